What follows belongs to an exercise in optimizing a design on an open flow for small area, a short achievable clock period and few clock cycles; a production flow would make more cautious choices. Where RTL was checked, it was by simulation tests only, not by an equivalence proof against the original. Runs are listed by start time; runs that overlapped did not see each other's results, and the first one shown may already differ from the original design. Some runs may be left out. An edit can pass the tests and still lose a function that they never use. No functional check of the RTL was part of runs 1 and 2.

## design/flow/config.mk

```make
export PLATFORM = sky130hd
export DESIGN_NAME = perm_table
export DESIGN_NICKNAME = perm_table
export VERILOG_FILES = /design/flow/design.v
export SDC_FILE = /design/flow/constraint.sdc
export NUM_CORES = 8
export LEC_CHECK = 0
export CAP_MARGIN = 20
export CORE_MARGIN = 2
export CORE_UTILIZATION = 22
export PLACE_DENSITY = 0.4
export SLEW_MARGIN = 20
```

## design/flow/constraint.sdc

```tcl
create_clock -name core_clock -period 14.0 [get_ports {clk}]
set_input_delay 2.8000 -clock core_clock [delete_from_list [all_inputs] [get_ports {clk}]]
set_output_delay 2.8000 -clock core_clock [all_outputs]
set_load 0.01 [all_outputs]
```

## design/flow/design.v

```verilog
module perm_table (
    input  wire        clk,
    input  wire        rst,         
    input  wire        start,
    input  wire [63:0] seed,
    input  wire        wr_en,
    input  wire [7:0]  wr_index,
    input  wire [7:0]  wr_data,
    input  wire [8:0]  rd_index,
    output reg  [7:0]  rd_data,
    output wire        busy,
    output reg         done
);
    localparam [63:0] GAMMA = 64'h9E3779B97F4A7C15;
    localparam [63:0] MULT1 = 64'hBF58476D1CE4E5B9;
    localparam [63:0] MULT2 = 64'h94D049BB133111EB;
    localparam [2:0] S_IDLE = 3'd0,
                     S_MIX1 = 3'd1,
                     S_MIX2 = 3'd2,
                     S_IDX  = 3'd3,
                     S_SWAP = 3'd4;
    reg [2:0]  state;
    reg [63:0] rng_s;       
    reg [63:0] mix;         
    reg [7:0]  i_idx;       
    reg [7:0]  j_idx;       
    reg [2047:0] table_q;
    assign busy = (state != S_IDLE);
    wire [63:0] s_next  = rng_s + GAMMA;
    wire [63:0] mix1    = (s_next ^ (s_next >> 30)) * MULT1;
    wire [63:0] mix2    = (mix ^ (mix >> 27)) * MULT2;
    wire [63:0] rnd     = mix ^ (mix >> 31);
    wire [8:0]  i_plus1 = {1'b0, i_idx} + 9'd1;
    wire [72:0] prod_j  = rnd * i_plus1;
    wire [7:0]  j_draw  = prod_j[71:64];
    wire [7:0]  t_i = table_q[8*i_idx +: 8];
    wire [7:0]  t_j = table_q[8*j_idx +: 8];
    always @(posedge clk) begin
        if (rst) begin
            state <= S_IDLE;
            done  <= 1'b0;
            rng_s <= 64'd0;
            mix   <= 64'd0;
            i_idx <= 8'd0;
            j_idx <= 8'd0;
        end else begin
            done <= 1'b0;
            case (state)
                S_IDLE: begin
                    if (start) begin
                        rng_s <= seed;
                        i_idx <= 8'd255;
                        state <= S_MIX1;
                    end
                end
                S_MIX1: begin
                    rng_s <= s_next;
                    mix   <= mix1;
                    state <= S_MIX2;
                end
                S_MIX2: begin
                    mix   <= mix2;
                    state <= S_IDX;
                end
                S_IDX: begin
                    j_idx <= j_draw;
                    state <= S_SWAP;
                end
                S_SWAP: begin
                    if (i_idx == 8'd1) begin
                        state <= S_IDLE;
                        done  <= 1'b1;
                    end else begin
                        i_idx <= i_idx - 8'd1;
                        state <= S_MIX1;
                    end
                end
                default: state <= S_IDLE;
            endcase
        end
    end
    genvar g;
    generate
        for (g = 0; g < 256; g = g + 1) begin : g_entry
            always @(posedge clk) begin
                if (rst || (state == S_IDLE && start))
                    table_q[8*g +: 8] <= g;
                else if (state == S_SWAP && i_idx == g)
                    table_q[8*g +: 8] <= t_j;
                else if (state == S_SWAP && j_idx == g)
                    table_q[8*g +: 8] <= t_i;
                else if (state == S_IDLE && wr_en && wr_index == g)
                    table_q[8*g +: 8] <= wr_data;
            end
        end
    endgenerate
    always @(posedge clk) begin
        if (rd_index[8])
            rd_data <= table_q[7:0];
        else
            rd_data <= table_q[8*rd_index[7:0] +: 8];
    end
endmodule
```

## design/flow/run.sh

```bash
#!/bin/bash
# synth_recipe.tcl (not shown) runs the flow's synth.tcl, then flattens the netlist and writes it again
# the make line also repeats each setting of config.mk as NAME=value (left out here)
make -C /OpenROAD-flow-scripts/flow DESIGN_CONFIG=/design/flow/config.mk WORK_HOME=/design/flow/orfs CLKGATE_MAP_FILE= SYNTH_SCRIPT=/design/flow/synth_recipe.tcl finish
```

==> summary.txt, run 1 <==
Run status
  – Status: complete, no violations

Floorplanning
  – Die ar.: 1120000 sq um
  – Die width: 1.06 mm
  – Die Height: 1.06 mm
  – # rows: 386
  – I/O Pins: 103
  – Core box area: 1110000 sq um
  – Starting Density: 0.221

STA
  – FMAX: 0.0747 GHz
  – Setup Skew: 0.109 ns
  – # setup viols final: 0
  – Final Slew Violations: 0
  – Final period utilization: 0.956
  – Min Tclk post-route: 13.38 ns
  – Worst-Margin Slew: 1.36 ns
  – Hold WS: 0.481 ns
  – Final hold viol count: 0
  – Total negative slack: 0 ns
  – RSZ-0062 raised after global routing: no
  – Slew HR: 0.0902

Synthesis
  – Area contributors post-synth: mux4_2 18%, dfxtp_1 18%, fa_1 17%, o211ai_1 11%, ha_1 6.0%
  – Post-synthesis cell count: 26897
  – EDFF count, synth: 0
  – Yosys cell types: 98
  – Synthesized area: 244000 sq um
  – Post-synthesis sequential area ratio: 0.181
  – Yosys warns: 1
  – Syn nets: 30267
  – Ys flop type: dfxtp_1
  – Synth area leader: mux4_2
  – Synthesized area per cell: 9.07 sq um
  – Post-synth ARST share: 0
  – #FFs+latches synth: 2204
  – Top cell type's share of synthesized area: 0.181

Layout
  – Fill count: 118787
  – Nets@finish: 29015
  – Commonest non-fill, non-tap cells in the layout: 3757 x nand2_1, 3710 x o211ai_1, 2814 x inv_1
  – Most common cell after layout, fill and taps aside: nand2_1
  – Layout cell share with drive strength beyond 1: 0.139
  – Area Overhead vs Synth: 11.7%

Route
  – Routed vias/inst: 5.57
  – Antenna-violating nets left: 0
  – Average wire per standard cell: 33.6 um
  – # DRC: 0
  – Initial DRC Count: 28924
  – Drt total wl: 1370 mm
  – DRT Pass-1 Iters: 8
  – Via Count: 227103

Clocking
  – Postcts setup bufs: 0
  – Sink Count: 2204
  – Clock latency (worst-skew pair): 1.06 ns
  – H-tree levels: 5
  – CTS Hold Bufs: 0
  – Num CTS Buffers: 322
  – CTS tree: built
  – CTS resizes: 0
  – Bufs on Longest Clock Path: 5
  – Clock slew at reported path FFs: 0.06 ns
  – Root buffer cell: clkbuf_16

Run
  – Max-Cap Viols: 0

Place
  – PortBufs: 102
  – Hpwl dp: 958 mm
  – Final Wtd Congestion: 0.970

GRT
  – Antenna violations before repair: 177
  – Global Route Usage Sum: 0.237
  – Largest net degree at the start of global routing: 148
  – Vias in the first global route: 211475
  – GRT overflow: 0
  – Global-route wire length before repair: 1870 mm

Setup path
  – Crit start category: flop
  – Worst Path Max Fanout: 8
  – Setup crit end kind: flop
  – CP max stage cell: or4_4
  – R2R cell count: 43
  – Worst endpoint required time: 14.93 ns
  – CP most frequent cell: fa_1
  – Critical path's largest stage delay: 0.60 ns
  – CP Class: flop to flop
  – Critical Path AT: 14.31 ns

Min path
  – Worst Hold Class: flop to flop
  – Hold Path Depth: 2
[final timing paths]
kind | slack (ns) | from | endpoint
hold reg to reg | 0.48 | rng_s[50] | rng_s[50]
setup / recovery | 0.62 | rng_s[24] | mix[62]
setup reg to reg | 0.62 | rng_s[24] | mix[62]
hold / removal | 0.48 | rng_s[50] | rng_s[50]
[kinds of logic after synthesis]
group	synth area share
adders and majority gates	0.233
AOI/OAI and AO/OA	0.199
DFF	0.181
xor gates and xnor gates	0.0192
muxes	0.182
and+or+nand+nor	0.102
buffers and inverters	0.0834
[flip-flops by register name, summed over array words and instances (netlist names)]
register and cells:
done 1, j_idx 8, rng_s 64, state 3
i_idx 8, rd_data 8, mix 64, table_q 2048
[cells in the mapped netlist (40+ instances only)]
cell type	number
a21o_1	124
fa_1	2109
o21ai_1	1550
inv_1	2814
o21ai_0	564
ha_1	1168
nand2b_1	59
a22oi_1	132
nand3_1	79
buf_1	221
dfxtp_1	2204
nor3_1	108
a21oi_1	484
buf_2	208
nor2b_1	112
mux4_2	1961
nor2_1	1952
a2111oi_0	40
a211oi_1	119
nand2_1	3781
nand4_1	53
o211ai_1	3710
o221ai_1	316
clkbuf_1	2080
xor2_1	189
and2_1	40
xnor2_1	318
[metrics by stage]
| stage | instance area, sq um | worst slack (ns) | utilization | std cells |
|---|---|---|---|---|
| floorplan | 244000 | 2.25 | - | 26897 |
| global placement | 262000 | 0.662 | 0.237 | 40043 |
| detailed placement | 262000 | 0.601 | 0.237 | 40053 |
| CTS | 272000 | 0.655 | 0.246 | 40595 |
| global route | 272000 | 0.0210 | 0.246 | 40634 |
| finish | 273000 | 0.619 | 0.247 | 40781 |
[area by class of cell]
class,count,area [sq um],area share
flip-flops and latches,2204,44100,0.162
clock buffers,468,9300,0.0341
multi-input cells,19346,181000,0.663
repair buffers,937,8110,0.0298
diodes,174,435,0.00160
inverters,2834,10700,0.0391
clock inverters,74,711,0.00261
well taps,14744,18400,0.0677
[critical path, delay by kind of cell (launching register included)]
| family | cells | cell delay [ns] |
|---|---|---|
| buf+inv | 10 | 1.40 |
| fa+ha+maj | 11 | 5.08 |
| xor+xnor | 3 | 1.03 |
| simple gates | 8 | 2.06 |
| compound gates | 11 | 3.29 |
| flops | 1 | 0.38 |
[metal layers]
layer	track usage	up-vias	wire (um)
met5	0	-	575
met2	0.353	13602	591000
li1	-	93967	-
met1	0.310	116647	555000
met3	0.0665	2803	140000
met4	0.131	84	85000
Power of run 1 is left out: the tool's default activity adds up to more than one toggle a clock period on the data nets, which glitch-free logic cannot reach.
## Run 2: large edit since run 1, in outline
design/flow/design.v: 103 -> 5828 lines; modules unchanged: 0
  perm_table: edited, 103 -> 222 lines
  pt_mix1: new, 1485 lines, shown in part
  pt_mix2: new, 1375 lines, not shown
  pt_jdraw0: new, 655 lines, not shown
  pt_jdraw1: new, 781 lines, not shown
  pt_jdraw2: new, 655 lines, not shown
  pt_jdraw3: new, 655 lines, not shown
==> module perm_table as of run 2 <==
module perm_table (
    input  wire        clk,
    input  wire        rst,         
    input  wire        start,
    input  wire [63:0] seed,
    input  wire        wr_en,
    input  wire [7:0]  wr_index,
    input  wire [7:0]  wr_data,
    input  wire [8:0]  rd_index,
    output reg  [7:0]  rd_data,
    output wire        busy,
    output reg         done
);
    reg        busy_q;
    reg  [8:0] t;           
    reg        step_q;      
    reg [5:0] u;           
    assign busy = busy_q;
    wire go   = start & ~busy_q;
    wire init = rst | go;
    wire last = (t == 9'd69);
    wire step_next = busy_q & (t >= 9'd5) & (t <= 9'd68);
    always @(posedge clk) begin
        if (rst) begin
            busy_q  <= 1'b0;
            done    <= 1'b0;
            step_q  <= 1'b0;
        end else begin
            done    <= busy_q & last;
            busy_q  <= go | (busy_q & ~last);
            step_q  <= step_next;
        end
    end
    always @(posedge clk) begin
        t <= go ? 9'd1 : t + 9'd1;
        u <= go ? 6'd3 : u - 6'd1;
    end
    wire [2047:0] tq;
    reg  [63:0] s0;
    always @(posedge clk) s0 <= (go ? seed : s0) + (go ? 64'h9E3779B97F4A7C15 : 64'h78DDE6E5FD29F054);
    wire [63:0] x1_0 = s0 ^ (s0 >> 30);
    wire [63:0] m1a_0, m1b_0;
    pt_mix1 u_mix1_0 (.x(x1_0), .ya(m1a_0), .yb(m1b_0));
    reg [63:0] p1a_0, p1b_0;
    always @(posedge clk) begin p1a_0 <= m1a_0; p1b_0 <= m1b_0; end
    wire [63:0] z1_0 = p1a_0 + p1b_0;
    reg [63:0] z1r0;
    always @(posedge clk) z1r0 <= z1_0;
    wire [63:0] x2_0 = z1r0 ^ (z1r0 >> 27);
    wire [63:0] m2a_0, m2b_0;
    pt_mix2 u_mix2_0 (.x(x2_0), .ya(m2a_0), .yb(m2b_0));
    reg [63:0] p2a_0, p2b_0;
    always @(posedge clk) begin p2a_0 <= m2a_0; p2b_0 <= m2b_0; end
    wire [63:0] z2_0 = p2a_0 + p2b_0;
    reg [63:0] z2r0;
    always @(posedge clk) z2r0 <= z2_0;
    wire [63:0] r0 = z2r0 ^ (z2r0 >> 31);
    wire [7:0] jpn0;
    reg  [7:0] jp0;
    pt_jdraw0 u_jdraw0 (.r(r0), .u(u), .jp(jpn0));
    always @(posedge clk) jp0 <= jpn0;
    reg  [63:0] s1;
    always @(posedge clk) s1 <= (go ? seed : s1) + (go ? 64'h3C6EF372FE94F82A : 64'h78DDE6E5FD29F054);
    wire [63:0] x1_1 = s1 ^ (s1 >> 30);
    wire [63:0] m1a_1, m1b_1;
    pt_mix1 u_mix1_1 (.x(x1_1), .ya(m1a_1), .yb(m1b_1));
    reg [63:0] p1a_1, p1b_1;
    always @(posedge clk) begin p1a_1 <= m1a_1; p1b_1 <= m1b_1; end
    wire [63:0] z1_1 = p1a_1 + p1b_1;
    reg [63:0] z1r1;
    always @(posedge clk) z1r1 <= z1_1;
    wire [63:0] x2_1 = z1r1 ^ (z1r1 >> 27);
    wire [63:0] m2a_1, m2b_1;
    pt_mix2 u_mix2_1 (.x(x2_1), .ya(m2a_1), .yb(m2b_1));
    reg [63:0] p2a_1, p2b_1;
    always @(posedge clk) begin p2a_1 <= m2a_1; p2b_1 <= m2b_1; end
    wire [63:0] z2_1 = p2a_1 + p2b_1;
    reg [63:0] z2r1;
    always @(posedge clk) z2r1 <= z2_1;
    wire [63:0] r1 = z2r1 ^ (z2r1 >> 31);
    wire [7:0] jpn1;
    reg  [7:0] jp1;
    pt_jdraw1 u_jdraw1 (.r(r1), .u(u), .jp(jpn1));
    always @(posedge clk) jp1 <= jpn1;
    reg  [63:0] s2;
    always @(posedge clk) s2 <= (go ? seed : s2) + (go ? 64'hDAA66D2C7DDF743F : 64'h78DDE6E5FD29F054);
    wire [63:0] x1_2 = s2 ^ (s2 >> 30);
    wire [63:0] m1a_2, m1b_2;
    pt_mix1 u_mix1_2 (.x(x1_2), .ya(m1a_2), .yb(m1b_2));
    reg [63:0] p1a_2, p1b_2;
    always @(posedge clk) begin p1a_2 <= m1a_2; p1b_2 <= m1b_2; end
    wire [63:0] z1_2 = p1a_2 + p1b_2;
    reg [63:0] z1r2;
    always @(posedge clk) z1r2 <= z1_2;
    wire [63:0] x2_2 = z1r2 ^ (z1r2 >> 27);
    wire [63:0] m2a_2, m2b_2;
    pt_mix2 u_mix2_2 (.x(x2_2), .ya(m2a_2), .yb(m2b_2));
    reg [63:0] p2a_2, p2b_2;
    always @(posedge clk) begin p2a_2 <= m2a_2; p2b_2 <= m2b_2; end
    wire [63:0] z2_2 = p2a_2 + p2b_2;
    reg [63:0] z2r2;
    always @(posedge clk) z2r2 <= z2_2;
    wire [63:0] r2 = z2r2 ^ (z2r2 >> 31);
    wire [7:0] jpn2;
    reg  [7:0] jp2;
    pt_jdraw2 u_jdraw2 (.r(r2), .u(u), .jp(jpn2));
    always @(posedge clk) jp2 <= jpn2;
    reg  [63:0] s3;
    always @(posedge clk) s3 <= (go ? seed : s3) + (go ? 64'h78DDE6E5FD29F054 : 64'h78DDE6E5FD29F054);
    wire [63:0] x1_3 = s3 ^ (s3 >> 30);
    wire [63:0] m1a_3, m1b_3;
    pt_mix1 u_mix1_3 (.x(x1_3), .ya(m1a_3), .yb(m1b_3));
    reg [63:0] p1a_3, p1b_3;
    always @(posedge clk) begin p1a_3 <= m1a_3; p1b_3 <= m1b_3; end
    wire [63:0] z1_3 = p1a_3 + p1b_3;
    reg [63:0] z1r3;
    always @(posedge clk) z1r3 <= z1_3;
    wire [63:0] x2_3 = z1r3 ^ (z1r3 >> 27);
    wire [63:0] m2a_3, m2b_3;
    pt_mix2 u_mix2_3 (.x(x2_3), .ya(m2a_3), .yb(m2b_3));
    reg [63:0] p2a_3, p2b_3;
    always @(posedge clk) begin p2a_3 <= m2a_3; p2b_3 <= m2b_3; end
    wire [63:0] z2_3 = p2a_3 + p2b_3;
    reg [63:0] z2r3;
    always @(posedge clk) z2r3 <= z2_3;
    wire [63:0] r3 = z2r3 ^ (z2r3 >> 31);
    wire [7:0] jpn3;
    reg  [7:0] jp3;
    pt_jdraw3 u_jdraw3 (.r(r3), .u(u), .jp(jpn3));
    always @(posedge clk) jp3 <= jpn3;
    wire [7:0] A0 = tq[2047:2040];
    wire [7:0] A1 = tq[2039:2032];
    wire [7:0] A2 = tq[2031:2024];
    wire [7:0] A3 = tq[2023:2016];
    wire [7:0] rd_idx = busy_q ? jp0 : (rd_index[8] ? 8'd0 : rd_index[7:0]);
    wire [7:0] R0 = tq[8*rd_idx +: 8];
    wire [7:0] R1 = tq[8*jp1 +: 8];
    wire [7:0] R2 = tq[8*jp2 +: 8];
    wire [7:0] R3 = tq[8*jp3 +: 8];
    always @(posedge clk) rd_data <= R0;
    wire [7:0] V0 = A0;
    wire [7:0] V1 = ((jp0 == 8'd254) ? V0 : A1);
    wire [7:0] V2 = ((jp1 == 8'd253) ? V1 : ((jp0 == 8'd253) ? V0 : A2));
    wire [7:0] V3 = ((jp2 == 8'd252) ? V2 : ((jp1 == 8'd252) ? V1 : ((jp0 == 8'd252) ? V0 : A3)));
    wire [7:0] O0 = R0;
    wire [7:0] O1 = ((jp0 == jp1) ? V0 : R1);
    wire [7:0] O2 = ((jp1 == jp2) ? V1 : ((jp0 == jp2) ? V0 : R2));
    wire [7:0] O3 = ((jp2 == jp3) ? V2 : ((jp1 == jp3) ? V1 : ((jp0 == jp3) ? V0 : R3)));
    wire wv0 = step_q & (jp0 < 8'd252) & (jp0 != jp1) & (jp0 != jp2) & (jp0 != jp3);
    wire wv1 = step_q & (jp1 < 8'd252) & (jp1 != jp2) & (jp1 != jp3);
    wire wv2 = step_q & (jp2 < 8'd252) & (jp2 != jp3);
    wire wv3 = step_q & (jp3 < 8'd252);
    wire [7:0] wi0 = busy_q ? jp0 + 8'd4 : wr_index;
    wire we0 = busy_q ? wv0 : wr_en;
    wire [7:0] wb0 = busy_q ? V0 : wr_data;
    wire [7:0] wi1 = jp1 + 8'd4;
    wire we1 = wv1;
    wire [7:0] wb1 = V1;
    wire [7:0] wi2 = jp2 + 8'd4;
    wire we2 = wv2;
    wire [7:0] wb2 = V2;
    wire [7:0] wi3 = jp3 + 8'd4;
    wire we3 = wv3;
    wire [7:0] wb3 = V3;
    genvar g;
    wire [15:0] dlo0, dhi0;
    generate
        for (g = 0; g < 16; g = g + 1) begin : g_dec0
            assign dlo0[g] = (wi0[3:0] == g);
            assign dhi0[g] = we0 & (wi0[7:4] == g);
        end
    endgenerate
    wire [15:0] dlo1, dhi1;
    generate
        for (g = 0; g < 16; g = g + 1) begin : g_dec1
            assign dlo1[g] = (wi1[3:0] == g);
            assign dhi1[g] = we1 & (wi1[7:4] == g);
        end
    endgenerate
    wire [15:0] dlo2, dhi2;
    generate
        for (g = 0; g < 16; g = g + 1) begin : g_dec2
            assign dlo2[g] = (wi2[3:0] == g);
            assign dhi2[g] = we2 & (wi2[7:4] == g);
        end
    endgenerate
    wire [15:0] dlo3, dhi3;
    generate
        for (g = 0; g < 16; g = g + 1) begin : g_dec3
            assign dlo3[g] = (wi3[3:0] == g);
            assign dhi3[g] = we3 & (wi3[7:4] == g);
        end
    endgenerate
    wire ninit = ~init;
    wire sel_h = ninit & ~step_q;
    wire sel_n = ninit & step_q;
    generate
        for (g = 0; g < 256; g = g + 1) begin : g_entry
            reg  [7:0] e;
            assign tq[8*g +: 8] = e;
            wire h0 = dlo0[g % 16] & dhi0[g / 16], h1 = dlo1[g % 16] & dhi1[g / 16], h2 = dlo2[g % 16] & dhi2[g / 16], h3 = dlo3[g % 16] & dhi3[g / 16];
            wire ah = h0 | h1 | h2 | h3;
            if (g < 4) begin : g_out
                wire [7:0] ov;
                if (g == 0) begin : g_o0 assign ov = O3; end
                if (g == 1) begin : g_o1 assign ov = O2; end
                if (g == 2) begin : g_o2 assign ov = O1; end
                if (g == 3) begin : g_o3 assign ov = O0; end
                wire [7:0] y = ({8{ninit & step_q}} & ov)
                             | ({8{sel_h & h0}} & wb0)
                             | ({8{sel_h & ~h0}} & e);
                always @(posedge clk) e <= y | ({8{init}} & g);
            end else begin : g_norm
                wire [7:0] nbr = tq[8*(g-4)+7 -: 8];
                wire [7:0] y = ({8{ninit & h0}} & wb0) | ({8{ninit & h1}} & wb1) | ({8{ninit & h2}} & wb2) | ({8{ninit & h3}} & wb3)
                             | ({8{sel_n & ~ah}} & nbr)
                             | ({8{sel_h & ~ah}} & e);
                always @(posedge clk) e <= y | ({8{init}} & g);
            end
        end
    endgenerate
endmodule
==> module pt_mix1 as of run 2, first 41 of 1485 lines <==
module pt_mix1(input [63:0] x, output [63:0] ya, output [63:0] yb);
wire m1_1 = ~x[6];
wire m1_2 = m1_1 ^ x[0] ^ x[3];
wire m1_3 = (m1_1 & x[0]) | (m1_1 & x[3]) | (x[0] & x[3]);
wire m1_4 = ~x[7];
wire m1_5 = m1_4 ^ x[1] ^ x[4];
wire m1_6 = (m1_4 & x[1]) | (m1_4 & x[4]) | (x[1] & x[4]);
wire m1_7 = ~x[8];
wire m1_8 = m1_7 ^ x[2] ^ x[5];
wire m1_9 = (m1_7 & x[2]) | (m1_7 & x[5]) | (x[2] & x[5]);
wire m1_10 = x[0] ^ x[3] ^ x[6];
wire m1_11 = (x[0] & x[3]) | (x[0] & x[6]) | (x[3] & x[6]);
wire m1_12 = x[1] ^ x[4] ^ x[7];
wire m1_13 = (x[1] & x[4]) | (x[1] & x[7]) | (x[4] & x[7]);
wire m1_14 = x[2] ^ x[5] ^ x[8];
wire m1_15 = (x[2] & x[5]) | (x[2] & x[8]) | (x[5] & x[8]);
wire m1_16 = x[3] ^ x[6] ^ x[9];
wire m1_17 = (x[3] & x[6]) | (x[3] & x[9]) | (x[6] & x[9]);
wire m1_18 = x[0] ^ x[4] ^ x[7];
wire m1_19 = (x[0] & x[4]) | (x[0] & x[7]) | (x[4] & x[7]);
wire m1_20 = ~x[10];
wire m1_21 = m1_20 ^ x[2] ^ x[13];
wire m1_22 = (m1_20 & x[2]) | (m1_20 & x[13]) | (x[2] & x[13]);
wire m1_23 = x[1] ^ x[5] ^ x[8];
wire m1_24 = (x[1] & x[5]) | (x[1] & x[8]) | (x[5] & x[8]);
wire m1_25 = ~x[11];
wire m1_26 = m1_25 ^ x[3] ^ x[14];
wire m1_27 = (m1_25 & x[3]) | (m1_25 & x[14]) | (x[3] & x[14]);
wire m1_28 = x[2] ^ x[6] ^ x[9];
wire m1_29 = (x[2] & x[6]) | (x[2] & x[9]) | (x[6] & x[9]);
wire m1_30 = ~x[12];
wire m1_31 = m1_30 ^ x[4] ^ x[15];
wire m1_32 = (m1_30 & x[4]) | (m1_30 & x[15]) | (x[4] & x[15]);
wire m1_33 = x[0] ^ x[5] ^ x[16];
wire m1_34 = (x[0] & x[5]) | (x[0] & x[16]) | (x[5] & x[16]);
wire m1_35 = x[3] ^ x[7] ^ x[10];
wire m1_36 = (x[3] & x[7]) | (x[3] & x[10]) | (x[7] & x[10]);
wire m1_37 = x[1] ^ x[6] ^ x[17];
wire m1_38 = (x[1] & x[6]) | (x[1] & x[17]) | (x[6] & x[17]);
wire m1_39 = x[4] ^ x[8] ^ x[11];
wire m1_40 = (x[4] & x[8]) | (x[4] & x[11]) | (x[8] & x[11]);
removed: design/flow/run.sh
==> design/flow/flow/run.sh (new file) <==
#!/bin/bash
set -euo pipefail
M=$(cat flow/margin.txt)
bash standard.sh synth > synth.log 2>&1
bash standard.sh SETUP_SLACK_MARGIN=$M finish > layout.log 2>&1
==> design/flow/flow/margin.txt (new file) <==
9.0
==> design/flow/standard.sh (new file) <==
#!/bin/bash
# synth_recipe.tcl (not shown) runs the flow's synth.tcl, then flattens the netlist and writes it again
# the make line also repeats each setting of config.mk as NAME=value (left out here)
make -C /OpenROAD-flow-scripts/flow DESIGN_CONFIG=/design/flow/config.mk WORK_HOME=/design/flow/orfs CLKGATE_MAP_FILE= SYNTH_SCRIPT=/design/flow/synth_recipe.tcl "${@:-finish}"
--- a/design/flow/config.mk
+++ b/design/flow/config.mk
@@ -5,8 +5,9 @@
 export SDC_FILE = /design/flow/constraint.sdc
 export NUM_CORES = 8
 export LEC_CHECK = 0
+export ABC_CLOCK_PERIOD_IN_PS = 4500
 export CAP_MARGIN = 20
 export CORE_MARGIN = 2
-export CORE_UTILIZATION = 22
-export PLACE_DENSITY = 0.4
+export CORE_UTILIZATION = 35
+export PLACE_DENSITY = 0.55
 export SLEW_MARGIN = 20
==> summary.txt, run 2 <==
GRT
  – Largest net degree at the start of global routing: 116

Floorplanning
  – Die width: 1.10 mm
  – I/O Pins: 103
  – # rows: 402
  – Die Height: 1.10 mm
  – Starting Density: 0.351

Synthesis
  – Complex-gate fraction of the synthesized area: 0.184
  – Yosys warns: 1
  – Cell with the most instances after synthesis: inv_1
  – Yosys cell types: 110
  – Post-synthesis adder-cell area fraction: 0.316
  – Top cell type's share of synthesized area: 0.294
  – XOR/XNOR Fraction of Synth Area: 0.0313
  – Area contributors post-synth: fa_1 29%, dfxtp_1 18%, mux4_2 11%, inv_1 5.8%, a221o_1 5.5%
  – #FFs+latches synth: 3736
  – Post-synth ARST share: 0
  – Syn nets: 49837
  – Synthesized area: 421000 sq um
  – Simple-gate area share of the yosys netlist: 0.0927
  – EDFF count, synth: 4
  – Ys flop type: dfxtp_1
  – Synth top cells by count: 6464 x inv_1, 6176 x fa_1, 3945 x nand2_1
  – Largest family of logic cells by synthesized area: adder cells
  – Synthesized area per cell: 9.82 sq um
  – Post-synthesis cell count: 42833
  – Mux contribution to synthesized area: 0.114
  – Synth area leader: fa_1
  – Post-synthesis sequential area ratio: 0.178

Run status
  – Error Message: [ERROR GRT-0232] Routing congestion too high. Check the congestion heatmap in the GUI.
  – Fail Step: global routing
  – Status: stopped before the end

Place
  – Final Wtd Congestion: 1.30
  – PortBufs: 102
  – Hpwl dp: 2570 mm

Clocking
  – Num CTS Buffers: 545
  – Root buffer cell: clkbuf_16
  – Sink Count: 3736
  – H-tree levels: 6
  – Bufs on Longest Clock Path: 5
  – CTS Hold Bufs: 0
-- run 2: cell families after synthesis --
logic type	Yosys count
adders and majority gates	6911
and+or+nand+nor	8912
DFF	3736
buffers and inverters	9290
AOI/OAI and AO/OA	10217
xor gates and xnor gates	1500
muxes	2267
-- run 2: how the worst min path moves through the flow --
stage                         from  endpoint  slack (ns)  depth (start not counted)
after global placement    p1a_0[6]   z1r0[6]        0.31                          0
after detailed placement  p1a_2[6]   z1r2[6]        0.31                          0
after CTS                 p1a_1[2]   z1r1[2]        0.32                          0
after floorplan           p1a_0[0]   z1r0[0]        0.31                          0
-- run 2: through the flow --
| stage | hold WS [ns] | utilization | cell area [sq um] | std cells | setup slack (ns) |
|---|---|---|---|---|---|
| after floorplan | 0.310 | - | 430000 | 42833 | 6.62 |
| after global placement | 0.312 | 0.381 | 457000 | 58103 | 3.52 |
| after detailed placement | 0.312 | 0.381 | 457000 | 58121 | 4.33 |
| after CTS | 0.324 | 0.424 | 508000 | 60578 | 7.66 |
-- run 2: what timing repair did --
action | CTS
pin swaps | 617
gates cloned | 180
setup buffers | 1308
setup endpoints to repair | 2819
gates resized for setup | 3669
==> run 3: too many edits to list; what changed since run 2 <==
design/flow/design.v: 5828 -> 3866 lines; modules unchanged: 0
  perm_table: edited, 222 -> 94 lines
  pt_mix1: edited, 1485 -> 1484 lines
  pt_mix2: edited, 1375 -> 1374 lines
  pt_jdraw: new, 914 lines, shown in part
  removed: pt_jdraw0, pt_jdraw1, pt_jdraw2, pt_jdraw3
==> module perm_table as of run 3 <==
module perm_table (
    input  wire        clk,
    input  wire        rst,         
    input  wire        start,
    input  wire [63:0] seed,
    input  wire        wr_en,
    input  wire [7:0]  wr_index,
    input  wire [7:0]  wr_data,
    input  wire [8:0]  rd_index,
    output reg  [7:0]  rd_data,
    output wire        busy,
    output reg         done
);
    localparam [63:0] GAMMA = 64'h9E3779B97F4A7C15;
    reg        busy_q;
    reg  [8:0] t;           
    reg        rot_q;       
    reg        swap_q;      
    reg [63:0] s;           
    reg [63:0] z1r;         
    reg [63:0] z2r;         
    reg  [7:0] ij;          
    reg  [7:0] jp;          
    assign busy = busy_q;
    wire go   = start & ~busy_q;
    wire init = rst | go;
    wire last = (t == 9'd259);
    wire step_next = busy_q & (t >= 9'd4) & (t <= 9'd258);
    always @(posedge clk) begin
        if (rst) begin
            busy_q <= 1'b0;
            done   <= 1'b0;
            rot_q  <= 1'b0;
            swap_q <= 1'b0;
        end else begin
            done   <= busy_q & last;
            busy_q <= go | (busy_q & ~last);
            rot_q  <= go | step_next;
            swap_q <= step_next;
        end
    end
    always @(posedge clk) begin
        t <= go ? 9'd1 : t + 9'd1;
    end
    wire [63:0] x1 = s ^ (s >> 30);
    wire [63:0] z1;
    pt_mix1 u_mix1 (.x(x1), .y(z1));
    wire [63:0] x2 = z1r ^ (z1r >> 27);
    wire [63:0] z2;
    pt_mix2 u_mix2 (.x(x2), .y(z2));
    wire [63:0] r = z2r ^ (z2r >> 31);
    wire [7:0] jphys;         
    pt_jdraw u_jdraw (.r(r), .i(ij), .j(jphys));
    always @(posedge clk) begin
        s   <= go ? seed : s + GAMMA;
        z1r <= z1;
        z2r <= z2;
        ij  <= go ? 8'd2 : ij - 8'd1;
        jp  <= jphys;
    end
    wire [2047:0] tq;
    wire [7:0] rd_idx  = busy_q ? jp : (rd_index[8] ? 8'd0 : rd_index[7:0]);
    wire [7:0] rdmux   = tq[8*rd_idx +: 8];
    wire [7:0] dec_idx = busy_q ? jp + 8'd1 : wr_index;
    wire       hit_en  = busy_q ? swap_q : wr_en;
    wire [7:0] bus     = busy_q ? tq[7:0] : wr_data;
    always @(posedge clk) begin
        rd_data <= rdmux;
    end
    genvar g;
    generate
        for (g = 0; g < 256; g = g + 1) begin : g_entry
            reg  [7:0] e;
            wire       hit = hit_en & (dec_idx == g);
            wire [7:0] nbr;
            if (g == 0) begin : g_n0
                assign nbr = tq[2047:2040];
            end else if (g == 1) begin : g_n1
                assign nbr = swap_q ? rdmux : tq[7:0];
            end else begin : g_nn
                assign nbr = tq[8*g-1 -: 8];
            end
            always @(posedge clk) begin
                if (init)
                    e <= g;
                else if (hit)
                    e <= bus;
                else if (rot_q)
                    e <= nbr;
            end
            assign tq[8*g +: 8] = e;
        end
    endgenerate
endmodule
==> module pt_mix1, changes in run 3 <==
@@ -1,4 +1,4 @@
-module pt_mix1(input [63:0] x, output [63:0] ya, output [63:0] yb);
+module pt_mix1(input [63:0] x, output [63:0] y);
 wire m1_1 = ~x[6];
 wire m1_2 = m1_1 ^ x[0] ^ x[3];
 wire m1_3 = (m1_1 & x[0]) | (m1_1 & x[3]) | (x[0] & x[3]);
@@ -1480,6 +1480,5 @@
 wire m1_1479 = ~m1_1450;
 wire m1_1480 = m1_1479 ^ m1_1245 ^ m1_1449;
 wire m1_1481 = (m1_1479 & m1_1245) | (m1_1479 & m1_1449) | (m1_1245 & m1_1449);
-assign ya = {m1_1478, m1_1475, m1_1473, m1_1471, m1_1469, m1_1468, m1_1430, m1_1428, m1_1426, m1_1424, m1_1422, m1_1420, m1_1418, m1_1416, m1_1414, m1_1465, m1_1462, m1_1461, m1_1459, m1_1456, m1_1455, m1_1400, m1_1398, m1_1395, m1_1392, m1_1389, m1_1386, m1_1385, m1_1280, m1_1382, m1_1379, m1_1378, m1_1376, m1_1373, m1_1372, m1_1266, m1_1264, m1_1261, m1_1258, m1_1257, m1_1111, m1_1109, m1_1107, m1_1105, m1_1256, m1_1255, m1_1100, m1_1099, m1_870, m1_866, m1_863, m1_861, m1_1454, m1_1453, ~m1_1370, ~m1_1252, ~m1_1096, m1_1093, m1_858, m1_526, m1_501, x[2], x[1], x[0]};
-assign yb = {~m1_1480, m1_1477, m1_1474, m1_1472, m1_1470, m1_1433, m1_1432, m1_1429, m1_1427, m1_1425, m1_1423, m1_1421, m1_1419, m1_1417, m1_1415, m1_1413, m1_1464, 1'b0, m1_1409, m1_1458, 1'b0, m1_1402, m1_1399, m1_1397, m1_1394, m1_1391, m1_1388, m1_1283, m1_1282, m1_1279, m1_1381, 1'b0, m1_1275, m1_1375, 1'b0, m1_1268, m1_1265, m1_1263, m1_1260, 1'b0, m1_1112, m1_1110, m1_1108, m1_1106, m1_1104, 1'b0, m1_1101, 1'b0, ~m1_869, ~m1_868, m1_865, m1_862, m1_860, 1'b0, 1'b0, 1'b0, 1'b0, 1'b0, 1'b0, 1'b0, 1'b0, 1'b0, 1'b0, 1'b0};
+assign y = {m1_1478, m1_1475, m1_1473, m1_1471, m1_1469, m1_1468, m1_1430, m1_1428, m1_1426, m1_1424, m1_1422, m1_1420, m1_1418, m1_1416, m1_1414, m1_1465, m1_1462, m1_1461, m1_1459, m1_1456, m1_1455, m1_1400, m1_1398, m1_1395, m1_1392, m1_1389, m1_1386, m1_1385, m1_1280, m1_1382, m1_1379, m1_1378, m1_1376, m1_1373, m1_1372, m1_1266, m1_1264, m1_1261, m1_1258, m1_1257, m1_1111, m1_1109, m1_1107, m1_1105, m1_1256, m1_1255, m1_1100, m1_1099, m1_870, m1_866, m1_863, m1_861, m1_1454, m1_1453, ~m1_1370, ~m1_1252, ~m1_1096, m1_1093, m1_858, m1_526, m1_501, x[2], x[1], x[0]} + {~m1_1480, m1_1477, m1_1474, m1_1472, m1_1470, m1_1433, m1_1432, m1_1429, m1_1427, m1_1425, m1_1423, m1_1421, m1_1419, m1_1417, m1_1415, m1_1413, m1_1464, 1'b0, m1_1409, m1_1458, 1'b0, m1_1402, m1_1399, m1_1397, m1_1394, m1_1391, m1_1388, m1_1283, m1_1282, m1_1279, m1_1381, 1'b0, m1_1275, m1_1375, 1'b0, m1_1268, m1_1265, m1_1263, m1_1260, 1'b0, m1_1112, m1_1110, m1_1108, m1_1106, m1_1104, 1'b0, m1_1101, 1'b0, ~m1_869, ~m1_868, m1_865, m1_862, m1_860, 1'b0, 1'b0, 1'b0, 1'b0, 1'b0, 1'b0, 1'b0, 1'b0, 1'b0, 1'b0, 1'b0};
 endmodule
==> module pt_mix2, changes in run 3 <==
@@ -1,4 +1,4 @@
-module pt_mix2(input [63:0] x, output [63:0] ya, output [63:0] yb);
+module pt_mix2(input [63:0] x, output [63:0] y);
 wire m2_1 = x[0] ^ x[2] ^ x[4];
 wire m2_2 = (x[0] & x[2]) | (x[0] & x[4]) | (x[2] & x[4]);
 wire m2_3 = x[1] ^ x[3] ^ x[5];
@@ -1370,6 +1370,5 @@
 wire m2_1369 = (m2_1327 & m2_1326) | (m2_1327 & m2_1361) | (m2_1326 & m2_1361);
 wire m2_1370 = m2_1338 ^ m2_1336 ^ m2_1365;
 wire m2_1371 = (m2_1338 & m2_1336) | (m2_1338 & m2_1365) | (m2_1336 & m2_1365);
-assign ya = {m2_1370, m2_1363, m2_1369, m2_1368, m2_1367, m2_1366, m2_1357, m2_1356, m2_1310, m2_1355, m2_1352, m2_1351, m2_1301, m2_1299, m2_1297, m2_1350, m2_1347, m2_1346, m2_1291, m2_1344, m2_1343, m2_1341, m2_1340, m2_1284, m2_1199, m2_1197, m2_1195, m2_1193, m2_1190, m2_1188, m2_1185, m2_1183, m2_1181, m2_1179, m2_1281, m2_1280, m2_1174, m2_1173, m2_1027, m2_1025, m2_1023, m2_1022, m2_824, m2_821, m2_819, m2_817, m2_1021, m2_1020, m2_812, m2_810, m2_808, m2_807, ~m2_481, ~m2_478, ~m2_1279, ~m2_1278, ~m2_1171, ~m2_1017, ~m2_804, m2_801, ~m2_474, m2_459, ~x[1], ~x[0]};
-assign yb = {1'b0, m2_1364, m2_1362, 1'b0, m2_1360, 1'b0, m2_1358, 1'b0, m2_1311, m2_1309, m2_1354, 1'b0, m2_1302, m2_1300, m2_1298, m2_1296, m2_1349, 1'b0, m2_1292, m2_1290, 1'b0, m2_1287, 1'b0, m2_1202, m2_1201, m2_1198, m2_1196, m2_1194, m2_1192, m2_1189, m2_1187, m2_1184, m2_1182, m2_1180, m2_1178, 1'b0, m2_1176, 1'b0, m2_1028, m2_1026, m2_1024, 1'b0, m2_826, m2_823, m2_820, m2_818, m2_816, 1'b0, m2_813, m2_811, m2_809, 1'b0, ~m2_483, ~m2_480, ~m2_477, 1'b0, 1'b0, 1'b0, 1'b0, 1'b0, 1'b0, 1'b0, 1'b0, 1'b1};
+assign y = {m2_1370, m2_1363, m2_1369, m2_1368, m2_1367, m2_1366, m2_1357, m2_1356, m2_1310, m2_1355, m2_1352, m2_1351, m2_1301, m2_1299, m2_1297, m2_1350, m2_1347, m2_1346, m2_1291, m2_1344, m2_1343, m2_1341, m2_1340, m2_1284, m2_1199, m2_1197, m2_1195, m2_1193, m2_1190, m2_1188, m2_1185, m2_1183, m2_1181, m2_1179, m2_1281, m2_1280, m2_1174, m2_1173, m2_1027, m2_1025, m2_1023, m2_1022, m2_824, m2_821, m2_819, m2_817, m2_1021, m2_1020, m2_812, m2_810, m2_808, m2_807, ~m2_481, ~m2_478, ~m2_1279, ~m2_1278, ~m2_1171, ~m2_1017, ~m2_804, m2_801, ~m2_474, m2_459, ~x[1], ~x[0]} + {1'b0, m2_1364, m2_1362, 1'b0, m2_1360, 1'b0, m2_1358, 1'b0, m2_1311, m2_1309, m2_1354, 1'b0, m2_1302, m2_1300, m2_1298, m2_1296, m2_1349, 1'b0, m2_1292, m2_1290, 1'b0, m2_1287, 1'b0, m2_1202, m2_1201, m2_1198, m2_1196, m2_1194, m2_1192, m2_1189, m2_1187, m2_1184, m2_1182, m2_1180, m2_1178, 1'b0, m2_1176, 1'b0, m2_1028, m2_1026, m2_1024, 1'b0, m2_826, m2_823, m2_820, m2_818, m2_816, 1'b0, m2_813, m2_811, m2_809, 1'b0, ~m2_483, ~m2_480, ~m2_477, 1'b0, 1'b0, 1'b0, 1'b0, 1'b0, 1'b0, 1'b0, 1'b0, 1'b1};
 endmodule
==> module pt_jdraw as of run 3, first 30 of 914 lines <==
module pt_jdraw(input [63:0] r, input [7:0] i, output [7:0] j);
wire [63:0] jd_pp0 = r & {64{i[0]}};
wire [63:0] jd_pp1 = r & {64{i[1]}};
wire [63:0] jd_pp2 = r & {64{i[2]}};
wire [63:0] jd_pp3 = r & {64{i[3]}};
wire [63:0] jd_pp4 = r & {64{i[4]}};
wire [63:0] jd_pp5 = r & {64{i[5]}};
wire [63:0] jd_pp6 = r & {64{i[6]}};
wire [63:0] jd_pp7 = r & {64{i[7]}};
wire jd_1 = jd_pp1[0] ^ jd_pp0[1] ^ r[1];
wire jd_2 = (jd_pp1[0] & jd_pp0[1]) | (jd_pp1[0] & r[1]) | (jd_pp0[1] & r[1]);
wire jd_3 = jd_pp2[0] ^ jd_pp1[1] ^ jd_pp0[2];
wire jd_4 = (jd_pp2[0] & jd_pp1[1]) | (jd_pp2[0] & jd_pp0[2]) | (jd_pp1[1] & jd_pp0[2]);
wire jd_5 = jd_pp3[0] ^ jd_pp2[1] ^ jd_pp1[2];
wire jd_6 = (jd_pp3[0] & jd_pp2[1]) | (jd_pp3[0] & jd_pp1[2]) | (jd_pp2[1] & jd_pp1[2]);
wire jd_7 = jd_pp4[0] ^ jd_pp3[1] ^ jd_pp2[2];
wire jd_8 = (jd_pp4[0] & jd_pp3[1]) | (jd_pp4[0] & jd_pp2[2]) | (jd_pp3[1] & jd_pp2[2]);
wire jd_9 = jd_pp1[3] ^ jd_pp0[4] ^ r[4];
wire jd_10 = (jd_pp1[3] & jd_pp0[4]) | (jd_pp1[3] & r[4]) | (jd_pp0[4] & r[4]);
wire jd_11 = jd_pp5[0] ^ jd_pp4[1] ^ jd_pp3[2];
wire jd_12 = (jd_pp5[0] & jd_pp4[1]) | (jd_pp5[0] & jd_pp3[2]) | (jd_pp4[1] & jd_pp3[2]);
wire jd_13 = jd_pp2[3] ^ jd_pp1[4] ^ jd_pp0[5];
wire jd_14 = (jd_pp2[3] & jd_pp1[4]) | (jd_pp2[3] & jd_pp0[5]) | (jd_pp1[4] & jd_pp0[5]);
wire jd_15 = jd_pp6[0] ^ jd_pp5[1] ^ jd_pp4[2];
wire jd_16 = (jd_pp6[0] & jd_pp5[1]) | (jd_pp6[0] & jd_pp4[2]) | (jd_pp5[1] & jd_pp4[2]);
wire jd_17 = jd_pp3[3] ^ jd_pp2[4] ^ jd_pp1[5];
wire jd_18 = (jd_pp3[3] & jd_pp2[4]) | (jd_pp3[3] & jd_pp1[5]) | (jd_pp2[4] & jd_pp1[5]);
wire jd_19 = jd_pp7[0] ^ jd_pp6[1] ^ jd_pp5[2];
wire jd_20 = (jd_pp7[0] & jd_pp6[1]) | (jd_pp7[0] & jd_pp5[2]) | (jd_pp6[1] & jd_pp5[2]);
wire jd_21 = jd_pp4[3] ^ jd_pp3[4] ^ jd_pp2[5];
removed: design/flow/flow/run.sh
removed: design/flow/flow/margin.txt
removed: design/flow/standard.sh
==> design/flow/run.sh (new file) <==
#!/bin/bash
# synth_recipe.tcl (not shown) runs the flow's synth.tcl, then flattens the netlist and writes it again
# the make line also repeats each setting of config.mk as NAME=value (left out here)
make -C /OpenROAD-flow-scripts/flow DESIGN_CONFIG=/design/flow/config.mk WORK_HOME=/design/flow/orfs CLKGATE_MAP_FILE= SYNTH_SCRIPT=/design/flow/synth_recipe.tcl finish
==> design/flow/config.mk (replaced) <==
export PLATFORM = sky130hd
export DESIGN_NAME = perm_table
export DESIGN_NICKNAME = perm_table
export VERILOG_FILES = /design/flow/design.v
export SDC_FILE = /design/flow/constraint.sdc
export NUM_CORES = 8
export LEC_CHECK = 0
export CAP_MARGIN = 20
export CORE_MARGIN = 2
export CORE_UTILIZATION = 22
export PLACE_DENSITY = 0.4
export SLEW_MARGIN = 20
==> summary.txt, run 3 <==
Min path
  – Worst Hold Class: flop to flop
  – Hold Path Depth: 1
  – HP Start: t[0]
  – Worst Hold Path EP: t[0]

STA
  – Final hold viol count: 0
  – # setup viols final: 0
  – Slew HR: 0.0730
  – RSZ-0062 raised after global routing: no
  – Hold WS: 0.408 ns
  – Final period utilization: 0.587
  – FMAX: 0.122 GHz
  – Total negative slack: 0 ns
  – Worst-Margin Slew: 1.39 ns
  – Min Tclk post-route: 8.22 ns
  – Setup Skew: 0.0960 ns
  – Final Slew Violations: 0

Synthesis
  – Yosys cell types: 84
  – Post-synthesis sequential area ratio: 0.271
  – Yosys warns: 1
  – EDFF count, synth: 0
  – Syn nets: 20781
  – Synthesized area per cell: 8.94 sq um
  – Top cell type's share of synthesized area: 0.271
  – Post-synthesis cell count: 18845
  – Area contributors post-synth: dfxtp_1 27%, fa_1 19%, mux2i_1 12%, nand2_1 7.1%, a211oi_1 5.2%
  – Synth top cells by count: 3199 x nand2_1, 2277 x dfxtp_1, 2087 x mux2i_1
  – Cell with the most instances after synthesis: nand2_1
  – Synth area leader: dfxtp_1
  – Ys flop type: dfxtp_1
  – Post-synth ARST share: 0
  – #FFs+latches synth: 2277
  – Synthesized area: 168000 sq um

Floorplanning
  – # rows: 321
  – Starting Density: 0.221
  – Die ar.: 773000 sq um
  – Die width: 879 um
  – Die Height: 879 um
  – Core box area: 764000 sq um
  – I/O Pins: 103

Setup path
  – Origin of the critical flop-to-flop path: z1r[41]
  – R2R cell count: 23
  – Crit start category: flop
  – Crit-path cells: xor2_1 > clkinv_1 > buf_4 > fa_1 > fa_1 > inv_1 > fa_1 > inv_1 > fa_1 > inv_1 > fa_1 > fa_1 > fa_1 > ha_1 > and2_1 > a21o_1 > a21oi_1 > o311a_1 > nand2_1 > a311oi_1 > o21bai_1 > a21oi_1 > xnor2_1
  – Levels on crit path: 23
  – Crit-path leading delay family: adder cells
  – Worst endpoint required time: 14.84 ns
  – Critical path's largest stage delay: 0.64 ns
  – WP buf/inv: 5
  – Worst Path Max Fanout: 9
  – R2R Setup Slk: 5.78 ns
  – Critical Path AT: 9.06 ns
  – CP max stage cell: a311oi_1
  – CP most frequent cell: fa_1
  – CP Class: flop to flop
  – RR Endpoint: z2r[60]
  – Setup crit end kind: flop

GRT
  – Antenna violations before repair: 33
  – Vias in the first global route: 131211
  – GRT overflow: 0
  – Global Route Usage Sum: 0.163
  – Global-route wire length before repair: 956 mm
  – Largest net degree at the start of global routing: 161

Clocking
  – CTS resizes: 0
  – Root buffer cell: clkbuf_16
  – CTS tree: built
  – Sink Count: 2277
  – Num CTS Buffers: 296
  – Bufs on Longest Clock Path: 4
  – H-tree levels: 5
  – Clock latency (worst-skew pair): 0.99 ns
  – CTS Hold Bufs: 0
  – Postcts setup bufs: 0
  – Clock slew at reported path FFs: 0.07 ns

Layout
  – Most common cell after layout, fill and taps aside: nand2_1
  – Layout cell share with drive strength beyond 1: 0.0627
  – Register Area: 45600 sq um
  – Layout Cells excl Fill: 28537
  – Largest register FFs: 2048
  – Nets@finish: 20071
  – Commonest non-fill, non-tap cells in the layout: 3195 x nand2_1, 2267 x dfxtp_1, 2087 x mux2i_1
  – Multi-input gate area: 111000 sq um
  – Largest register by flop count: g_entry.e
  – Final core utilization: 0.248
  – Area Overhead vs Synth: 12.4%
  – Fill count: 82246

Route
  – Initial DRC Count: 10112
  – # DRC: 0
  – Routed vias/inst: 4.65
  – Drt total wl: 650 mm
  – Average wire per standard cell: 22.8 um
  – Top Layer Used: met5
  – Via Count: 132621
  – Routed wl met2: 295 mm
  – Wl on met1: 306 mm
  – Antenna-violating nets left: 0
  – Routed wl met3: 31.0 mm
  – DRT Pass-1 Iters: 6

Place
  – PortBufs: 102
  – Final Wtd Congestion: 0.870
  – Post-Place Cells: 28011
  – Hpwl dp: 438 mm

Run status
  – Status: complete, no violations

Run
  – Max-Cap Viols: 0
run 3: layout make-up:
type,instances,share of cell area
repair buffers,419,0.0199
well taps,10174,0.0672
inverters,1710,0.0339
clock buffers,450,0.0468
multi-input cells,13431,0.587
diodes,11,0.000145
clock inverters,65,0.00367
flip-flops and latches,2277,0.241
run 3: worst max-delay path by stage:
stage                     start               to  slack [ns]
global route            z1r[41]          z2r[60]        5.18
floorplan                 s[40]          z1r[63]        6.16
global placement    rd_index[8]  g_entry[1].e[1]        5.47
detailed placement  rd_index[8]  g_entry[1].e[2]        5.44
finish                  z1r[41]          z2r[60]        5.78
CTS                     z1r[41]          z2r[60]        5.77
run 3: through the flow:
step                      cell area (sq um)  setup WS [ns]
after floorplan                      168000           6.16
after global placement               180000           5.47
after detailed placement             180000           5.44
after CTS                            189000           5.77
after global routing                 189000           5.18
final                                189000           5.78
run 3: cell families after synthesis:
group           after synthesis  share of synthesized area
buf+inv                    3137                     0.0730
xor+xnor                    418                     0.0217
compound gates             3190                      0.124
simple gates               5601                      0.141
flops                      2277                      0.271
fa+ha+maj                  1843                      0.208
mux                        2379                      0.162
run 3: metal layers:
metal / track usage / vias to the layer above
met1: 0.232 / 66937
met4: 0.0390 / 12
li1: - / 61837
met3: 0.0214 / 719
met2: 0.262 / 3116
met5: 0 / -
run 3: worst reg2reg max path: stages, from the launching register on:
cell and delay (ns):
dfxtp_1 0.62, xor2_1 0.63, clkinv_1 0.54, buf_4 0.39, fa_1 0.49, fa_1 0.54, inv_1 0.06, fa_1 0.53
inv_1 0.06, fa_1 0.42, inv_1 0.09, fa_1 0.43, fa_1 0.44, fa_1 0.39, ha_1 0.32, and2_1 0.18
a21o_1 0.18, a21oi_1 0.18, o311a_1 0.25, nand2_1 0.17, a311oi_1 0.64, o21bai_1 0.20, a21oi_1 0.21, xnor2_1 0.13
Testbench counts for the RTL of run 3, summed over its fixed seeds: cycles 33,280.
Power of run 3 is left out for the same reason.
--- run 4: outline of the changes from run 3 ---
design/flow/design.v: 3866 -> 3788 lines; modules unchanged: 0
  perm_table: edited, 94 -> 316 lines
  pt_mix1: edited, 1484 -> 1485 lines
  pt_mix2: edited, 1374 -> 1375 lines
  pt_jdraw0: new, 307 lines, shown in part
  pt_jdraw1: new, 305 lines, not shown
  removed: pt_jdraw
==> module perm_table as of run 4 <==
module perm_table (
    input  wire        clk,
    input  wire        rst,         
    input  wire        start,
    input  wire [63:0] seed,
    input  wire        wr_en,
    input  wire [7:0]  wr_index,
    input  wire [7:0]  wr_data,
    input  wire [8:0]  rd_index,
    output reg  [7:0]  rd_data,
    output wire        busy,
    output reg         done
);
    reg        busy_q;
    reg        first;       
    reg        hold;        
    reg        busy_o;      
    reg  [4:1] v;           
    reg [6:0] u;           
    reg        jdone;       
    reg  [1:0] ovv, ovc;    
    reg [6:0] ovu;
    reg        jvr, jlr;    
    reg [6:0] uh;          
    reg        rw;          
    reg [6:0] urw;         
    reg  [1:0] ambr;        
    reg  [1:0] pend;        
    reg        step_q;      
    reg        slast;       
    assign busy = busy_o;
    wire go   = start & ~busy_q;
    wire init = rst | go;
    wire ovt  = (ovu == u);
    wire jval = busy_q & v[4] & ~jdone & ~rw;
    reg  [63:0] s0, p1a_0, p1b_0, x2_0, p2a_0, p2b_0, r0;
    wire [63:0] x1_0 = s0 ^ (s0 >> 30);
    wire [63:0] m1a_0, m1b_0, m2a_0, m2b_0;
    pt_mix1 u_mix1_0 (.x(x1_0), .ya(m1a_0), .yb(m1b_0));
    wire [63:0] z1_0 = p1a_0 + p1b_0;
    pt_mix2 u_mix2_0 (.x(x2_0), .ya(m2a_0), .yb(m2b_0));
    wire [63:0] z2_0 = p2a_0 + p2b_0;
    wire ovh0 = ovv[0] & ovt;           
    wire [31:0] jya0, jyb0;
    pt_jdraw0 u_jdraw0 (.rh(r0[63:40]), .u(u), .c(ovh0 & ovc[0]), .ya(jya0), .yb(jyb0));
    reg  [31:0] jra0, jrb0;
    reg  [39:0] rlq0;                  
    reg        ovr0;
    wire [31:0] js0 = jra0 + jrb0;
    wire [7:0] jq0 = js0[31:24];
    wire [23:0] f0 = js0[23:0];
    wire [8:0] m0 = {uh, 1'd0} + 9'd2;
    wire amb0 = ~ovr0 & (&f0[23:8]) & ({1'b0, f0[7:0]} + {1'b0, m0} > 10'd256);
    always @(posedge clk) begin
        s0   <= go ? seed : s0 + (first ? 64'h9E3779B97F4A7C15 : rw ? 64'h95664B4E08822F04 : hold ? 64'd0 : 64'h3C6EF372FE94F82A);
        p1a_0 <= m1a_0;
        p1b_0 <= m1b_0;
        x2_0  <= z1_0 ^ (z1_0 >> 27);
        p2a_0 <= m2a_0;
        p2b_0 <= m2b_0;
        r0    <= z2_0 ^ (z2_0 >> 31);
        jra0  <= jya0;
        jrb0  <= jyb0;
        rlq0  <= r0[39:0];
        ovr0  <= ovh0;
    end
    reg  [39:0] rs0;
    reg  [8:0]  rm0;
    reg  [10:0] rd0;         
    reg  [6:0]  rn0;
    wire [10:0] rdn0 = {rd0[9:0], 1'b0} - (rs0[39] ? {2'b00, rm0} : 11'd0);
    wire ryes0 = rdn0[10] | (rdn0 == 11'd0);
    wire rfin0 = ryes0 | (rdn0 >= {2'b00, rm0}) | (rn0 == 7'd1);
    always @(posedge clk) begin
        if (~hold & ~rw) begin
            rs0 <= rlq0;
            rm0 <= m0;
            rd0 <= 11'd256 - {3'b000, f0[7:0]};
            rn0 <= 7'd40;
        end else if (hold) begin
            rs0 <= rs0 << 1;
            rd0 <= rdn0;
            rn0 <= rn0 - 7'd1;
        end
    end
    reg  [63:0] s1, p1a_1, p1b_1, x2_1, p2a_1, p2b_1, r1;
    wire [63:0] x1_1 = s1 ^ (s1 >> 30);
    wire [63:0] m1a_1, m1b_1, m2a_1, m2b_1;
    pt_mix1 u_mix1_1 (.x(x1_1), .ya(m1a_1), .yb(m1b_1));
    wire [63:0] z1_1 = p1a_1 + p1b_1;
    pt_mix2 u_mix2_1 (.x(x2_1), .ya(m2a_1), .yb(m2b_1));
    wire [63:0] z2_1 = p2a_1 + p2b_1;
    wire ovh1 = ovv[1] & ovt;           
    wire [31:0] jya1, jyb1;
    pt_jdraw1 u_jdraw1 (.rh(r1[63:40]), .u(u), .c(ovh1 & ovc[1]), .ya(jya1), .yb(jyb1));
    reg  [31:0] jra1, jrb1;
    reg  [39:0] rlq1;                  
    reg        ovr1;
    wire [31:0] js1 = jra1 + jrb1;
    wire [7:0] jq1 = js1[31:24];
    wire [23:0] f1 = js1[23:0];
    wire [8:0] m1 = {uh, 1'd0} + 9'd1;
    wire amb1 = ~ovr1 & (&f1[23:8]) & ({1'b0, f1[7:0]} + {1'b0, m1} > 10'd256);
    always @(posedge clk) begin
        s1   <= go ? seed : s1 + (first ? 64'h3C6EF372FE94F82A : rw ? 64'h95664B4E08822F04 : hold ? 64'd0 : 64'h3C6EF372FE94F82A);
        p1a_1 <= m1a_1;
        p1b_1 <= m1b_1;
        x2_1  <= z1_1 ^ (z1_1 >> 27);
        p2a_1 <= m2a_1;
        p2b_1 <= m2b_1;
        r1    <= z2_1 ^ (z2_1 >> 31);
        jra1  <= jya1;
        jrb1  <= jyb1;
        rlq1  <= r1[39:0];
        ovr1  <= ovh1;
    end
    reg  [39:0] rs1;
    reg  [8:0]  rm1;
    reg  [10:0] rd1;         
    reg  [6:0]  rn1;
    wire [10:0] rdn1 = {rd1[9:0], 1'b0} - (rs1[39] ? {2'b00, rm1} : 11'd0);
    wire ryes1 = rdn1[10] | (rdn1 == 11'd0);
    wire rfin1 = ryes1 | (rdn1 >= {2'b00, rm1}) | (rn1 == 7'd1);
    always @(posedge clk) begin
        if (~hold & ~rw) begin
            rs1 <= rlq1;
            rm1 <= m1;
            rd1 <= 11'd256 - {3'b000, f1[7:0]};
            rn1 <= 7'd40;
        end else if (hold) begin
            rs1 <= rs1 << 1;
            rd1 <= rdn1;
            rn1 <= rn1 - 7'd1;
        end
    end
    wire [1:0] amb = {amb1, amb0};
    wire [1:0] rfin = {rfin1, rfin0};
    wire [1:0] ryes = {ryes1, ryes0};
    wire [1:0] dec = pend & rfin;       
    wire undec = jvr & ~rw & (|amb);        
    wire pass  = jvr & ~rw & ~(|amb);       
    always @(posedge clk) begin
        if (rst | go) begin
            hold  <= 1'b0;
            v     <= 4'd0;
            u     <= 7'd127;
            jdone <= 1'b0;
            ovv   <= 2'd0;
            jvr   <= 1'b0;
            jlr   <= 1'b0;
            rw    <= 1'b0;
            ambr  <= 2'd0;
            pend  <= 2'd0;
        end else begin
            v     <= rw ? 4'd0 : {v[3:1], busy_q & ~hold & ~first};
            jvr   <= jval;
            jlr   <= jval & (u == 7'd0);
            uh    <= u;
            rw    <= undec;
            urw   <= uh;
            ambr  <= amb;
            if (rw) begin
                u     <= urw;
                jdone <= 1'b0;
                hold  <= 1'b1;
                pend  <= ambr;
                ovv   <= 2'd0;
                ovu   <= urw;
            end else begin
                if (jval) begin
                    u     <= u - 7'd1;
                    jdone <= (u == 7'd0);
                end
                if (hold) begin
                    pend <= pend & ~rfin;
                    ovv  <= ovv | dec;
                    ovc  <= (ovc & ~dec) | (ryes & dec);
                    if ((pend & ~rfin) == 2'd0)
                        hold <= 1'b0;
                end
            end
        end
    end
    always @(posedge clk) first <= go;
    always @(posedge clk) begin
        if (rst) begin
            busy_q  <= 1'b0;
            busy_o  <= 1'b0;
            done    <= 1'b0;
            step_q  <= 1'b0;
            slast   <= 1'b0;
        end else begin
            done    <= step_q & slast;
            busy_q  <= go | (busy_q & ~(step_q & slast));
            busy_o  <= (start & ~busy_o) | (busy_o & ~(step_q & slast));
            step_q  <= busy_q & pass;
            slast   <= pass & jlr;
        end
    end
    wire [2047:0] tq;
    wire c0_1 = (jq0 == 8'd254);
    wire e0_1 = (jq0 == jq1);
    wire [1:0] vsn0;
    assign vsn0 = 2'd1;
    wire [1:0] vsn1;
    assign vsn1 = (c0_1 ? vsn0 : 2'd2);
    wire [1:0] osn0;
    assign osn0 = 2'd1;
    wire [1:0] osn1;
    assign osn1 = (e0_1 ? vsn0 : 2'd2);
    wire wvn0 = (jq0 < 8'd254) & ~e0_1;
    wire wvn1 = (jq1 < 8'd254);
    reg [1:0] vs0, os0;
    wire [7:0] wn0 = jq0 + 8'd2;
    reg [15:0] dl0, dh0, rl0, rh0;
    reg [1:0] vs1, os1;
    wire [7:0] wn1 = jq1 + 8'd2;
    reg [15:0] dl1, dh1, rl1, rh1;
    genvar g;
    always @(posedge clk) begin
        vs0 <= vsn0;
        os0 <= osn0;
        vs1 <= vsn1;
        os1 <= osn1;
    end
    generate for (g = 0; g < 16; g = g + 1) begin : g_pdec
        always @(posedge clk) begin
            dl0[g] <= (wn0[3:0] == g);
            rl0[g] <= (jq0[3:0] == g);
            rh0[g] <= (jq0[7:4] == g);
            dh0[g] <= ~rst & busy_q & pass & wvn0 & (wn0[7:4] == g);
            dl1[g] <= (wn1[3:0] == g);
            rl1[g] <= (jq1[3:0] == g);
            rh1[g] <= (jq1[7:4] == g);
            dh1[g] <= ~rst & busy_q & pass & wvn1 & (wn1[7:4] == g);
        end
    end endgenerate
    wire [7:0] A0 = tq[2047:2040];
    wire [7:0] A1 = tq[2039:2032];
    wire [7:0] V0 = ({8{vs0[0]}} & A0);
    wire [7:0] V1 = ({8{vs1[0]}} & A0) | ({8{vs1[1]}} & A1);
    wire [15:0] qlo = 16'd1 << rd_index[3:0];
    wire [15:0] qhi = 16'd1 << rd_index[7:4];
    wire [255:0] col0, col1, col2, col3, col4, col5, col6, col7;
    wire [255:0] selq;
    wire [255:0] sel0;
    wire [255:0] sel1;
    generate for (g = 0; g < 256; g = g + 1) begin : g_sel
        assign selq[g] = qlo[g % 16] & qhi[g / 16];
        assign sel0[g] = rl0[g % 16] & rh0[g / 16];
        assign sel1[g] = rl1[g % 16] & rh1[g / 16];
    end endgenerate
    wire [7:0] rdn_q;
    wire [7:0] R0;
    wire [7:0] R1;
    assign rdn_q[0] = |(selq & col0);
    assign R0[0] = |(sel0 & col0);
    assign R1[0] = |(sel1 & col0);
    assign rdn_q[1] = |(selq & col1);
    assign R0[1] = |(sel0 & col1);
    assign R1[1] = |(sel1 & col1);
    assign rdn_q[2] = |(selq & col2);
    assign R0[2] = |(sel0 & col2);
    assign R1[2] = |(sel1 & col2);
    assign rdn_q[3] = |(selq & col3);
    assign R0[3] = |(sel0 & col3);
    assign R1[3] = |(sel1 & col3);
    assign rdn_q[4] = |(selq & col4);
    assign R0[4] = |(sel0 & col4);
    assign R1[4] = |(sel1 & col4);
    assign rdn_q[5] = |(selq & col5);
    assign R0[5] = |(sel0 & col5);
    assign R1[5] = |(sel1 & col5);
    assign rdn_q[6] = |(selq & col6);
    assign R0[6] = |(sel0 & col6);
    assign R1[6] = |(sel1 & col6);
    assign rdn_q[7] = |(selq & col7);
    assign R0[7] = |(sel0 & col7);
    assign R1[7] = |(sel1 & col7);
    always @(posedge clk) rd_data <= rdn_q;
    wire [7:0] O0 = ({8{os0[0]}} & R0);
    wire [7:0] O1 = ({8{os1[0]}} & A0) | ({8{os1[1]}} & R1);
    wire [15:0] wl0 = busy_q ? dl0 : (16'd1 << wr_index[3:0]);
    wire [15:0] wh0 = busy_q ? dh0 : ({15'd0, wr_en} << wr_index[7:4]);
    wire [7:0] wb0 = busy_q ? V0 : wr_data;
    wire [15:0] wl1 = dl1;
    wire [15:0] wh1 = dh1;
    wire [7:0] wb1 = V1;
    wire ninit = ~init;
    wire sel_h = ninit & ~step_q;
    wire sel_n = ninit & step_q;
    generate
        for (g = 0; g < 256; g = g + 1) begin : g_entry
            reg  [7:0] e;
            assign tq[8*g +: 8] = e;
            assign {col7[g], col6[g], col5[g], col4[g], col3[g], col2[g], col1[g], col0[g]} = e;
            wire h0 = wl0[g % 16] & wh0[g / 16], h1 = wl1[g % 16] & wh1[g / 16];
            wire ah = h0 | h1;
            if (g < 2) begin : g_out
                wire [7:0] ov;
                if (g == 0) begin : g_o0 assign ov = O1; end
                if (g == 1) begin : g_o1 assign ov = O0; end
                wire [7:0] y = ({8{ninit & step_q}} & ov)
                             | ({8{sel_h & h0}} & wb0)
                             | ({8{sel_h & ~h0}} & e);
                always @(posedge clk) e <= y | ({8{init}} & g);
            end else begin : g_norm
                wire [7:0] nbr = tq[8*(g-2)+7 -: 8];
                wire [7:0] y = ({8{ninit & h0}} & wb0) | ({8{ninit & h1}} & wb1)
                             | ({8{sel_n & ~ah}} & nbr)
                             | ({8{sel_h & ~ah}} & e);
                always @(posedge clk) e <= y | ({8{init}} & g);
            end
        end
    endgenerate
endmodule
==> module pt_mix1, changes in run 4 <==
@@ -1,4 +1,4 @@
-module pt_mix1(input [63:0] x, output [63:0] y);
+module pt_mix1(input [63:0] x, output [63:0] ya, output [63:0] yb);
 wire m1_1 = ~x[6];
 wire m1_2 = m1_1 ^ x[0] ^ x[3];
 wire m1_3 = (m1_1 & x[0]) | (m1_1 & x[3]) | (x[0] & x[3]);
@@ -1480,5 +1480,6 @@
 wire m1_1479 = ~m1_1450;
 wire m1_1480 = m1_1479 ^ m1_1245 ^ m1_1449;
 wire m1_1481 = (m1_1479 & m1_1245) | (m1_1479 & m1_1449) | (m1_1245 & m1_1449);
-assign y = {m1_1478, m1_1475, m1_1473, m1_1471, m1_1469, m1_1468, m1_1430, m1_1428, m1_1426, m1_1424, m1_1422, m1_1420, m1_1418, m1_1416, m1_1414, m1_1465, m1_1462, m1_1461, m1_1459, m1_1456, m1_1455, m1_1400, m1_1398, m1_1395, m1_1392, m1_1389, m1_1386, m1_1385, m1_1280, m1_1382, m1_1379, m1_1378, m1_1376, m1_1373, m1_1372, m1_1266, m1_1264, m1_1261, m1_1258, m1_1257, m1_1111, m1_1109, m1_1107, m1_1105, m1_1256, m1_1255, m1_1100, m1_1099, m1_870, m1_866, m1_863, m1_861, m1_1454, m1_1453, ~m1_1370, ~m1_1252, ~m1_1096, m1_1093, m1_858, m1_526, m1_501, x[2], x[1], x[0]} + {~m1_1480, m1_1477, m1_1474, m1_1472, m1_1470, m1_1433, m1_1432, m1_1429, m1_1427, m1_1425, m1_1423, m1_1421, m1_1419, m1_1417, m1_1415, m1_1413, m1_1464, 1'b0, m1_1409, m1_1458, 1'b0, m1_1402, m1_1399, m1_1397, m1_1394, m1_1391, m1_1388, m1_1283, m1_1282, m1_1279, m1_1381, 1'b0, m1_1275, m1_1375, 1'b0, m1_1268, m1_1265, m1_1263, m1_1260, 1'b0, m1_1112, m1_1110, m1_1108, m1_1106, m1_1104, 1'b0, m1_1101, 1'b0, ~m1_869, ~m1_868, m1_865, m1_862, m1_860, 1'b0, 1'b0, 1'b0, 1'b0, 1'b0, 1'b0, 1'b0, 1'b0, 1'b0, 1'b0, 1'b0};
+assign ya = {m1_1478, m1_1475, m1_1473, m1_1471, m1_1469, m1_1468, m1_1430, m1_1428, m1_1426, m1_1424, m1_1422, m1_1420, m1_1418, m1_1416, m1_1414, m1_1465, m1_1462, m1_1461, m1_1459, m1_1456, m1_1455, m1_1400, m1_1398, m1_1395, m1_1392, m1_1389, m1_1386, m1_1385, m1_1280, m1_1382, m1_1379, m1_1378, m1_1376, m1_1373, m1_1372, m1_1266, m1_1264, m1_1261, m1_1258, m1_1257, m1_1111, m1_1109, m1_1107, m1_1105, m1_1256, m1_1255, m1_1100, m1_1099, m1_870, m1_866, m1_863, m1_861, m1_1454, m1_1453, ~m1_1370, ~m1_1252, ~m1_1096, m1_1093, m1_858, m1_526, m1_501, x[2], x[1], x[0]};
+assign yb = {~m1_1480, m1_1477, m1_1474, m1_1472, m1_1470, m1_1433, m1_1432, m1_1429, m1_1427, m1_1425, m1_1423, m1_1421, m1_1419, m1_1417, m1_1415, m1_1413, m1_1464, 1'b0, m1_1409, m1_1458, 1'b0, m1_1402, m1_1399, m1_1397, m1_1394, m1_1391, m1_1388, m1_1283, m1_1282, m1_1279, m1_1381, 1'b0, m1_1275, m1_1375, 1'b0, m1_1268, m1_1265, m1_1263, m1_1260, 1'b0, m1_1112, m1_1110, m1_1108, m1_1106, m1_1104, 1'b0, m1_1101, 1'b0, ~m1_869, ~m1_868, m1_865, m1_862, m1_860, 1'b0, 1'b0, 1'b0, 1'b0, 1'b0, 1'b0, 1'b0, 1'b0, 1'b0, 1'b0, 1'b0};
 endmodule
==> module pt_mix2, changes in run 4 <==
@@ -1,4 +1,4 @@
-module pt_mix2(input [63:0] x, output [63:0] y);
+module pt_mix2(input [63:0] x, output [63:0] ya, output [63:0] yb);
 wire m2_1 = x[0] ^ x[2] ^ x[4];
 wire m2_2 = (x[0] & x[2]) | (x[0] & x[4]) | (x[2] & x[4]);
 wire m2_3 = x[1] ^ x[3] ^ x[5];
@@ -1370,5 +1370,6 @@
 wire m2_1369 = (m2_1327 & m2_1326) | (m2_1327 & m2_1361) | (m2_1326 & m2_1361);
 wire m2_1370 = m2_1338 ^ m2_1336 ^ m2_1365;
 wire m2_1371 = (m2_1338 & m2_1336) | (m2_1338 & m2_1365) | (m2_1336 & m2_1365);
-assign y = {m2_1370, m2_1363, m2_1369, m2_1368, m2_1367, m2_1366, m2_1357, m2_1356, m2_1310, m2_1355, m2_1352, m2_1351, m2_1301, m2_1299, m2_1297, m2_1350, m2_1347, m2_1346, m2_1291, m2_1344, m2_1343, m2_1341, m2_1340, m2_1284, m2_1199, m2_1197, m2_1195, m2_1193, m2_1190, m2_1188, m2_1185, m2_1183, m2_1181, m2_1179, m2_1281, m2_1280, m2_1174, m2_1173, m2_1027, m2_1025, m2_1023, m2_1022, m2_824, m2_821, m2_819, m2_817, m2_1021, m2_1020, m2_812, m2_810, m2_808, m2_807, ~m2_481, ~m2_478, ~m2_1279, ~m2_1278, ~m2_1171, ~m2_1017, ~m2_804, m2_801, ~m2_474, m2_459, ~x[1], ~x[0]} + {1'b0, m2_1364, m2_1362, 1'b0, m2_1360, 1'b0, m2_1358, 1'b0, m2_1311, m2_1309, m2_1354, 1'b0, m2_1302, m2_1300, m2_1298, m2_1296, m2_1349, 1'b0, m2_1292, m2_1290, 1'b0, m2_1287, 1'b0, m2_1202, m2_1201, m2_1198, m2_1196, m2_1194, m2_1192, m2_1189, m2_1187, m2_1184, m2_1182, m2_1180, m2_1178, 1'b0, m2_1176, 1'b0, m2_1028, m2_1026, m2_1024, 1'b0, m2_826, m2_823, m2_820, m2_818, m2_816, 1'b0, m2_813, m2_811, m2_809, 1'b0, ~m2_483, ~m2_480, ~m2_477, 1'b0, 1'b0, 1'b0, 1'b0, 1'b0, 1'b0, 1'b0, 1'b0, 1'b1};
+assign ya = {m2_1370, m2_1363, m2_1369, m2_1368, m2_1367, m2_1366, m2_1357, m2_1356, m2_1310, m2_1355, m2_1352, m2_1351, m2_1301, m2_1299, m2_1297, m2_1350, m2_1347, m2_1346, m2_1291, m2_1344, m2_1343, m2_1341, m2_1340, m2_1284, m2_1199, m2_1197, m2_1195, m2_1193, m2_1190, m2_1188, m2_1185, m2_1183, m2_1181, m2_1179, m2_1281, m2_1280, m2_1174, m2_1173, m2_1027, m2_1025, m2_1023, m2_1022, m2_824, m2_821, m2_819, m2_817, m2_1021, m2_1020, m2_812, m2_810, m2_808, m2_807, ~m2_481, ~m2_478, ~m2_1279, ~m2_1278, ~m2_1171, ~m2_1017, ~m2_804, m2_801, ~m2_474, m2_459, ~x[1], ~x[0]};
+assign yb = {1'b0, m2_1364, m2_1362, 1'b0, m2_1360, 1'b0, m2_1358, 1'b0, m2_1311, m2_1309, m2_1354, 1'b0, m2_1302, m2_1300, m2_1298, m2_1296, m2_1349, 1'b0, m2_1292, m2_1290, 1'b0, m2_1287, 1'b0, m2_1202, m2_1201, m2_1198, m2_1196, m2_1194, m2_1192, m2_1189, m2_1187, m2_1184, m2_1182, m2_1180, m2_1178, 1'b0, m2_1176, 1'b0, m2_1028, m2_1026, m2_1024, 1'b0, m2_826, m2_823, m2_820, m2_818, m2_816, 1'b0, m2_813, m2_811, m2_809, 1'b0, ~m2_483, ~m2_480, ~m2_477, 1'b0, 1'b0, 1'b0, 1'b0, 1'b0, 1'b0, 1'b0, 1'b0, 1'b1};
 endmodule
==> module pt_jdraw0 as of run 4, first 27 of 307 lines <==
module pt_jdraw0(input [23:0] rh, input [6:0] u, input c, output [31:0] ya, output [31:0] yb);
wire [23:0] jd0_pp0 = rh & {24{u[0]}};
wire [23:0] jd0_pp1 = rh & {24{u[1]}};
wire [23:0] jd0_pp2 = rh & {24{u[2]}};
wire [23:0] jd0_pp3 = rh & {24{u[3]}};
wire [23:0] jd0_pp4 = rh & {24{u[4]}};
wire [23:0] jd0_pp5 = rh & {24{u[5]}};
wire [23:0] jd0_pp6 = rh & {24{u[6]}};
wire jd0_1 = jd0_pp1[0] ^ jd0_pp0[1] ^ rh[1];
wire jd0_2 = (jd0_pp1[0] & jd0_pp0[1]) | (jd0_pp1[0] & rh[1]) | (jd0_pp0[1] & rh[1]);
wire jd0_3 = jd0_pp2[0] ^ jd0_pp1[1] ^ jd0_pp0[2];
wire jd0_4 = (jd0_pp2[0] & jd0_pp1[1]) | (jd0_pp2[0] & jd0_pp0[2]) | (jd0_pp1[1] & jd0_pp0[2]);
wire jd0_5 = jd0_pp3[0] ^ jd0_pp2[1] ^ jd0_pp1[2];
wire jd0_6 = (jd0_pp3[0] & jd0_pp2[1]) | (jd0_pp3[0] & jd0_pp1[2]) | (jd0_pp2[1] & jd0_pp1[2]);
wire jd0_7 = jd0_pp4[0] ^ jd0_pp3[1] ^ jd0_pp2[2];
wire jd0_8 = (jd0_pp4[0] & jd0_pp3[1]) | (jd0_pp4[0] & jd0_pp2[2]) | (jd0_pp3[1] & jd0_pp2[2]);
wire jd0_9 = jd0_pp1[3] ^ jd0_pp0[4] ^ rh[4];
wire jd0_10 = (jd0_pp1[3] & jd0_pp0[4]) | (jd0_pp1[3] & rh[4]) | (jd0_pp0[4] & rh[4]);
wire jd0_11 = jd0_pp5[0] ^ jd0_pp4[1] ^ jd0_pp3[2];
wire jd0_12 = (jd0_pp5[0] & jd0_pp4[1]) | (jd0_pp5[0] & jd0_pp3[2]) | (jd0_pp4[1] & jd0_pp3[2]);
wire jd0_13 = jd0_pp2[3] ^ jd0_pp1[4] ^ jd0_pp0[5];
wire jd0_14 = (jd0_pp2[3] & jd0_pp1[4]) | (jd0_pp2[3] & jd0_pp0[5]) | (jd0_pp1[4] & jd0_pp0[5]);
wire jd0_15 = jd0_pp6[0] ^ jd0_pp5[1] ^ jd0_pp4[2];
wire jd0_16 = (jd0_pp6[0] & jd0_pp5[1]) | (jd0_pp6[0] & jd0_pp4[2]) | (jd0_pp5[1] & jd0_pp4[2]);
wire jd0_17 = jd0_pp3[3] ^ jd0_pp2[4] ^ jd0_pp1[5];
wire jd0_18 = (jd0_pp3[3] & jd0_pp2[4]) | (jd0_pp3[3] & jd0_pp1[5]) | (jd0_pp2[4] & jd0_pp1[5]);
wire jd0_19 = jd0_pp6[1] ^ jd0_pp5[2] ^ jd0_pp4[3];
removed: design/flow/run.sh
==> design/flow/flow/run.sh (new file) <==
#!/bin/bash
set -euo pipefail
M=$(cat flow/margin.txt)
R=orfs/results/sky130hd/perm_table/base
bash standard.sh synth > synth.log 2>&1
cp $R/1_2_yosys.v synth_netlist.v
python3 flow/fapol.py synth_netlist.v $R/1_2_yosys.v > fapol.log 2>&1
rm -f $R/1_synth.odb $R/1_synth.sdc
bash standard.sh place > place.log 2>&1
bash standard.sh SETUP_SLACK_MARGIN=$M finish > layout.log 2>&1
==> design/flow/flow/fapol.py (new file) <==
#!/usr/bin/env python3
"""Full-adder polarity clean-up of a Yosys gate netlist (sky130hd).

Yosys's extract_fa often leaves full adders whose three inputs come through
inverters and whose outputs go through inverters again.  A full adder is
self-dual: FA(~a, ~b, ~c) = (~sum, ~cout).  This script removes the
inverters that do not drive a port, chooses for every fa cell whether it
works on true or on complemented signals so that as few inverters as
possible are needed, and re-inserts one inverter per net that still needs
the other polarity.  Registers and all other cells are left as they are.

usage: fapol.py in.v out.v
"""
import re, sys, random

OUTPINS = {"X", "Y", "Q", "Q_N", "SUM", "COUT", "HI", "LO"}
INV_RE = re.compile(r"sky130_fd_sc_hd__(?:clk)?inv_\d+$")
FA_RE = re.compile(r"sky130_fd_sc_hd__fa_\d+$")

src = open(sys.argv[1]).read()
m = re.search(r"\bmodule\s+(\S+)\s*\((.*?)\);", src, re.S)
head_end = m.end()
endm = src.rindex("endmodule")
body = src[head_end:endm]

# split body into statements
stmts = []
for st in re.finditer(r"(.*?);", body, re.S):
    stmts.append(st.group(1).strip())

ports_in, ports_out = set(), set()
decls = []
cells = []   # [type, name, {pin: net}]
other = []
def expand(rng, name):
    if rng is None:
        return [name]
    a, b = map(int, rng.split(":"))
    lo, hi = min(a, b), max(a, b)
    return [f"{name}[{i}]" for i in range(lo, hi + 1)]

for s in stmts:
    if not s:
        continue
    mm = re.match(r"(input|output|inout|wire)\s+(?:\[(\d+:\d+)\]\s+)?(\S+)$", s)
    if mm:
        decls.append(s)
        kind, rng, name = mm.groups()
        if kind == "input":
            ports_in.update(expand(rng, name))
        elif kind == "output":
            ports_out.update(expand(rng, name))
        continue
    mm = re.match(r"(\S+)\s+(\S+)\s*\((.*)\)$", s, re.S)
    if mm and mm.group(1).startswith("sky130_fd_sc_hd__"):
        pins = {}
        for p in re.finditer(r"\.(\w+)\((.*?)\)\s*(?:,|$)", mm.group(3), re.S):
            pins[p.group(1)] = p.group(2).strip()
        cells.append([mm.group(1), mm.group(2), pins])
        continue
    other.append(s)

if other:
    sys.stderr.write(f"fapol: {len(other)} other statements kept as they are\n")

def norm(n):
    return n

driver = {}
for ci, (ty, nm, pins) in enumerate(cells):
    for p, n in pins.items():
        if p in OUTPINS:
            driver[n] = (ci, p)

# removable inverters: not driving an output port net
removable = set()
for ci, (ty, nm, pins) in enumerate(cells):
    if INV_RE.match(ty) and pins["Y"] not in ports_out:
        removable.add(ci)

def base(n):
    p = 0
    seen = 0
    while n in driver and driver[n][0] in removable:
        ci = driver[n][0]
        n = cells[ci][2]["A"]
        p ^= 1
        seen += 1
        if seen > 1000:
            raise SystemExit("inverter loop")
    return n, p

# consumers per base net: list of (cell index or -1 for port, pin, p)
cons = {}
for ci, (ty, nm, pins) in enumerate(cells):
    if ci in removable:
        continue
    for p, n in pins.items():
        if p in OUTPINS:
            continue
        if n.startswith("1'b") or n == "":
            continue
        b, pol = base(n)
        cons.setdefault(b, []).append((ci, p, pol))
for n in ports_out:
    if n in driver and driver[n][0] in removable:
        raise SystemExit("port driven by removable inverter")

fa = [ci for ci, c in enumerate(cells) if FA_RE.match(c[0])]
faset = set(fa)
flip = {ci: 0 for ci in fa}

def drvflip(b):
    d = driver.get(b)
    if d and d[0] in faset:
        return flip[d[0]]
    return 0

def need(b):
    fd = drvflip(b)
    for ci, p, pol in cons.get(b, []):
        fc = flip.get(ci, 0)
        if pol ^ fc ^ fd:
            return 1
    return 0

# nets touched by each fa (its inputs' base nets and its outputs)
touch = {}
for ci in fa:
    ns = set()
    for p, n in cells[ci][2].items():
        if p in OUTPINS:
            ns.add(n)
        else:
            ns.add(base(n)[0])
    touch[ci] = ns

before = sum(need(b) for b in cons)
cur = before
random.seed(1)
improved = True
rounds = 0
while improved and rounds < 50:
    improved = False
    rounds += 1
    order = fa[:]
    random.shuffle(order)
    for ci in order:
        ns = touch[ci]
        old = sum(need(b) for b in ns)
        flip[ci] ^= 1
        new = sum(need(b) for b in ns)
        if new < old or (new == old and random.random() < 0.0):
            cur += new - old
            improved = True
        else:
            flip[ci] ^= 1
sys.stderr.write(f"fapol: {len(removable)} inverters removed, {cur} inserted "
                 f"(without flips {before}); {sum(flip.values())} of {len(fa)} fa flipped\n")

# rewrite
newnets = []
inv_of = {}
out_cells = []
cnt = 0
for b in cons:
    pass
def inv_net(b):
    global cnt
    if b not in inv_of:
        cnt += 1
        nn = f"_fapol_n{cnt}_"
        inv_of[b] = nn
        newnets.append(nn)
        out_cells.append(("sky130_fd_sc_hd__inv_1", f"_fapol_i{cnt}_", {"A": b, "Y": nn}))
    return inv_of[b]

for ci, (ty, nm, pins) in enumerate(cells):
    if ci in removable:
        continue
    np = {}
    for p, n in pins.items():
        if p in OUTPINS or n.startswith("1'b") or n == "":
            np[p] = n
            continue
        b, pol = base(n)
        fc = flip.get(ci, 0)
        if pol ^ fc ^ drvflip(b):
            np[p] = inv_net(b)
        else:
            np[p] = b
    out_cells.append((ty, nm, np))

def fmt(n):
    return n + " " if n.startswith("\\") else n
lines = [src[:head_end]]
for d in decls:
    lines.append(f"  {d} ;")
for n in newnets:
    lines.append(f"  wire {n};")
for s in other:
    lines.append(f"  {s};")
for ty, nm, pins in out_cells:
    pl = ",\n".join(f"    .{p}({fmt(n)})" for p, n in pins.items())
    lines.append(f"  {ty} {nm} (\n{pl}\n  );")
lines.append("endmodule")
open(sys.argv[2], "w").write("\n".join(lines) + "\n")
==> design/flow/flow/margin.txt (new file) <==
9.0
==> design/flow/standard.sh (new file) <==
#!/bin/bash
# synth_recipe.tcl (not shown) runs the flow's synth.tcl, then flattens the netlist and writes it again
# the make line also repeats each setting of config.mk as NAME=value (left out here)
make -C /OpenROAD-flow-scripts/flow DESIGN_CONFIG=/design/flow/config.mk WORK_HOME=/design/flow/orfs CLKGATE_MAP_FILE= SYNTH_SCRIPT=/design/flow/synth_recipe.tcl "${@:-finish}"
--- a/design/flow/config.mk
+++ b/design/flow/config.mk
@@ -5,8 +5,9 @@
 export SDC_FILE = /design/flow/constraint.sdc
 export NUM_CORES = 8
 export LEC_CHECK = 0
+export ABC_CLOCK_PERIOD_IN_PS = 4400
 export CAP_MARGIN = 20
 export CORE_MARGIN = 2
-export CORE_UTILIZATION = 22
-export PLACE_DENSITY = 0.4
+export CORE_UTILIZATION = 30
+export PLACE_DENSITY = 0.45
 export SLEW_MARGIN = 20
==> summary.txt, run 4 <==
Run status
  – Status: stopped before the end
  – Error Message: [ERROR GRT-0116] Global routing finished with congestion. Check the congestion regions in the DRC Viewer.
  – Fail Step: global routing

Place
  – Area after DPL: 283000 sq um
  – PortBufs: 101
  – DP Worst Slack: 5.42 ns
  – Final Wtd Congestion: 1.70
  – Hpwl dp: 3030 mm

Clocking
  – H-tree levels: 5
  – Bufs on Longest Clock Path: 4
  – Root buffer cell: clkbuf_16
  – CTS Hold Bufs: 0
  – Num CTS Buffers: 402

Synthesis
  – Post-synthesis cell count: 25380
  – Yosys warns: 1
  – Synthesized area: 247000 sq um
  – Syn nets: 28610
  – Synthesized area per cell: 9.74 sq um

GRT
  – Largest net degree at the start of global routing: 176

Floorplanning
  – # rows: 333
  – Starting Density: 0.301
  – Die Height: 912 um
  – I/O Pins: 103
  – Die width: 912 um
==> run 4: worst max-delay path by stage <==
stage,endpoint,depth (start not counted),slack [ns],start
after CTS,rd_data[5],13,8.29,rd_index[4]
after global placement,rd_data[6],14,5.00,rd_index[3]
after detailed placement,rd_data[4],13,5.42,rd_index[7]
after floorplan,p1a_0[43],12,7.72,s0[42]
==> run 4: metrics by stage <==
step / hold slack [ns] / cells
floorplan: 0.310 / 25380
global placement: 0.310 / 37686
detailed placement: 0.312 / 37719
CTS: 0.326 / 38925
==> run 4: repair_timing <==
item,4_1_cts
cloned,14
hold endpoints to repair,0
setup endpoints to repair,2276
setup buffers,444
gates resized for setup,1548
pin swaps,161
Testbench counts for the RTL of run 4, summed over its fixed seeds: cycles 17,408.
==> run 5: changes to the inputs <==
--- a/design/flow/design.v
+++ b/design/flow/design.v
@@ -210,28 +210,28 @@
     assign osn1 = (e0_1 ? vsn0 : 2'd2);
     wire wvn0 = (jq0 < 8'd254) & ~e0_1;
     wire wvn1 = (jq1 < 8'd254);
+    reg [7:0] jp0;
     reg [1:0] vs0, os0;
     wire [7:0] wn0 = jq0 + 8'd2;
-    reg [15:0] dl0, dh0, rl0, rh0;
+    reg [15:0] dl0, dh0;
+    reg [7:0] jp1;
     reg [1:0] vs1, os1;
     wire [7:0] wn1 = jq1 + 8'd2;
-    reg [15:0] dl1, dh1, rl1, rh1;
+    reg [15:0] dl1, dh1;
     genvar g;
     always @(posedge clk) begin
+        jp0 <= jq0;
         vs0 <= vsn0;
         os0 <= osn0;
+        jp1 <= jq1;
         vs1 <= vsn1;
         os1 <= osn1;
     end
     generate for (g = 0; g < 16; g = g + 1) begin : g_pdec
         always @(posedge clk) begin
             dl0[g] <= (wn0[3:0] == g);
-            rl0[g] <= (jq0[3:0] == g);
-            rh0[g] <= (jq0[7:4] == g);
             dh0[g] <= ~rst & busy_q & pass & wvn0 & (wn0[7:4] == g);
             dl1[g] <= (wn1[3:0] == g);
-            rl1[g] <= (jq1[3:0] == g);
-            rh1[g] <= (jq1[7:4] == g);
             dh1[g] <= ~rst & busy_q & pass & wvn1 & (wn1[7:4] == g);
         end
     end endgenerate
@@ -239,45 +239,10 @@
     wire [7:0] A1 = tq[2039:2032];
     wire [7:0] V0 = ({8{vs0[0]}} & A0);
     wire [7:0] V1 = ({8{vs1[0]}} & A0) | ({8{vs1[1]}} & A1);
-    wire [15:0] qlo = 16'd1 << rd_index[3:0];
-    wire [15:0] qhi = 16'd1 << rd_index[7:4];
-    wire [255:0] col0, col1, col2, col3, col4, col5, col6, col7;
-    wire [255:0] selq;
-    wire [255:0] sel0;
-    wire [255:0] sel1;
-    generate for (g = 0; g < 256; g = g + 1) begin : g_sel
-        assign selq[g] = qlo[g % 16] & qhi[g / 16];
-        assign sel0[g] = rl0[g % 16] & rh0[g / 16];
-        assign sel1[g] = rl1[g % 16] & rh1[g / 16];
-    end endgenerate
-    wire [7:0] rdn_q;
-    wire [7:0] R0;
-    wire [7:0] R1;
-    assign rdn_q[0] = |(selq & col0);
-    assign R0[0] = |(sel0 & col0);
-    assign R1[0] = |(sel1 & col0);
-    assign rdn_q[1] = |(selq & col1);
-    assign R0[1] = |(sel0 & col1);
-    assign R1[1] = |(sel1 & col1);
-    assign rdn_q[2] = |(selq & col2);
-    assign R0[2] = |(sel0 & col2);
-    assign R1[2] = |(sel1 & col2);
-    assign rdn_q[3] = |(selq & col3);
-    assign R0[3] = |(sel0 & col3);
-    assign R1[3] = |(sel1 & col3);
-    assign rdn_q[4] = |(selq & col4);
-    assign R0[4] = |(sel0 & col4);
-    assign R1[4] = |(sel1 & col4);
-    assign rdn_q[5] = |(selq & col5);
-    assign R0[5] = |(sel0 & col5);
-    assign R1[5] = |(sel1 & col5);
-    assign rdn_q[6] = |(selq & col6);
-    assign R0[6] = |(sel0 & col6);
-    assign R1[6] = |(sel1 & col6);
-    assign rdn_q[7] = |(selq & col7);
-    assign R0[7] = |(sel0 & col7);
-    assign R1[7] = |(sel1 & col7);
-    always @(posedge clk) rd_data <= rdn_q;
+    wire [7:0] rd_idx = rd_index[8] ? 8'd0 : rd_index[7:0];
+    always @(posedge clk) rd_data <= tq[8*rd_idx +: 8];
+    wire [7:0] R0 = tq[8*jp0 +: 8];
+    wire [7:0] R1 = tq[8*jp1 +: 8];
     wire [7:0] O0 = ({8{os0[0]}} & R0);
     wire [7:0] O1 = ({8{os1[0]}} & A0) | ({8{os1[1]}} & R1);
     wire [15:0] wl0 = busy_q ? dl0 : (16'd1 << wr_index[3:0]);
@@ -293,7 +258,6 @@
         for (g = 0; g < 256; g = g + 1) begin : g_entry
             reg  [7:0] e;
             assign tq[8*g +: 8] = e;
-            assign {col7[g], col6[g], col5[g], col4[g], col3[g], col2[g], col1[g], col0[g]} = e;
             wire h0 = wl0[g % 16] & wh0[g / 16], h1 = wl1[g % 16] & wh1[g / 16];
             wire ah = h0 | h1;
             if (g < 2) begin : g_out
==> design/flow/flow/margin.txt (replaced) <==
8.6
--- a/design/flow/config.mk
+++ b/design/flow/config.mk
@@ -6,8 +6,8 @@
 export NUM_CORES = 8
 export LEC_CHECK = 0
 export ABC_CLOCK_PERIOD_IN_PS = 4400
-export CAP_MARGIN = 20
+export CAP_MARGIN = 35
 export CORE_MARGIN = 2
 export CORE_UTILIZATION = 30
 export PLACE_DENSITY = 0.45
-export SLEW_MARGIN = 20
+export SLEW_MARGIN = 35
==> summary.txt, run 5 <==
Run status
  – Status: failed layout checks
  – Failing Checks: antenna rules, slew limit

Setup path
  – CP max stage cell: clkdlybuf4s50_1
  – Worst endpoint required time: 15.06 ns
  – Critical Path AT: 6.79 ns
  – Critical path's largest stage delay: 0.78 ns
  – RR Endpoint: g_entry[0].e[6]
  – Origin of the critical flop-to-flop path: jp1[1]
  – Crit start category: primary input
  – R2R Setup Slk: 8.46 ns
  – Worst Path Max Fanout: 21
  – Critical Path Sink: g_entry[215].e[5]
  – Crit-path cells: clkdlybuf4s50_1 > mux2_4 > buf_6 > nand2_2 > buf_4 > o22ai_1 > a22oi_1 > nand2_1
  – Setup crit end kind: flop
  – Setup crit start: wr_data[5]
  – WP buf/inv: 3
  – Levels on crit path: 8
  – R2R cell count: 9
  – Crit-path leading delay family: buffers and inverters
  – CP Class: primary input to flop

Clocking
  – Num CTS Buffers: 427
  – Clock slew at reported path FFs: 0.06 ns
  – Clock latency (worst-skew pair): 1.25 ns
  – Sink Count: 3327
  – H-tree levels: 5
  – Root buffer cell: clkbuf_16
  – CTS tree: built
  – Bufs on Longest Clock Path: 4

Layout
  – Nets@finish: 25939
  – Largest register FFs: 2048
  – Most common cell after layout, fill and taps aside: dfxtp_1
  – Largest register by flop count: g_entry.e
  – Area Overhead vs Synth: 15.2%
  – Commonest non-fill, non-tap cells in the layout: 3081 x dfxtp_1, 2667 x fa_1, 2118 x nand2_1
  – Layout cell share with drive strength beyond 1: 0.182

STA
  – RSZ-0062 raised after global routing: yes
  – Final Slew Violations: 15
  – Final hold viol count: 0
  – Min Tclk post-route: 5.73 ns
  – Worst-Margin Slew: 1.56 ns
  – Slew HR: -0.0397
  – Setup Skew: 0.232 ns
  – FMAX: 0.175 GHz
  – Final period utilization: 0.409
  – Total negative slack: 0 ns
  – # setup viols final: 0

Route
  – Routed vias/inst: 7.08
  – Initial DRC Count: 42332
  – Via Count: 247894
  – Antenna-violating nets left: 2
  – DRT Pass-1 Iters: 11
  – Average wire per standard cell: 48.5 um
  – # DRC: 0
  – Drt total wl: 1700 mm

Synthesis
  – Synthesized area per cell: 11.1 sq um
  – Yosys warns: 1
  – Syn nets: 26114
  – Post-synthesis cell count: 22882
  – Synthesized area: 255000 sq um

GRT
  – Antenna violations before repair: 333
  – GRT overflow: 0
  – Vias in the first global route: 222829
  – Global Route Usage Sum: 0.380
  – Largest net degree at the start of global routing: 190
  – Global-route wire length before repair: 2210 mm

Run
  – Max-Cap Viols: 0

Min path
  – Worst Hold Class: flop to flop

Floorplanning
  – I/O Pins: 103
  – Die ar.: 858000 sq um
  – Die Height: 926 um
  – # rows: 338
  – Core box area: 847000 sq um
  – Starting Density: 0.301
  – Die width: 926 um

Place
  – Hpwl dp: 1190 mm
  – PortBufs: 102
  – Final Wtd Congestion: 1.07
## run 5: worst min-delay path by stage
stage	from	to	slack, ns	cells past startpoint
after floorplan	r0[0]	rlq0[0]	0.31	0
after global placement	r0[38]	rlq0[38]	0.31	0
after detailed placement	r0[19]	rlq0[19]	0.31	0
after CTS	r0[0]	rlq0[0]	0.32	0
after global routing	r1[31]	rlq1[31]	0.32	0
final	r1[31]	rlq1[31]	0.30	0
## run 5: per-stage QoR
stage                     area [sq um]  cells   util  hold slack [ns]  setup WS [ns]
final                           294000  35027  0.347            0.301           8.27
after global routing            292000  34475  0.345            0.321           8.48
after CTS                       290000  34175  0.342            0.324           8.39
after detailed placement        272000  33228  0.321            0.312           5.67
after global placement          271000  33208  0.320            0.311           5.21
after floorplan                 255000  22882      -            0.310           7.64
## run 5: layout make-up
type	instances	area, sq um
tap	11220	14000
timing repair inverter	2	17.5
fill	84395	553000
inverter	1201	4780
sequential	3327	68200
clock inverter	184	2380
multi-input combinational	16660	179000
antenna	737	1840
clock buffer	608	12400
timing repair buffer	1088	11400
## run 5: what timing repair did
| action | CTS | global route |
|---|---|---|
| gates cloned | 28 | 6 |
| setup endpoints to repair | 1985 | 993 |
| hold buffers | 0 | 0 |
| pin swaps | 36 | 39 |
| setup buffers | 127 | 98 |
| gates resized for setup | 449 | 165 |
## run 5: per-layer routing
metal,track usage,vias to the layer above,routed length (um)
met1,0.440,126753,602000
met4,0.328,94,178000
met5,0.0134,-,1460
met3,0.181,7505,231000
li1,-,88605,-
met2,0.522,24937,687000
Testbench counts for the RTL of run 5, summed over its fixed seeds: cycles 17,408.
Power of run 5 is left out for the same reason.
==> run 6: changes to the inputs <==
==> design/flow/flow/margin.txt (replaced) <==
8.3
==> design/flow/config.mk (replaced) <==
export PLATFORM = sky130hd
export DESIGN_NAME = perm_table
export DESIGN_NICKNAME = perm_table
export VERILOG_FILES = /design/flow/design.v
export SDC_FILE = /design/flow/constraint.sdc
export NUM_CORES = 8
export LEC_CHECK = 0
export ABC_CLOCK_PERIOD_IN_PS = 4400
export CAP_MARGIN = 40
export CORE_MARGIN = 2
export CORE_UTILIZATION = 28
export PLACE_DENSITY = 0.42
export SLEW_MARGIN = 40
==> summary.txt, run 6 <==
STA
  – Total negative slack: 0 ns
  – Setup Skew: 0.203 ns
  – Final hold viol count: 0
  – Final Slew Violations: 0
  – Min Tclk post-route: 6.05 ns
  – # setup viols final: 0
  – RSZ-0062 raised after global routing: yes
  – Worst-Margin Slew: 1.18 ns
  – FMAX: 0.165 GHz
  – Hold WS: 0.306 ns
  – Slew HR: 0.216
  – Final period utilization: 0.432

Route
  – Initial DRC Count: 39833
  – DRT Pass-1 Iters: 9
  – Average wire per standard cell: 46.5 um
  – Via Count: 241341
  – Routed vias/inst: 6.77
  – # DRC: 0
  – Antenna-violating nets left: 3
  – Drt total wl: 1660 mm

GRT
  – Global Route Usage Sum: 0.348
  – Antenna violations before repair: 324
  – Largest net degree at the start of global routing: 186
  – Vias in the first global route: 221679
  – Global-route wire length before repair: 2160 mm
  – GRT overflow: 0

Clocking
  – Bufs on Longest Clock Path: 5
  – CTS tree: built
  – CTS Hold Bufs: 0
  – Num CTS Buffers: 443
  – Clock latency (worst-skew pair): 1.20 ns
  – Clock slew at reported path FFs: 0.07 ns
  – Sink Count: 3327
  – Root buffer cell: clkbuf_16
  – H-tree levels: 5

Synthesis
  – Yosys warns: 1
  – Syn nets: 26114
  – Post-synthesis cell count: 22882
  – Synthesized area: 255000 sq um
  – Synthesized area per cell: 11.1 sq um

Setup path
  – Origin of the critical flop-to-flop path: jp0[1]
  – RR Endpoint: g_entry[1].e[0]
  – Setup crit end kind: flop
  – Worst endpoint required time: 15.04 ns
  – Critical Path AT: 7.09 ns
  – Worst Path Max Fanout: 30
  – R2R cell count: 10
  – Crit start category: primary input
  – R2R Setup Slk: 8.13 ns
  – CP Class: primary input to flop

Layout
  – Fill count: 92077
  – Layout cell share with drive strength beyond 1: 0.175
  – Largest register FFs: 2048
  – Most common cell after layout, fill and taps aside: dfxtp_1
  – Fin area: 293000 sq um
  – Largest register by flop count: g_entry.e
  – Area Overhead vs Synth: 14.7%
  – Nets@finish: 25836
  – Commonest non-fill, non-tap cells in the layout: 3111 x dfxtp_1, 2672 x fa_1, 2116 x nand2_1

Place
  – Final Wtd Congestion: 1.05
  – Area after DPL: 273000 sq um
  – PortBufs: 102
  – Hpwl dp: 1180 mm

Floorplanning
  – Core box area: 908000 sq um
  – Die width: 958 um
  – Die ar.: 919000 sq um
  – Die Height: 958 um
  – # rows: 350
  – Starting Density: 0.281
  – I/O Pins: 103

Run status
  – Status: failed layout checks
  – Failing Checks: antenna rules

Min path
  – Hold Path Depth: 0
  – Worst Hold Class: flop to flop
  – HP Start: r1[28]
  – Worst Hold Path EP: rlq1[28]

Run
  – Max-Cap Viols: 0
[run 6: cell type report]
class,count,area (sq um),area share
inverters,1201,4670,0.0160
clock inverters,158,1750,0.00600
flip-flops and latches,3327,68100,0.233
diodes,559,1400,0.00478
multi-input cells,16661,179000,0.610
repair buffers,967,9820,0.0336
well taps,12144,15200,0.0519
repair inverters,3,26.3,0.0000898
clock buffers,638,13000,0.0445
[run 6: how the worst max path moves through the flow]
stage	startpoint	slack, ns	endpoint
2_1_floorplan	s0[42]	7.64	p1a_0[58]
3_3_place_gp	start	5.65	g_entry[12].e[1]
3_5_place_dp	start	5.60	g_entry[12].e[1]
4_1_cts	jra0[9]	8.28	dh0[9]
5_1_grt	x2_0[18]	8.25	p2a_0[63]
6_report	rd_index[8]	7.95	rd_data[3]
[run 6: through the flow]
stage	std cells	setup WS, ns	util
floorplan	22882	7.64	-
global placement	34128	5.65	0.299
detailed placement	34153	5.60	0.301
CTS	35020	8.28	0.319
global route	35247	8.25	0.321
finish	35658	7.95	0.322
[run 6: critical path, cell delays in order]
cell and delay, ns:
buf_8 0.20, buf_6 0.30, nor2_4 0.35, buf_8 0.28, buf_16 0.27, buf_16 0.24
o22ai_1 0.14, o21ai_0 0.78, mux4_2 0.41, nor2_1 0.07, nor2_1 0.60, o211ai_1 0.23
a31oi_1 0.24
[run 6: timing repair]
item                        CTS  global route
pin swaps                    14            30
gates cloned                 13             4
setup buffers                58            61
resized for setup           201           119
setup endpoints to repair  1625           512
[run 6: layer usage]
layer / track usage / up-vias / routed length (um)
met5: 0.0136 / - / 1860
met4: 0.288 / 112 / 162000
met3: 0.160 / 6478 / 226000
met2: 0.480 / 22432 / 672000
met1: 0.410 / 124163 / 596000
li1: - / 88156 / -
Power of run 6 is left out for the same reason.
==> run 7: changes to the inputs <==
==> design/flow/design.v: back to that of run 3 <==
==> design/flow/flow/margin.txt (replaced) <==
7.8
==> design/flow/config.mk (replaced) <==
export PLATFORM = sky130hd
export DESIGN_NAME = perm_table
export DESIGN_NICKNAME = perm_table
export VERILOG_FILES = /design/flow/design.v
export SDC_FILE = /design/flow/constraint.sdc
export NUM_CORES = 8
export LEC_CHECK = 0
export ABC_CLOCK_PERIOD_IN_PS = 6000
export CAP_MARGIN = 30
export CORE_MARGIN = 2
export CORE_UTILIZATION = 25
export PLACE_DENSITY = 0.4
export SLEW_MARGIN = 30
==> summary.txt, run 7 <==
Place
  – Final Wtd Congestion: 0.876
  – Hpwl dp: 431 mm
  – DP Worst Slack: 4.83 ns
  – PortBufs: 102

Synthesis
  – Syn nets: 19743
  – Post-synthesis cell count: 17807
  – Synthesized area: 165000 sq um
  – Synthesized area per cell: 9.24 sq um
  – Yosys warns: 1

Setup path
  – Setup crit end kind: flop
  – Worst Path Max Fanout: 6
  – Critical Path AT: 7.37 ns
  – Worst endpoint required time: 14.85 ns
  – CP Class: flop to flop
  – Crit start category: flop

Route
  – Via Count: 131858
  – # DRC: 0
  – Initial DRC Count: 10373
  – Routed vias/inst: 4.97
  – DRT Pass-1 Iters: 7
  – Antenna-violating nets left: 0
  – Average wire per standard cell: 25.0 um
  – Drt total wl: 662 mm

Layout
  – Largest register by flop count: g_entry.e
  – Layout cell share with drive strength beyond 1: 0.121
  – Commonest non-fill, non-tap cells in the layout: 3187 x nand2_1, 2159 x dfxtp_1, 2085 x mux2i_1
  – Final core utilization: 0.292
  – Nets@finish: 19505
  – Most common cell after layout, fill and taps aside: nand2_1
  – Area Overhead vs Synth: 16.5%
  – Largest register FFs: 2048

Floorplanning
  – Die width: 815 um
  – # rows: 298
  – Core box area: 657000 sq um
  – Die Height: 815 um
  – I/O Pins: 103
  – Die ar.: 665000 sq um
  – Starting Density: 0.250

STA
  – Final hold viol count: 0
  – RSZ-0062 raised after global routing: yes
  – Slew HR: 0.248
  – # setup viols final: 0
  – Min Tclk post-route: 6.52 ns
  – Worst-Margin Slew: 1.13 ns
  – FMAX: 0.153 GHz
  – Final Slew Violations: 0
  – Final period utilization: 0.466
  – Fin worst setup slack: 7.48 ns
  – Total negative slack: 0 ns
  – Setup Skew: 0.103 ns

Clocking
  – Num CTS Buffers: 296
  – CTS tree: built
  – Clock latency (worst-skew pair): 0.99 ns
  – Sink Count: 2277
  – H-tree levels: 5
  – Bufs on Longest Clock Path: 4
  – Clock slew at reported path FFs: 0.07 ns
  – Root buffer cell: clkbuf_16
  – CTS Hold Bufs: 0

GRT
  – Global Route Usage Sum: 0.193
  – Global-route wire length before repair: 969 mm
  – Largest net degree at the start of global routing: 164
  – Vias in the first global route: 132211
  – GRT overflow: 0
  – Antenna violations before repair: 43

Run status
  – Status: complete, no violations

Run
  – Max-Cap Viols: 0

Min path
  – Worst Hold Class: flop to flop
-- run 7: through the flow --
stage | instances | cell area [sq um] | hold slack (ns)
floorplan | 17807 | 165000 | 0.375
global placement | 25515 | 174000 | 0.389
detailed placement | 25516 | 174000 | 0.397
CTS | 26387 | 190000 | 0.413
global route | 26500 | 192000 | 0.444
finish | 26509 | 192000 | 0.407
-- run 7: area by class of cell --
type                            count  area (sq um)
Multi-Input combinational cell  13438        114000
Clock buffer                      434          8740
Antenna cell                       11          27.5
Tap cell                         8700         10900
Fill cell                       68983        466000
Sequential cell                  2277         45900
Inverter                          672          2740
Timing Repair Buffer              884          8920
Clock inverter                     93          1010
-- run 7: path summary, 6_finish.rpt --
| path | slack (ns) | end | cells past startpoint | start |
|---|---|---|---|---|
| setup reg to reg | 7.48 | z2r[63] | 17 | z1r[30] |
| hold / removal | 0.41 | t[0] | 1 | t[0] |
| hold reg to reg | 0.41 | t[0] | 1 | t[0] |
| setup / recovery | 7.48 | z2r[63] | 17 | z1r[30] |
-- run 7: layer usage --
layer	track usage	wire length, um	up-vias
li1	-	-	60783
met1	0.264	297000	66653
met2	0.319	308000	3568
met3	0.0292	36600	846
met4	0.0498	20000	8
met5	0	52	-
-- run 7: critical path, cell delays in order (launching register included) --
cell	delay (ns)
dfxtp_1	0.35
xor2_1	0.18
buf_6	0.19
clkinvlp_4	0.16
buf_4	0.24
fa_2	0.76
fa_1	0.50
fa_1	0.51
fa_1	0.56
fa_1	0.44
fa_1	0.50
inv_1	0.07
fa_1	0.70
ha_1	0.34
nor2b_1	0.18
a21o_1	0.17
a221oi_2	0.34
xnor2_2	0.17
-- run 7: timing repair --
item / CTS / global route
endpoints found under the setup margin: 118 / 89
pin swaps: 144 / 167
setup buffers: 329 / 106
gates resized for setup: 732 / 250
gates cloned: 15 / 3
Testbench counts for the RTL of run 7, summed over its fixed seeds: cycles 33,280.
Power of run 7 is left out for the same reason.

[what the ideal ports hide]
In the flow no input, the clock included, has a driving cell. The finished layouts below were timed again as built, in two steps.
Step 1 (the two cells are an assumption about what drives the block):
set clk [get_ports {clk}]
set_driving_cell -lib_cell sky130_fd_sc_hd__clkbuf_16 $clk
set_driving_cell -lib_cell sky130_fd_sc_hd__buf_2 [delete_from_list [all_inputs] $clk]
Step 2, shift: input delay + t, output delay - t, t = (earliest + latest rising clock arrival at the registers) / 2. This alone moves slack from input paths to output paths.
Slacks: ideal / step 1 / step 2; pairs: ideal / step 1.
| run | shift t [ns] | setup WS [ns] | hold slack, ns | slew at the worst register clock pin (ns) |
|---|---|---|---|---|
| run 1 | 1.177 | 0.619 / 0.619 / 0.619 | 0.481 / 0.481 / 0.481 | 0.08 / 0.08 |
| run 3 | 1.079 | 5.777 / 5.777 / 5.274 | 0.408 / 0.408 / 0.408 | 0.07 / 0.07 |
| run 5 | 1.304 | 8.270 / 8.047 / 6.743 | 0.301 / 0.301 / 0.301 | 0.08 / 0.08 |
| run 6 | 1.252 | 7.949 / 7.739 / 6.487 | 0.306 / 0.306 / 0.306 | 0.07 / 0.07 |
| run 7 | 1.071 | 7.476 / 7.476 / 6.674 | 0.407 / 0.407 / 0.407 | 0.07 / 0.07 |
The setup slack of run 5, which loses most, moves by -0.223 ns with the drivers and by -1.527 ns with both steps.
